Background: an optimization exercise with open tools, aiming at a short achievable clock period and few clock cycles. Do not read the settings as production practice.
In this exercise RTL edits were held to simulation tests only and were not proved equivalent to the original.
Order is by start time. A run may have started before the one above it ended, and the first run may already hold edits.
Some runs may be left out. An edit can pass the tests and still lose a function that they never use.
The clock cells of runs 4 to 8 come from the design's own scripts or RTL, not from TritonCTS.
The clock input has no modelled driver; a real chip could not lean on it and would need a root buffer or a full tree.

--- design/flow/run.sh ---
#!/bin/bash
# synth_recipe.tcl (not shown) runs the flow's synth.tcl, then flattens the netlist and writes it again
# the make line also repeats each setting of config.mk as NAME=value (left out here)
make -C /OpenROAD-flow-scripts/flow DESIGN_CONFIG=/design/flow/config.mk WORK_HOME=/design/flow/orfs CLKGATE_MAP_FILE= SYNTH_SCRIPT=/design/flow/synth_recipe.tcl finish
--- design/flow/config.mk ---
export PLATFORM = sky130hd
export DESIGN_NAME = gbn_sender
export DESIGN_NICKNAME = gbn_sender
export VERILOG_FILES = /design/flow/design.v
export SDC_FILE = /design/flow/constraint.sdc
export NUM_CORES = 4
export LEC_CHECK = 0
export CAP_MARGIN = 20
export CORE_MARGIN = 2
export CORE_UTILIZATION = 30
export PLACE_DENSITY = 0.5
export SLEW_MARGIN = 20
--- design/flow/constraint.sdc ---
create_clock -name core_clock -period 10.0 [get_ports {clk}]
set_input_delay 2.0000 -clock core_clock [delete_from_list [all_inputs] [get_ports {clk}]]
set_output_delay 2.0000 -clock core_clock [all_outputs]
set_load 0.01 [all_outputs]
--- design/flow/design.v ---
module gbn_sender (
    input  wire         clk,
    input  wire         rst,
    input  wire         start,
    output wire         src_next,
    input  wire         src_rsp,
    input  wire         src_exh,
    input  wire         src_last,
    input  wire [7:0]   src_len,
    input  wire [239:0] src_data,
    output wire         src_seek,
    output wire [11:0]  src_seek_idx,
    output wire         tx_valid,
    output wire [263:0] tx_frame,
    input  wire         tx_ready,
    input  wire         tx_err,
    output wire         rx_req,
    input  wire         rx_rsp,
    input  wire         rx_err,
    input  wire         rx_timeout,
    input  wire         rx_short,
    input  wire [23:0]  rx_hdr,
    output wire         ev_valid,
    output wire         ev_kind,
    output wire [2:0]   ev_seq,
    output wire         done,
    output wire         fault,
    output wire [3:0]   cause
);
    localparam [1:0] K_ACK = 2'd0, K_DATA = 2'd1, K_EOTACK = 2'd2, K_EOT = 2'd3;
    localparam [3:0] F_SHORT    = 4'd1, F_FIELD    = 4'd2, F_SRC_ZERO = 4'd3,
                     F_CH_SEND  = 4'd4, F_CH_RECV  = 4'd5, F_UNDERFLOW = 4'd6,
                     F_OVERFLOW = 4'd7, F_SRC_PROTO = 4'd8;
    localparam [3:0] S_IDLE    = 4'd0,
                     S_CYCLE   = 4'd1,
                     S_FILLCHK = 4'd2,
                     S_SRCREQ  = 4'd3,
                     S_TX      = 4'd4,
                     S_RSNDCHK = 4'd5,
                     S_SEEK    = 4'd6,
                     S_WAIT    = 4'd7,
                     S_ACK     = 4'd8,
                     S_EOTWAIT = 4'd9,
                     S_EOTACK  = 4'd10,
                     S_DONE    = 4'd11,
                     S_FAULT   = 4'd12;
    localparam [1:0] M_NEW = 2'd0, M_OLD = 2'd1, M_EOT = 2'd2;
    reg  [3:0]   state;
    reg  [3:0]   seek_ret;
    reg  [1:0]   mode;
    reg  [3:0]   cause_r;
    reg  [2:0]   base;
    reg  [2:0]   next_seq;
    reg  [2:0]   outstanding;
    reg  [11:0]  sent_count;
    reg  [11:0]  acked_count;
    reg  [2:0]   fl_seq [0:6];
    reg  [11:0]  fl_off [0:6];
    reg          do_nothing;
    reg          resend;
    reg          send_eot;
    reg          src_done;
    reg          last_l;
    reg  [2:0]   ridx;
    reg  [11:0]  seek_idx;
    reg  [2:0]   rx_n;
    reg  [263:0] fb;
    assign src_next     = (state == S_SRCREQ);
    assign src_seek     = (state == S_SEEK);
    assign src_seek_idx = seek_idx;
    assign tx_valid     = (state == S_TX);
    assign tx_frame     = fb;
    assign rx_req       = (state == S_WAIT) || (state == S_EOTWAIT);
    assign ev_valid     = (state == S_ACK) || (state == S_EOTACK);
    assign ev_kind      = (state == S_EOTACK);
    assign ev_seq       = rx_n;
    assign done         = (state == S_DONE);
    assign fault        = (state == S_FAULT);
    assign cause        = cause_r;
    wire [7:0] rx_kind_b = rx_hdr[7:0];
    wire [7:0] rx_seq_b  = rx_hdr[15:8];
    wire [7:0] rx_len_b  = rx_hdr[23:16];
    wire       rx_illegal = (rx_kind_b > 8'd3) || (rx_seq_b > 8'd7) || (rx_len_b > 8'd30);
    wire [1:0] rx_kind   = rx_kind_b[1:0];
    wire [2:0] rx_seq    = rx_seq_b[2:0];
    reg [239:0] payload_masked;
    integer b;
    always @(*) begin
        for (b = 0; b < 30; b = b + 1)
            payload_masked[8*b +: 8] = (b < src_len) ? src_data[8*b +: 8] : 8'h00;
    end
    wire [2:0] data_seq = (mode == M_NEW) ? next_seq : fl_seq[ridx];
    reg       ack_found;
    reg [2:0] ack_count;
    integer i;
    always @(*) begin
        ack_found = 1'b0;
        ack_count = 3'd0;
        for (i = 6; i >= 0; i = i - 1) begin
            if ((i < outstanding) && (fl_seq[i] == rx_n)) begin
                ack_found = 1'b1;
                ack_count = i[2:0] + 3'd1;
            end
        end
    end
    wire ack_late = src_done && (outstanding < 3'd6) && (rx_n == sent_count[2:0]);
    wire [2:0] pop_n = ack_found ? ack_count : outstanding;
    wire [31:0] pop_w = {29'd0, pop_n};
    integer j;
    always @(posedge clk) begin
        if (rst) begin
            state       <= S_IDLE;
            seek_ret    <= S_IDLE;
            mode        <= M_NEW;
            cause_r     <= 4'd0;
            base        <= 3'd0;
            next_seq    <= 3'd0;
            outstanding <= 3'd0;
            sent_count  <= 12'd0;
            acked_count <= 12'd0;
            do_nothing  <= 1'b0;
            resend      <= 1'b0;
            send_eot    <= 1'b0;
            src_done    <= 1'b0;
            last_l      <= 1'b0;
            ridx        <= 3'd0;
            seek_idx    <= 12'd0;
            rx_n        <= 3'd0;
            fb          <= 264'd0;
            for (j = 0; j < 7; j = j + 1) begin
                fl_seq[j] <= 3'd0;
                fl_off[j] <= 12'd0;
            end
        end else begin
            case (state)
                S_IDLE:
                    if (start)
                        state <= S_CYCLE;
                S_CYCLE:
                    if (send_eot) begin
                        fb    <= {240'd0, 8'd0, 5'd0, base, 6'd0, K_EOT};
                        mode  <= M_EOT;
                        state <= S_TX;
                    end else begin
                        state <= S_FILLCHK;
                    end
                S_FILLCHK:
                    if (!do_nothing && !src_done && (outstanding < 3'd7)) begin
                        mode  <= M_NEW;
                        state <= S_SRCREQ;
                    end else begin
                        ridx  <= 3'd0;
                        state <= S_RSNDCHK;
                    end
                S_SRCREQ:
                    if (src_rsp) begin
                        if (src_exh) begin
                            if (mode == M_NEW) begin
                                src_done <= 1'b1;
                                state    <= S_FILLCHK;
                            end else begin
                                cause_r <= F_SRC_PROTO;
                                state   <= S_FAULT;
                            end
                        end else if (src_len == 8'd0) begin
                            cause_r <= F_SRC_ZERO;
                            state   <= S_FAULT;
                        end else if (src_len > 8'd30) begin
                            cause_r <= F_SRC_PROTO;
                            state   <= S_FAULT;
                        end else if ((mode == M_NEW) && (sent_count == 12'hFFF)) begin
                            cause_r <= F_OVERFLOW;
                            state   <= S_FAULT;
                        end else begin
                            fb     <= {payload_masked, src_len, 5'd0, data_seq, 6'd0, K_DATA};
                            last_l <= src_last;
                            state  <= S_TX;
                        end
                    end
                S_TX:
                    if (tx_ready) begin
                        if (tx_err) begin
                            cause_r <= F_CH_SEND;
                            state   <= S_FAULT;
                        end else begin
                            case (mode)
                                M_NEW: begin
                                    fl_seq[outstanding] <= next_seq;
                                    fl_off[outstanding] <= sent_count;
                                    outstanding <= outstanding + 3'd1;
                                    next_seq    <= next_seq + 3'd1;
                                    sent_count  <= sent_count + 12'd1;
                                    if (last_l)
                                        src_done <= 1'b1;
                                    state <= S_FILLCHK;
                                end
                                M_OLD: begin
                                    ridx  <= ridx + 3'd1;
                                    state <= S_RSNDCHK;
                                end
                                default:
                                    state <= S_EOTWAIT;
                            endcase
                        end
                    end
                S_RSNDCHK:
                    if (!resend) begin
                        state <= S_WAIT;
                    end else if (ridx < outstanding) begin
                        seek_idx <= fl_off[ridx];
                        seek_ret <= S_SRCREQ;
                        mode     <= M_OLD;
                        state    <= S_SEEK;
                    end else begin
                        seek_idx <= sent_count;
                        seek_ret <= S_WAIT;
                        resend   <= 1'b0;
                        state    <= S_SEEK;
                    end
                S_SEEK:
                    state <= seek_ret;
                S_WAIT:
                    if (rx_rsp) begin
                        if (rx_err) begin
                            cause_r <= F_CH_RECV;
                            state   <= S_FAULT;
                        end else if (rx_timeout) begin
                            if ((outstanding != 3'd0) && !do_nothing)
                                resend <= 1'b1;
                            if (outstanding == 3'd0) begin
                                do_nothing <= 1'b0;
                                if (src_done)
                                    send_eot <= 1'b1;
                            end
                            state <= S_CYCLE;
                        end else if (rx_short) begin
                            cause_r <= F_SHORT;
                            state   <= S_FAULT;
                        end else if (rx_illegal) begin
                            cause_r <= F_FIELD;
                            state   <= S_FAULT;
                        end else if ((rx_kind == K_ACK) && !do_nothing) begin
                            rx_n  <= rx_seq;
                            state <= S_ACK;
                        end else begin
                            state <= S_CYCLE;
                        end
                    end
                S_ACK:
                    if (ack_found || ack_late) begin
                        for (j = 0; j < 7; j = j + 1) begin
                            if (j + pop_w < 7) begin
                                fl_seq[j] <= fl_seq[j + pop_w];
                                fl_off[j] <= fl_off[j + pop_w];
                            end
                        end
                        base        <= base + pop_n;
                        acked_count <= acked_count + {9'd0, pop_n};
                        outstanding <= outstanding - pop_n;
                        state       <= S_CYCLE;
                    end else if (acked_count == 12'd0) begin
                        cause_r <= F_UNDERFLOW;
                        state   <= S_FAULT;
                    end else begin
                        outstanding <= 3'd0;
                        base        <= rx_n;
                        next_seq    <= rx_n;
                        acked_count <= acked_count - 12'd1;
                        sent_count  <= acked_count - 12'd1;
                        src_done    <= 1'b0;
                        do_nothing  <= 1'b1;
                        seek_idx    <= acked_count - 12'd1;
                        seek_ret    <= S_CYCLE;
                        state       <= S_SEEK;
                    end
                S_EOTWAIT:
                    if (rx_rsp) begin
                        if (rx_err) begin
                            cause_r <= F_CH_RECV;
                            state   <= S_FAULT;
                        end else if (rx_timeout) begin
                            state <= S_CYCLE;
                        end else if (rx_short) begin
                            cause_r <= F_SHORT;
                            state   <= S_FAULT;
                        end else if (rx_illegal) begin
                            cause_r <= F_FIELD;
                            state   <= S_FAULT;
                        end else if (rx_kind == K_EOTACK) begin
                            rx_n  <= rx_seq;
                            state <= S_EOTACK;
                        end else if (acked_count == 12'd0) begin
                            cause_r <= F_UNDERFLOW;
                            state   <= S_FAULT;
                        end else begin
                            outstanding <= 3'd0;
                            base        <= rx_seq;
                            next_seq    <= rx_seq;
                            acked_count <= acked_count - 12'd1;
                            sent_count  <= acked_count - 12'd1;
                            src_done    <= 1'b0;
                            do_nothing  <= 1'b1;
                            send_eot    <= 1'b0;
                            seek_idx    <= acked_count - 12'd1;
                            seek_ret    <= S_CYCLE;
                            state       <= S_SEEK;
                        end
                    end
                S_EOTACK:
                    state <= S_DONE;
                S_DONE:  state <= S_DONE;
                S_FAULT: state <= S_FAULT;
                default: state <= S_FAULT;
            endcase
        end
    end
endmodule
==> flow_summary.toml, run 1 <==
[synth]
syn-cell-area_mm2 = 0.0247
synthArstFlopShare = 0
syn_inst = 2891
seq_area_frac_synth = 0.410
synth-edff-count = 120
synth-main-ff-cell = "dfxtp_1"
yosysUniqueCellTypes = 95
synth.ff_latch_count = 445
yosys_warnings = 1
avgSynthCellArea_um2 = 8.54

[placement]
port_buffers = 563
dp_hpwl_um = 84000
finalWeightedCongestion = 0.914

[critical_path]
crit_type = "flip-flop to flip-flop"
crit_path_end_kind = "flip-flop"
crit_path_max_fanout = 42
cp.depth = 12
ff2ff_setup_slack_ps = 3940
critPathLaunchType = "flip-flop"
timing.rr.start = "outstanding[2]"
path_delay_family = "simple AND/OR/NAND/NOR gates"
cpMostUsedCell = "nand2_1"
endpoint = "fl_off[3][2]"
required_ps = 10490
crit_start = "outstanding[2]"
cp_slowest_cell = "xor2_4"
crit_chain = "nand2_1 > nor4_1 > nor4_4 > nand3_2 > nand2_4 > inv_4 > ha_1 > xor2_4 > nand2_1 > and3_1 > a311oi_1 > a211o_1"
ff2ff_path_depth = 12
critPathMaxStageDelay_ps = 1000
r2r-end = "fl_off[3][2]"
path_buf_inv = 1
cp.arrival_ps = 6550

[timing]
slew_viol_final = 0
tns_ps = 0
final.min_clock_period_ps = 6060
skew_ps = 26.7
rsz0062_at_grt = "no"
setup_viol = 0
fmax_mhz = 165
hold_viol = 0
worstMarginPinSlew_ps = 1250
slew-limit-headroom = 0.168
post-route-period-util = 0.606

[clock_network]
path_clk_slew_ps = 60
clock_path_buffers = 3
worstSkewPairLatency_ps = 640
cts_setup_buffers = 0
htreeDepth = 2
cts_resized = 0
clkSinkCount = 445
clock-root-buffer = "clkbuf_16"
cts_hold_buf = 0
cts_tree = "done"
cts_buffers = 54

[floorplanning]
core_mm2 = 0.0817
pin_count = 575
die_width_um = 291
dieArea_mm2 = 0.0846
num_rows = 105
initial_core_util = 0.302
dieHeight_um = 291

[detailed_routing]
totalWireLength_um = 122000
ant_nets = 0
vias = 26300
dr.pass1.iters = 8
viasPerCell = 5.93
post_drt_wl_per_cell_um = 27.6
drc = 0
drt_iter0_drc = 2751

[final_layout]
utilization = 0.403
areaGrowthSynthToFinish_pct = 33.4
layout_common_cells = "clkdlybuf4s50_1 (562), nand2_1 (376), dfxtp_1 (324)"
num-nets-final = 3605
final_common_cell = "clkdlybuf4s50_1"
drive_gt1_frac = 0.0754

[hold_path]
hold_path_class = "flip-flop to flip-flop"

[grt]
grt_pass1_vias = 25100
grt_start_max_net_pins = 158
antenna_found_initial = 22
track_usage = 0.276
grt_pass1_wl_um = 175000
grt-ovfl-total = 0

[flow_run]
cap_viol_max_count = 0

[outcome]
outcome = "finished clean"
==> worst min path at each step <==
| stage | from | endpoint | cells past startpoint |
|---|---|---|---|
| final | fb[148] | fb[148] | 2 |
| after CTS | fb[200] | fb[200] | 2 |
| after global placement | fb[263] | fb[263] | 2 |
| after global routing | fb[148] | fb[148] | 2 |
| after detailed placement | fb[185] | fb[185] | 2 |
| after floorplan | sent_count[10] | fl_off[7][10] | 0 |
==> routing by layer <==
metal,vias to the layer above,global-route usage,share of wire,wire [µm]
met4,4,0.111,0.038,4660
met2,1535,0.428,0.45,55500
met1,12900,0.356,0.40,49000
li1,11600,-,-,-
met3,273,0.0842,0.11,13300
met5,-,0,0.00020,25
==> through the flow <==
step	instance area, µm²	hold slack (ps)	worst slack (ps)	cells
3_5_place_dp	31000	443	3530	4308
6_report	32900	449	3940	4432
3_3_place_gp	31000	438	3580	4308
2_1_floorplan	24700	406	5060	2901
4_1_cts	32800	451	3970	4405
5_1_grt	32900	461	3690	4429
==> worst register-to-register path: stages (launching register included) <==
cell and delay [ps]:
dfxtp_1 740, nand2_1 430, nor4_1 640, nor4_4 170
nand3_2 460, nand2_4 500, inv_4 620, ha_1 530
xor2_4 1000, nand2_1 160, and3_1 210, a311oi_1 320
a211o_1 160
==> cells in the mapped netlist, types with 34 or more instances <==
| library cell | count | area (µm²) |
|---|---|---|
| nand2_1 | 377 | 1420 |
| a211o_1 | 34 | 298 |
| buf_2 | 56 | 280 |
| a31oi_1 | 79 | 494 |
| o21ai_0 | 118 | 591 |
| nor3_1 | 55 | 275 |
| a22oi_1 | 104 | 781 |
| clkbuf_1 | 178 | 668 |
| a211oi_1 | 79 | 593 |
| mux4_2 | 59 | 1330 |
| edfxtp_1 | 120 | 3600 |
| dfxtp_1 | 325 | 6510 |
| a21oi_1 | 293 | 1470 |
| and3_1 | 52 | 325 |
| nor2_1 | 251 | 942 |
| a311oi_1 | 43 | 377 |
| mux2i_1 | 37 | 370 |
| nand3_1 | 207 | 1040 |
==> cells by family after synthesis <==
kind of cell / count (synthesis) / share of synthesized area
compound gates: 933 / 0.248
xor+xnor: 41 / 0.0146
fa+ha+maj: 22 / 0.0121
buf+inv: 308 / 0.0532
flops: 445 / 0.410
mux: 98 / 0.0698
other cells: 1 / 0.000152
simple gates: 1043 / 0.193
==> sequential cells by signal, summed over array words and instances, names as in the netlist, 4 cells and up, named ones only <==
name	cells
fl_off	96
acked_count	12
fb	253
sent_count	12
fl_seq	24
state	4
cause_r	4
seek_idx	12
==> area by class of cell <==
cell class / instances / area (µm²)
antenna: 22 / 55.1
clock buffer: 77 / 1550
clock inverter: 20 / 228
fill: 8186 / 48800
inverter: 33 / 126
multi-input combinational: 2148 / 13400
sequential: 445 / 10100
tap: 1070 / 1340
timing repair buffer: 617 / 6090
Testbench counts, summed over its fixed seeds: cycles 42,269.
Power of run 1 is not shown: the default activity estimate is doubtful for this run.
==> run 2: changes to the inputs <==
==> design/flow/design.v (replaced) <==
module gbn_sender (
    input  wire         clk,
    input  wire         rst,
    input  wire         start,
    output wire         src_next,
    input  wire         src_rsp,
    input  wire         src_exh,
    input  wire         src_last,
    input  wire [7:0]   src_len,
    input  wire [239:0] src_data,
    output wire         src_seek,
    output wire [11:0]  src_seek_idx,
    output wire         tx_valid,
    output wire [263:0] tx_frame,
    input  wire         tx_ready,
    input  wire         tx_err,
    output wire         rx_req,
    input  wire         rx_rsp,
    input  wire         rx_err,
    input  wire         rx_timeout,
    input  wire         rx_short,
    input  wire [23:0]  rx_hdr,
    output wire         ev_valid,
    output wire         ev_kind,
    output wire [2:0]   ev_seq,
    output wire         done,
    output wire         fault,
    output wire [3:0]   cause
);
    localparam [3:0] F_SHORT    = 4'd1, F_FIELD    = 4'd2, F_SRC_ZERO = 4'd3,
                     F_CH_SEND  = 4'd4, F_CH_RECV  = 4'd5, F_UNDERFLOW = 4'd6,
                     F_OVERFLOW = 4'd7, F_SRC_PROTO = 4'd8;
    reg          st_idle, st_src, st_tx, st_seek, st_rx, st_ev, st_done, st_fault;
    reg          m_old;      
    reg          m_eot;      
    reg          sk_src;     
    reg  [3:0]   cause_r;
    reg  [2:0]   base;
    reg  [2:0]   next_seq;       
    reg  [2:0]   outstanding;
    reg  [11:0]  sent_count;     
    reg  [11:0]  acked_count;
    reg          do_nothing, resend, send_eot, src_done;
    reg  [2:0]   rs_rem;         
    reg  [11:0]  rs_off;
    reg  [2:0]   rs_seq;
    reg          last_l;
    reg  [11:0]  seek_idx;
    reg  [2:0]   rx_n;
    reg  [263:0] fb;
    assign src_next     = st_src;
    assign src_seek     = st_seek;
    assign src_seek_idx = seek_idx;
    assign tx_valid     = st_tx;
    assign tx_frame     = fb;
    assign rx_req       = st_rx;
    assign ev_valid     = st_ev;
    assign ev_kind      = m_eot;
    assign ev_seq       = rx_n;
    assign done         = st_done;
    assign fault        = st_fault;
    assign cause        = cause_r;
    wire       rx_illegal = (|rx_hdr[7:2]) || (|rx_hdr[15:11]) ||
                            (|rx_hdr[23:21]) || (&rx_hdr[20:16]);
    wire       rx_is_ack    = (rx_hdr[1:0] == 2'd0);
    wire       rx_is_eotack = (rx_hdr[1:0] == 2'd2);
    wire [2:0] rx_seq       = rx_hdr[10:8];
    wire       len_zero = (src_len == 8'd0);
    wire       len_big  = (|src_len[7:5]) || (&src_len[4:0]);
    reg [239:0] payload_masked;
    integer b;
    always @(*) begin
        for (b = 0; b < 30; b = b + 1)
            payload_masked[8*b +: 8] = (b < src_len[4:0]) ? src_data[8*b +: 8] : 8'h00;
    end
    wire [2:0]  out_p1    = outstanding + 3'd1;
    wire        sent_max  = &sent_count;
    wire        acked_z   = (acked_count == 12'd0);
    wire [11:0] acked_m1  = acked_count - 12'd1;
    wire        src_done1 = src_done | last_l;
    wire [2:0]  ack_d     = rx_n - base;
    wire        ack_found = (ack_d < outstanding);
    wire        ack_late  = src_done && (outstanding < 3'd6) && (rx_n == sent_count[2:0]);
    wire [2:0]  ack_pop   = ack_found ? (ack_d + 3'd1) : outstanding;
    always @(posedge clk) begin
        if (rst) begin
            st_idle     <= 1'b1;
            st_src      <= 1'b0;
            st_tx       <= 1'b0;
            st_seek     <= 1'b0;
            st_rx       <= 1'b0;
            st_ev       <= 1'b0;
            st_done     <= 1'b0;
            st_fault    <= 1'b0;
            m_old       <= 1'b0;
            m_eot       <= 1'b0;
            sk_src      <= 1'b0;
            cause_r     <= 4'd0;
            base        <= 3'd0;
            next_seq    <= 3'd0;
            outstanding <= 3'd0;
            sent_count  <= 12'd0;
            acked_count <= 12'd0;
            do_nothing  <= 1'b0;
            resend      <= 1'b0;
            send_eot    <= 1'b0;
            src_done    <= 1'b0;
            rs_rem      <= 3'd0;
            rs_off      <= 12'd0;
            rs_seq      <= 3'd0;
            last_l      <= 1'b0;
            seek_idx    <= 12'd0;
            rx_n        <= 3'd0;
            fb          <= 264'd0;
        end else begin
            if (st_src) begin
                fb[1:0]     <= 2'd1;
                fb[10:8]    <= m_old ? rs_seq : next_seq;
                fb[20:16]   <= src_len[4:0];
                fb[263:24]  <= payload_masked;
            end else if (!st_tx) begin
                fb[1:0]     <= 2'd3;
                fb[10:8]    <= base;
                fb[20:16]   <= 5'd0;
                fb[263:24]  <= 240'd0;
            end
            if (st_rx)
                rx_n <= rx_seq;
            if (st_idle) begin
                if (start) begin
                    st_idle <= 1'b0;
                    st_src  <= 1'b1;
                    m_old   <= 1'b0;
                end
            end
            if (st_src && src_rsp) begin
                st_src <= 1'b0;
                if (src_exh && !m_old) begin
                    src_done <= 1'b1;
                    if (resend) begin
                        st_seek  <= 1'b1;
                        sk_src   <= 1'b1;
                        seek_idx <= acked_count;
                        rs_off   <= acked_count;
                        rs_seq   <= base;
                        rs_rem   <= outstanding;
                    end else begin
                        st_rx <= 1'b1;
                        m_eot <= 1'b0;
                    end
                end else if (src_exh) begin
                    st_fault <= 1'b1;
                    cause_r  <= F_SRC_PROTO;
                end else if (len_zero) begin
                    st_fault <= 1'b1;
                    cause_r  <= F_SRC_ZERO;
                end else if (len_big) begin
                    st_fault <= 1'b1;
                    cause_r  <= F_SRC_PROTO;
                end else if (!m_old && sent_max) begin
                    st_fault <= 1'b1;
                    cause_r  <= F_OVERFLOW;
                end else begin
                    st_tx  <= 1'b1;
                    m_eot  <= 1'b0;
                    last_l <= src_last;
                end
            end
            if (st_tx && tx_ready) begin
                st_tx <= 1'b0;
                if (tx_err) begin
                    st_fault <= 1'b1;
                    cause_r  <= F_CH_SEND;
                end else if (m_eot) begin
                    st_rx <= 1'b1;
                end else if (m_old) begin
                    st_seek <= 1'b1;
                    if (rs_rem != 3'd1) begin
                        sk_src   <= 1'b1;
                        seek_idx <= rs_off + 12'd1;
                        rs_off   <= rs_off + 12'd1;
                        rs_seq   <= rs_seq + 3'd1;
                        rs_rem   <= rs_rem - 3'd1;
                    end else begin
                        sk_src   <= 1'b0;
                        seek_idx <= sent_count;
                        resend   <= 1'b0;
                    end
                end else begin
                    outstanding <= out_p1;
                    next_seq    <= next_seq + 3'd1;
                    sent_count  <= sent_count + 12'd1;
                    src_done    <= src_done1;
                    if (!src_done1 && (outstanding < 3'd6)) begin
                        st_src <= 1'b1;
                        m_old  <= 1'b0;
                    end else if (resend) begin
                        st_seek  <= 1'b1;
                        sk_src   <= 1'b1;
                        seek_idx <= acked_count;
                        rs_off   <= acked_count;
                        rs_seq   <= base;
                        rs_rem   <= out_p1;
                    end else begin
                        st_rx <= 1'b1;
                    end
                end
            end
            if (st_seek) begin
                st_seek <= 1'b0;
                if (sk_src) begin
                    st_src <= 1'b1;
                    m_old  <= 1'b1;
                end else begin
                    st_rx <= 1'b1;
                    m_eot <= 1'b0;
                end
            end
            if (st_rx && rx_rsp) begin
                st_rx <= 1'b0;
                if (rx_err) begin
                    st_fault <= 1'b1;
                    cause_r  <= F_CH_RECV;
                end else if (rx_timeout) begin
                    if (m_eot) begin
                        st_tx <= 1'b1;
                    end else if (outstanding == 3'd0) begin
                        do_nothing <= 1'b0;
                        if (src_done) begin
                            send_eot <= 1'b1;
                            st_tx    <= 1'b1;
                            m_eot    <= 1'b1;
                        end else begin
                            st_src <= 1'b1;
                            m_old  <= 1'b0;
                        end
                    end else begin
                        resend <= 1'b1;
                        if (!src_done && (outstanding != 3'd7)) begin
                            st_src <= 1'b1;
                            m_old  <= 1'b0;
                        end else begin
                            st_seek  <= 1'b1;
                            sk_src   <= 1'b1;
                            seek_idx <= acked_count;
                            rs_off   <= acked_count;
                            rs_seq   <= base;
                            rs_rem   <= outstanding;
                        end
                    end
                end else if (rx_short) begin
                    st_fault <= 1'b1;
                    cause_r  <= F_SHORT;
                end else if (rx_illegal) begin
                    st_fault <= 1'b1;
                    cause_r  <= F_FIELD;
                end else if (m_eot) begin
                    if (rx_is_eotack) begin
                        st_ev <= 1'b1;
                    end else if (acked_z) begin
                        st_fault <= 1'b1;
                        cause_r  <= F_UNDERFLOW;
                    end else begin
                        outstanding <= 3'd0;
                        base        <= rx_seq;
                        next_seq    <= rx_seq;
                        acked_count <= acked_m1;
                        sent_count  <= acked_m1;
                        src_done    <= 1'b0;
                        do_nothing  <= 1'b1;
                        send_eot    <= 1'b0;
                        seek_idx    <= acked_m1;
                        sk_src      <= 1'b0;
                        st_seek     <= 1'b1;
                        m_eot       <= 1'b0;
                    end
                end else if (rx_is_ack && !do_nothing) begin
                    st_ev <= 1'b1;
                end else if (!do_nothing && !src_done && (outstanding != 3'd7)) begin
                    st_src <= 1'b1;
                    m_old  <= 1'b0;
                end else begin
                    st_rx <= 1'b1;
                end
            end
            if (st_ev) begin
                st_ev <= 1'b0;
                if (m_eot) begin
                    st_done <= 1'b1;
                end else if (ack_found || ack_late) begin
                    outstanding <= outstanding - ack_pop;
                    base        <= base + ack_pop;
                    acked_count <= acked_count + {9'd0, ack_pop};
                    if (!src_done) begin
                        st_src <= 1'b1;
                        m_old  <= 1'b0;
                    end else begin
                        st_rx <= 1'b1;
                    end
                end else if (acked_z) begin
                    st_fault <= 1'b1;
                    cause_r  <= F_UNDERFLOW;
                end else begin
                    outstanding <= 3'd0;
                    base        <= rx_n;
                    next_seq    <= rx_n;
                    acked_count <= acked_m1;
                    sent_count  <= acked_m1;
                    src_done    <= 1'b0;
                    do_nothing  <= 1'b1;
                    seek_idx    <= acked_m1;
                    sk_src      <= 1'b0;
                    st_seek     <= 1'b1;
                end
            end
        end
    end
endmodule
==> run 2 against run 1 <==
  * Still clean
  * Hold slack lost 1.4 ps
  * Core utilization rose by 5.4 points
  * Critical path depth grew 5
  * Critical path type unchanged
  * Critical endpoint is now acked_count[8]
==> flow_summary.toml, run 2 <==
[synth]
synth-main-ff-cell = "dfxtp_1"
synth_top_area_share = 0.448
yosys.area_share.adder = 0.0212
avgSynthCellArea_um2 = 8.58
synth.area.top_cells = "dfxtp_1 (45%), a22oi_1 (13%), nor2_1 (8.5%), a21oi_1 (3.0%), clkbuf_1 (2.7%)"
syn-cell-area_mm2 = 0.0150
synth-simple-area-share = 0.175
synth_comb_area_leader = "compound AO/OA/AOI/OAI gates"
syn_inst = 1747
yosysUniqueCellTypes = 87
yosys.area_share.xor_xnor = 0.0290
synth.ff_latch_count = 335
yosys.cell_count.top_type = "nor2_1"
seq_area_frac_synth = 0.448
synth_area_leader_cell = "dfxtp_1"
synth-compound-area-share = 0.257
ys_top_cells_by_count = "nor2_1 (340), dfxtp_1 (335), a22oi_1 (251)"
yosys_warnings = 1
synth-edff-count = 0
muxShareOfSynthArea = 0.0190
synthArstFlopShare = 0

[timing]
setup_viol = 0
final.min_clock_period_ps = 4640
slew_viol_final = 0
worstMarginPinSlew_ps = 1200
hold_viol = 0
rsz0062_at_grt = "no"
skew_ps = 20.7
slew-limit-headroom = 0.197
fmax_mhz = 216
post-route-period-util = 0.464
tns_ps = 0

[critical_path]
required_ps = 10440
crit_path_max_fanout = 12
crit_type = "flip-flop to flip-flop"
ff2ff_setup_slack_ps = 5360
cp.arrival_ps = 5070
critPathLaunchType = "flip-flop"
crit_path_end_kind = "flip-flop"

[grt]
track_usage = 0.265
grt_start_max_net_pins = 246
grt_pass1_wl_um = 102000
grt_pass1_vias = 15100
grt-ovfl-total = 0
antenna_found_initial = 17

[final_layout]
regArea_mm2 = 0.00671
fill_cells = 4812
areaGrowthSynthToFinish_pct = 49.8
num-nets-final = 2543
multi_input_area_mm2 = 0.00757
layout_common_cells = "clkdlybuf4s50_1 (559), nor2_1 (340), dfxtp_1 (335)"
largest_register_ff_count = 250
final_common_cell = "clkdlybuf4s50_1"
drive_gt1_frac = 0.0485
regMostFlops = "fb"

[outcome]
outcome = "finished clean"

[detailed_routing]
ant_nets = 0
drc = 0
totalWireLength_um = 71800
vias = 15900
post_drt_wl_per_cell_um = 24.4
viasPerCell = 5.40
drt_iter0_drc = 1338
dr.pass1.iters = 5

[clock_network]
cts_tree = "done"
clkSinkCount = 335
cts_setup_buffers = 0
clock-root-buffer = "clkbuf_16"
worstSkewPairLatency_ps = 570
cts_buffers = 42
path_clk_slew_ps = 60
cts_hold_buf = 0
htreeDepth = 2
clock_path_buffers = 3
cts_resized = 0

[floorplanning]
core_mm2 = 0.0492
num_rows = 81
die_width_um = 227
dieArea_mm2 = 0.0517
pin_count = 575
initial_core_util = 0.305
dieHeight_um = 227

[flow_run]
cap_viol_max_count = 0

[hold_path]
hold_path_class = "flip-flop to flip-flop"

[placement]
dp_hpwl_um = 54100
port_buffers = 560
finalWeightedCongestion = 0.909
==> run 2: cell count changes in the layout (fill, tap and decap cells not counted), moves of 69 or more <==
cell and delta:
a21oi_1 -201, nand2_1 -276, a31oi_1 -69, nand3_1 -190, nor2_1 +92, edfxtp_1 -120, a22oi_1 +147, o21ai_0 -71
==> run 2: cell type report <==
type                            instances  area share
Clock inverter                         11     0.00585
Clock buffer                           64      0.0573
Multi-Input combinational cell       1245       0.338
Inverter                               38     0.00636
Tap cell                              664      0.0370
Antenna cell                            8    0.000892
Timing Repair Buffer                  574       0.256
Sequential cell                       335       0.299
==> run 2: kinds of logic after synthesis <==
family                     Yosys count
DFF                                335
xor gates and xnor gates            48
buffers and inverters              180
other                                1
AOI/OAI and AO/OA                  543
and+or+nand+nor                    589
muxes                               28
adders and majority gates           23
==> run 2: metal layers <==
layer | vias to the layer above | part of all wire | track usage
met5 | - | 0.0013 | 0
met4 | 14 | 0.024 | 0.0755
met3 | 120 | 0.072 | 0.0676
met2 | 649 | 0.51 | 0.469
met1 | 7783 | 0.39 | 0.315
li1 | 7311 | - | -
==> run 2: worst paths after layout <==
check                           startpoint              to  cells after the start
worst max-delay path               base[1]  acked_count[8]                     17
worst min register to register       fb[0]           fb[0]                      2
worst min-delay path                 fb[0]           fb[0]                      2
worst max register to register     base[1]  acked_count[8]                     17
==> run 2: per-stage QoR <==
step	setup WS, ps	hold slack (ps)	cell area, µm²	instances	util
3_5_place_dp	5010	444	21000	2855	0.427
6_report	5360	448	22400	2939	0.457
4_1_cts	5420	452	22400	2930	0.456
2_1_floorplan	6110	430	15000	1760	-
5_1_grt	5030	479	22400	2934	0.456
3_3_place_gp	5130	435	21000	2855	0.427
==> run 2: critical path, stage by stage (launching register included) <==
cell,delay [ps]
dfxtp_1,540
inv_1,200
fa_1,430
xnor3_1,230
ha_1,310
nand2_1,50
o21ai_0,420
buf_4,280
nand2_1,60
o21ai_0,210
ha_1,280
fa_1,230
a21o_1,130
nand2_1,130
nor3_1,340
a31o_2,210
a21oi_1,60
a2111oi_0,380
Testbench counts for the RTL of run 2, summed over its fixed seeds: cycles 23,695.
Power of run 2 is not shown: the default activity estimate is doubtful for this run.
==> run 3: changes to the inputs <==
--- a/design/flow/design.v
+++ b/design/flow/design.v
@@ -34,6 +34,7 @@
     reg          m_old;      
     reg          m_eot;      
     reg          sk_src;     
+    reg          sk_sync;    
     reg  [3:0]   cause_r;
     reg  [2:0]   base;
     reg  [2:0]   next_seq;       
@@ -46,7 +47,12 @@
     reg  [2:0]   rs_seq;
     reg          last_l;
     reg  [11:0]  seek_idx;
-    reg  [2:0]   rx_n;
+    reg          ev_kind_r;
+    reg  [2:0]   rx_n;           
+    reg  [2:0]   rx_np1;         
+    reg  [2:0]   ack_dp1;        
+    reg          ack_found;      
+    reg          ack_pop;        
     reg  [263:0] fb;
     assign src_next     = st_src;
     assign src_seek     = st_seek;
@@ -55,7 +61,7 @@
     assign tx_frame     = fb;
     assign rx_req       = st_rx;
     assign ev_valid     = st_ev;
-    assign ev_kind      = m_eot;
+    assign ev_kind      = ev_kind_r;
     assign ev_seq       = rx_n;
     assign done         = st_done;
     assign fault        = st_fault;
@@ -78,10 +84,18 @@
     wire        acked_z   = (acked_count == 12'd0);
     wire [11:0] acked_m1  = acked_count - 12'd1;
     wire        src_done1 = src_done | last_l;
-    wire [2:0]  ack_d     = rx_n - base;
-    wire        ack_found = (ack_d < outstanding);
-    wire        ack_late  = src_done && (outstanding < 3'd6) && (rx_n == sent_count[2:0]);
-    wire [2:0]  ack_pop   = ack_found ? (ack_d + 3'd1) : outstanding;
+    wire        rs_last   = (rs_rem == 3'd1);
+    reg  [7:0]  found_v, pop_v;
+    reg  [2:0]  dp1_v [0:7];
+    integer v;
+    always @(*) begin
+        for (v = 0; v < 8; v = v + 1) begin
+            dp1_v[v]   = v[2:0] - base + 3'd1;
+            found_v[v] = ((v[2:0] - base) < outstanding);
+            pop_v[v]   = found_v[v] ||
+                         (src_done && (outstanding < 3'd6) && (v[2:0] == sent_count[2:0]));
+        end
+    end
     always @(posedge clk) begin
         if (rst) begin
             st_idle     <= 1'b1;
@@ -95,6 +109,7 @@
             m_old       <= 1'b0;
             m_eot       <= 1'b0;
             sk_src      <= 1'b0;
+            sk_sync     <= 1'b0;
             cause_r     <= 4'd0;
             base        <= 3'd0;
             next_seq    <= 3'd0;
@@ -110,7 +125,12 @@
             rs_seq      <= 3'd0;
             last_l      <= 1'b0;
             seek_idx    <= 12'd0;
+            ev_kind_r   <= 1'b0;
             rx_n        <= 3'd0;
+            rx_np1      <= 3'd0;
+            ack_dp1     <= 3'd0;
+            ack_found   <= 1'b0;
+            ack_pop     <= 1'b0;
             fb          <= 264'd0;
         end else begin
             if (st_src) begin
@@ -118,14 +138,32 @@
                 fb[10:8]    <= m_old ? rs_seq : next_seq;
                 fb[20:16]   <= src_len[4:0];
                 fb[263:24]  <= payload_masked;
+                last_l      <= src_last;
             end else if (!st_tx) begin
                 fb[1:0]     <= 2'd3;
                 fb[10:8]    <= base;
                 fb[20:16]   <= 5'd0;
                 fb[263:24]  <= 240'd0;
             end
-            if (st_rx)
-                rx_n <= rx_seq;
+            if (st_rx) begin
+                rx_n      <= rx_seq;
+                rx_np1    <= rx_seq + 3'd1;
+                ack_dp1   <= dp1_v[rx_seq];
+                ack_found <= found_v[rx_seq];
+                ack_pop   <= pop_v[rx_seq];
+                ev_kind_r <= m_eot;
+            end
+            if (st_tx && m_old)
+                seek_idx <= rs_last ? sent_count : rs_off + 12'd1;
+            else if (st_ev || (st_rx && m_eot))
+                seek_idx <= acked_m1;
+            else
+                seek_idx <= acked_count;
+            if (st_rx || (!m_old && (st_src || st_tx))) begin
+                rs_off <= acked_count;
+                rs_seq <= base;
+                rs_rem <= st_tx ? out_p1 : outstanding;
+            end
             if (st_idle) begin
                 if (start) begin
                     st_idle <= 1'b0;
@@ -138,12 +176,8 @@
                 if (src_exh && !m_old) begin
                     src_done <= 1'b1;
                     if (resend) begin
-                        st_seek  <= 1'b1;
-                        sk_src   <= 1'b1;
-                        seek_idx <= acked_count;
-                        rs_off   <= acked_count;
-                        rs_seq   <= base;
-                        rs_rem   <= outstanding;
+                        st_seek <= 1'b1;
+                        sk_src  <= 1'b1;
                     end else begin
                         st_rx <= 1'b1;
                         m_eot <= 1'b0;
@@ -163,7 +197,6 @@
                 end else begin
                     st_tx  <= 1'b1;
                     m_eot  <= 1'b0;
-                    last_l <= src_last;
                 end
             end
             if (st_tx && tx_ready) begin
@@ -175,16 +208,14 @@
                     st_rx <= 1'b1;
                 end else if (m_old) begin
                     st_seek <= 1'b1;
-                    if (rs_rem != 3'd1) begin
-                        sk_src   <= 1'b1;
-                        seek_idx <= rs_off + 12'd1;
-                        rs_off   <= rs_off + 12'd1;
-                        rs_seq   <= rs_seq + 3'd1;
-                        rs_rem   <= rs_rem - 3'd1;
+                    if (!rs_last) begin
+                        sk_src <= 1'b1;
+                        rs_off <= rs_off + 12'd1;
+                        rs_seq <= rs_seq + 3'd1;
+                        rs_rem <= rs_rem - 3'd1;
                     end else begin
-                        sk_src   <= 1'b0;
-                        seek_idx <= sent_count;
-                        resend   <= 1'b0;
+                        sk_src <= 1'b0;
+                        resend <= 1'b0;
                     end
                 end else begin
                     outstanding <= out_p1;
@@ -195,12 +226,8 @@
                         st_src <= 1'b1;
                         m_old  <= 1'b0;
                     end else if (resend) begin
-                        st_seek  <= 1'b1;
-                        sk_src   <= 1'b1;
-                        seek_idx <= acked_count;
-                        rs_off   <= acked_count;
-                        rs_seq   <= base;
-                        rs_rem   <= out_p1;
+                        st_seek <= 1'b1;
+                        sk_src  <= 1'b1;
                     end else begin
                         st_rx <= 1'b1;
                     end
@@ -208,6 +235,7 @@
             end
             if (st_seek) begin
                 st_seek <= 1'b0;
+                sk_sync <= 1'b0;
                 if (sk_src) begin
                     st_src <= 1'b1;
                     m_old  <= 1'b1;
@@ -215,6 +243,16 @@
                     st_rx <= 1'b1;
                     m_eot <= 1'b0;
                 end
+                if (sk_sync) begin
+                    outstanding <= 3'd0;
+                    base        <= rx_np1 - 3'd1;
+                    next_seq    <= rx_np1 - 3'd1;
+                    acked_count <= acked_m1;
+                    sent_count  <= acked_m1;
+                    src_done    <= 1'b0;
+                    do_nothing  <= 1'b1;
+                    send_eot    <= 1'b0;
+                end
             end
             if (st_rx && rx_rsp) begin
                 st_rx <= 1'b0;
@@ -240,12 +278,8 @@
                             st_src <= 1'b1;
                             m_old  <= 1'b0;
                         end else begin
-                            st_seek  <= 1'b1;
-                            sk_src   <= 1'b1;
-                            seek_idx <= acked_count;
-                            rs_off   <= acked_count;
-                            rs_seq   <= base;
-                            rs_rem   <= outstanding;
+                            st_seek <= 1'b1;
+                            sk_src  <= 1'b1;
                         end
                     end
                 end else if (rx_short) begin
@@ -261,18 +295,10 @@
                         st_fault <= 1'b1;
                         cause_r  <= F_UNDERFLOW;
                     end else begin
-                        outstanding <= 3'd0;
-                        base        <= rx_seq;
-                        next_seq    <= rx_seq;
-                        acked_count <= acked_m1;
-                        sent_count  <= acked_m1;
-                        src_done    <= 1'b0;
-                        do_nothing  <= 1'b1;
-                        send_eot    <= 1'b0;
-                        seek_idx    <= acked_m1;
-                        sk_src      <= 1'b0;
-                        st_seek     <= 1'b1;
-                        m_eot       <= 1'b0;
+                        st_seek <= 1'b1;
+                        sk_src  <= 1'b0;
+                        sk_sync <= 1'b1;
+                        m_eot   <= 1'b0;
                     end
                 end else if (rx_is_ack && !do_nothing) begin
                     st_ev <= 1'b1;
@@ -287,10 +313,16 @@
                 st_ev <= 1'b0;
                 if (m_eot) begin
                     st_done <= 1'b1;
-                end else if (ack_found || ack_late) begin
-                    outstanding <= outstanding - ack_pop;
-                    base        <= base + ack_pop;
-                    acked_count <= acked_count + {9'd0, ack_pop};
+                end else if (ack_pop) begin
+                    if (ack_found) begin
+                        outstanding <= outstanding - ack_dp1;
+                        base        <= rx_np1;
+                        acked_count <= acked_count + {9'd0, ack_dp1};
+                    end else begin
+                        outstanding <= 3'd0;
+                        base        <= next_seq;
+                        acked_count <= sent_count;
+                    end
                     if (!src_done) begin
                         st_src <= 1'b1;
                         m_old  <= 1'b0;
@@ -301,16 +333,9 @@
                     st_fault <= 1'b1;
                     cause_r  <= F_UNDERFLOW;
                 end else begin
-                    outstanding <= 3'd0;
-                    base        <= rx_n;
-                    next_seq    <= rx_n;
-                    acked_count <= acked_m1;
-                    sent_count  <= acked_m1;
-                    src_done    <= 1'b0;
-                    do_nothing  <= 1'b1;
-                    seek_idx    <= acked_m1;
-                    sk_src      <= 1'b0;
-                    st_seek     <= 1'b1;
+                    st_seek <= 1'b1;
+                    sk_src  <= 1'b0;
+                    sk_sync <= 1'b1;
                 end
             end
         end
==> design/flow/flow/run.sh (new file) <==
#!/bin/bash
# Standard ORFS layout (standard.sh, standard synthesis unchanged) with
# two changes to how the layout is optimised:
#  - repair_timing aims for a larger setup margin, so it keeps improving the
#    design below the 10 ns clock period;
#  - the clkdlybuf4s* delay cells are not used as buffers (buffer_ports and
#    the resizer otherwise pick them for the port buffers).
# The clock, its period and the I/O constraints (constraint.sdc) are the standard flow's.
set -euo pipefail
cat >> config.mk <<'EOC'
export SETUP_SLACK_MARGIN = 8
export DONT_USE_CELLS += sky130_fd_sc_hd__clkdlybuf4s15_1 sky130_fd_sc_hd__clkdlybuf4s15_2 sky130_fd_sc_hd__clkdlybuf4s18_1 sky130_fd_sc_hd__clkdlybuf4s18_2 sky130_fd_sc_hd__clkdlybuf4s25_1 sky130_fd_sc_hd__clkdlybuf4s25_2 sky130_fd_sc_hd__clkdlybuf4s50_1 sky130_fd_sc_hd__clkdlybuf4s50_2
EOC
bash standard.sh > standard.log 2>&1
==> design/flow/standard.sh (new file) <==
#!/bin/bash
# synth_recipe.tcl (not shown) runs the flow's synth.tcl, then flattens the netlist and writes it again
# the make line also repeats each setting of config.mk as NAME=value (left out here)
make -C /OpenROAD-flow-scripts/flow DESIGN_CONFIG=/design/flow/config.mk WORK_HOME=/design/flow/orfs CLKGATE_MAP_FILE= SYNTH_SCRIPT=/design/flow/synth_recipe.tcl "${@:-finish}"
--- a/design/flow/config.mk
+++ b/design/flow/config.mk
@@ -10,3 +10,5 @@
 export CORE_UTILIZATION = 30
 export PLACE_DENSITY = 0.5
 export SLEW_MARGIN = 20
+export SETUP_SLACK_MARGIN = 8
+export DONT_USE_CELLS += sky130_fd_sc_hd__clkdlybuf4s15_1 sky130_fd_sc_hd__clkdlybuf4s15_2 sky130_fd_sc_hd__clkdlybuf4s18_1 sky130_fd_sc_hd__clkdlybuf4s18_2 sky130_fd_sc_hd__clkdlybuf4s25_1 sky130_fd_sc_hd__clkdlybuf4s25_2 sky130_fd_sc_hd__clkdlybuf4s50_1 sky130_fd_sc_hd__clkdlybuf4s50_2
removed: design/flow/run.sh
==> run 3 against run 2 <==
  * Still clean on timing, DRC and antenna
  * Synthesized area grew 2.2%
  * Setup slack improved by 1600 ps
  * Sequential cell count up 10
  * Core utilization increased by 11 points
  * Clock skew is essentially flat
  * Critical path type is now flip-flop to output pin
  * Critical endpoint is now rx_req
  * Largest cell class unchanged
  * Highest routed layer unchanged
==> flow_summary.toml, run 3 <==
[floorplanning]
die_width_um = 230
num_rows = 82
core_mm2 = 0.0503
dieHeight_um = 230
pin_count = 575
initial_core_util = 0.304
dieArea_mm2 = 0.0528

[critical_path]
cp.depth = 1
crit_start = "st_rx"
path_buf_inv = 1
ff2ff_path_depth = 8
endpoint = "rx_req"
critPathLaunchType = "flip-flop"
r2r-end = "ack_found"
cp_slowest_cell = "dfxtp_4"
crit_chain = "buf_6"
timing.rr.start = "base[1]"
ff2ff_setup_slack_ps = 7370
crit_type = "flip-flop to output pin"
required_ps = 8000
critPathMaxStageDelay_ps = 380
crit_path_end_kind = "output pin"
crit_path_max_fanout = 2
cp.arrival_ps = 1080
path_delay_family = "flip-flops"

[synth]
synth_top_area_share = 0.451
synth_area_leader_cell = "dfxtp_1"
yosys_warnings = 2
syn-cell-area_mm2 = 0.0153
synth.ff_latch_count = 345
ys_top_cells_by_count = "dfxtp_1 (345), nor2_1 (344), a22oi_1 (250)"
yosys.area_share.adder = 0.0361
yosys.cell_count.top_type = "dfxtp_1"
avgSynthCellArea_um2 = 8.66
synth.area.top_cells = "dfxtp_1 (45%), a22oi_1 (12%), nor2_1 (8.4%), ha_1 (3.4%), clkbuf_1 (2.9%)"
synth-simple-area-share = 0.178
synth-edff-count = 0
muxShareOfSynthArea = 0.0153
synth-compound-area-share = 0.233
synth-main-ff-cell = "dfxtp_1"
syn_inst = 1768
seq_area_frac_synth = 0.451
synthArstFlopShare = 0
synth_comb_area_leader = "compound AO/OA/AOI/OAI gates"
yosys.area_share.xor_xnor = 0.0349
yosysUniqueCellTypes = 75

[grt]
grt_start_max_net_pins = 81
grt_pass1_vias = 17500
antenna_found_initial = 12
track_usage = 0.274
grt-ovfl-total = 0
grt_pass1_wl_um = 111000

[detailed_routing]
totalWireLength_um = 78300
viasPerCell = 5.27
vias = 18100
drc = 0
dr.pass1.iters = 8
post_drt_wl_per_cell_um = 22.8
drt_iter0_drc = 1134
ant_nets = 0

[flow_run]
cap_viol_max_count = 0

[clock_network]
htreeDepth = 2
cts_hold_buf = 0
worstSkewPairLatency_ps = 580
clkSinkCount = 345
clock-root-buffer = "clkbuf_16"
cts_buffers = 42
clock_path_buffers = 3
path_clk_slew_ps = 60
cts_tree = "done"

[hold_path]
hold_path_class = "flip-flop to flip-flop"

[timing]
rsz0062_at_grt = "yes"
tns_ps = 0
slew-limit-headroom = 0.241
hold_viol = 0
slew_viol_final = 0
skew_ps = 21.1
worstMarginPinSlew_ps = 1140
final.min_clock_period_ps = 3080
fmax_mhz = 324
post-route-period-util = 0.308
setup_viol = 0

[final_layout]
design_area_mm2 = 0.0286
drive_gt1_frac = 0.483
final_common_cell = "buf_1"
fill_cells = 4354
multi_input_area_mm2 = 0.0107
regArea_mm2 = 0.00730
areaGrowthSynthToFinish_pct = 87.0
regMostFlops = "fb"
num-nets-final = 3050
largest_register_ff_count = 250
layout_common_cells = "buf_1 (560), buf_6 (346), nor2_1 (309)"

[placement]
finalWeightedCongestion = 0.884
dp_hpwl_um = 48400
place_area_mm2 = 0.0191
port_buffers = 560

[outcome]
outcome = "finished clean"
-- run 3: area by class of cell --
cell class | count | area share
inverter | 46 | 0.00717
antenna | 11 | 0.000962
clock inverter | 14 | 0.00441
sequential | 345 | 0.255
multi-input combinational | 1250 | 0.375
timing repair buffer | 1038 | 0.284
clock buffer | 62 | 0.0443
tap | 672 | 0.0294
-- run 3: cell families after synthesis --
family,Yosys count
mux,23
buf+inv,191
xor+xnor,61
simple gates,600
compound gates,504
flops,345
other cells,1
fa+ha+maj,43
-- run 3: timing repair --
action | CTS | global route
setup buffers | 257 | 166
pin swaps | 109 | 115
cloned | 38 | 4
endpoints found under the setup margin | 622 | 620
gates resized for setup | 1173 | 332
-- run 3: routing by layer --
layer  part of all wire  global-route usage  vias to the layer above
met3              0.069              0.0697                      163
met4              0.036               0.107                        8
met1               0.39               0.325                     8941
li1                   -                   -                     8298
met5            0.00065                   0                        -
met2               0.50               0.473                      708
-- run 3: through the flow --
step	hold WS, ps	utilization	std cells	setup WS [ps]
floorplan	449	-	1781	6530
global placement	437	0.380	2886	5550
detailed placement	443	0.380	2886	5510
CTS	462	0.525	3257	6880
global route	482	0.569	3429	6840
finish	469	0.569	3438	6920
-- run 3: worst min path at each step --
stage,startpoint,slack [ps],end,depth (start not counted)
floorplan,sk_sync,450,sk_sync,2
global placement,fb[0],440,fb[0],2
detailed placement,fb[0],440,fb[0],2
CTS,fb[0],460,fb[0],2
global route,fb[1],480,fb[1],2
finish,fb[1],470,fb[1],2
Testbench counts for the RTL of run 3, summed over its fixed seeds: cycles 23,695.
Power of run 3 is not shown: the default activity estimate is doubtful for this run.
==> run 4: changes to the inputs <==
==> design/flow/design.v (replaced) <==
module gbn_sender (
    input  wire         clk,
    input  wire         rst,
    input  wire         start,
    output wire         src_next,
    input  wire         src_rsp,
    input  wire         src_exh,
    input  wire         src_last,
    input  wire [7:0]   src_len,
    input  wire [239:0] src_data,
    output wire         src_seek,
    output wire [11:0]  src_seek_idx,
    output wire         tx_valid,
    output wire [263:0] tx_frame,
    input  wire         tx_ready,
    input  wire         tx_err,
    output wire         rx_req,
    input  wire         rx_rsp,
    input  wire         rx_err,
    input  wire         rx_timeout,
    input  wire         rx_short,
    input  wire [23:0]  rx_hdr,
    output wire         ev_valid,
    output wire         ev_kind,
    output wire [2:0]   ev_seq,
    output wire         done,
    output wire         fault,
    output wire [3:0]   cause
);
    reg          st_idle, st_src, st_tx, st_seek, st_rx, st_ev, st_done, st_fault;
    reg  [3:0]   cause_r;
    reg  [2:0]   base;
    reg  [2:0]   next_seq;       
    reg  [2:0]   outstanding;
    reg  [11:0]  sent_count;     
    reg  [11:0]  acked_count;
    reg          do_nothing, resend, send_eot, src_done;
    reg          m_old;          
    reg          sk_src;         
    reg          sk_sync;        
    reg  [2:0]   rs_idx;         
    reg          last_l;
    reg  [11:0]  seek_idx;
    reg          ev_kind_r;
    reg  [2:0]   rx_n;           
    reg  [7:0]   rx_oh;          
    reg  [263:0] fb;
    assign src_next     = st_src;
    assign src_seek     = st_seek;
    assign src_seek_idx = seek_idx;
    assign tx_valid     = st_tx;
    assign tx_frame     = fb;
    assign rx_req       = st_rx;
    assign ev_valid     = st_ev;
    assign ev_kind      = ev_kind_r;
    assign ev_seq       = rx_n;
    assign done         = st_done;
    assign fault        = st_fault;
    assign cause        = cause_r;
    wire         s_wait, s_exh, s_chunk, s_zero, s_big;
    wire         t_wait, t_ok, t_err;
    wire         r_wait, r_err, r_to, r_short, r_ill, r_k0, r_k2, r_kx0, r_kx2;
    wire [239:0] payload;
    wire [7:0]   seq_oh;
    gbn_sender_dec u_dec (
        .src_rsp(src_rsp), .src_exh(src_exh), .src_len(src_len), .src_data(src_data),
        .tx_ready(tx_ready), .tx_err(tx_err),
        .rx_rsp(rx_rsp), .rx_err(rx_err), .rx_timeout(rx_timeout), .rx_short(rx_short),
        .rx_hdr(rx_hdr),
        .s_wait(s_wait), .s_exh(s_exh), .s_chunk(s_chunk), .s_zero(s_zero), .s_big(s_big),
        .t_wait(t_wait), .t_ok(t_ok), .t_err(t_err),
        .r_wait(r_wait), .r_err(r_err), .r_to(r_to), .r_short(r_short), .r_ill(r_ill),
        .r_k0(r_k0), .r_k2(r_k2), .r_kx0(r_kx0), .r_kx2(r_kx2),
        .payload(payload), .seq_oh(seq_oh));
    wire        out_zero  = (outstanding == 3'd0);
    wire        out_full  = (outstanding == 3'd7);
    wire        sent_max  = &sent_count;
    wire        acked_z   = (acked_count == 12'd0);
    wire [11:0] acked_m1  = acked_count - 12'd1;
    wire        src_done1 = src_done | last_l;
    wire        rs_last   = (rs_idx + 3'd1 == outstanding);
    reg  [7:0]  found_v, pop_v;
    integer v;
    always @(*) begin
        for (v = 0; v < 8; v = v + 1) begin
            found_v[v] = ((v[2:0] - base) < outstanding);
            pop_v[v]   = found_v[v] |
                         (src_done & (outstanding < 3'd6) & (v[2:0] == sent_count[2:0]));
        end
    end
    reg  [7:0] found_r, pop_r;
    always @(posedge clk) begin
        found_r <= found_v;
        pop_r   <= pop_v;
    end
    wire       ack_found = |(rx_oh & found_r);
    wire       ack_pop   = |(rx_oh & pop_r);
    wire [2:0] ack_dp1   = rx_n - base + 3'd1;
    wire tx_new_src  = ~src_done1 & (outstanding < 3'd6);
    wire p_exh_seek  = st_src & ~m_old & resend;
    wire p_exh_rx    = st_src & ~m_old & ~resend;
    wire p_exh_fault = st_src & m_old;
    wire p_exh_done  = st_src & ~m_old;               
    wire p_chk_tx    = st_src & (m_old | ~sent_max);
    wire p_chk_fault = st_src & ~m_old & sent_max;
    wire p_txok_src  = st_tx & ~send_eot & ~m_old & tx_new_src;
    wire p_txok_seek = st_tx & ~send_eot & (m_old | (~tx_new_src & resend));
    wire p_txok_rx   = st_tx & (send_eot | (~m_old & ~tx_new_src & ~resend));
    wire p_push      = st_tx & ~send_eot & ~m_old;
    wire p_rs_end    = st_tx & ~send_eot & m_old & rs_last;
    wire p_rs_step   = st_tx & m_old;
    wire p_rs_hold   = st_seek | (st_src & m_old);
    wire p_seek_src  = st_seek & sk_src;
    wire p_seek_rx   = st_seek & ~sk_src;
    wire do_sync     = st_seek & sk_sync;
    wire p_to_src    = st_rx & ~send_eot & ~src_done & ~out_full;
    wire p_to_tx     = st_rx & (send_eot | (out_zero & src_done));
    wire p_to_seek   = st_rx & ~send_eot & ~out_zero & (src_done | out_full);
    wire p_to0       = st_rx & ~send_eot & out_zero;                 
    wire p_to0_eot   = st_rx & ~send_eot & out_zero & src_done;      
    wire p_toN       = st_rx & ~send_eot & ~out_zero & ~do_nothing;  
    wire p_k0_ev     = st_rx & ~send_eot & ~do_nothing;
    wire p_k0_rx     = st_rx & ~send_eot & do_nothing;
    wire p_kx0_src   = st_rx & ~send_eot & ~do_nothing & ~src_done & ~out_full;
    wire p_kx0_rx    = st_rx & ~send_eot & (do_nothing | src_done | out_full);
    wire p_k2_ev     = st_rx & send_eot;
    wire p_kx2_seek  = st_rx & send_eot & ~acked_z;
    wire p_kx2_fault = st_rx & send_eot & acked_z;
    wire ev_pop      = st_ev & ~send_eot & ack_pop;
    wire p_ev_src    = ev_pop & ~src_done;
    wire p_ev_rx     = ev_pop & src_done;
    wire p_ev_fault  = st_ev & ~send_eot & ~ack_pop & acked_z;
    wire p_ev_seek   = st_ev & ~send_eot & ~ack_pop & ~acked_z;
    wire p_ev_done   = st_ev & send_eot;
    reg  [2:0]  out_oth, base_oth, nseq_oth;
    reg  [11:0] acked_oth, sent_oth;
    always @(*) begin
        out_oth   = outstanding;
        base_oth  = base;
        nseq_oth  = next_seq;
        acked_oth = acked_count;
        sent_oth  = sent_count;
        if (do_sync) begin
            out_oth   = 3'd0;
            base_oth  = rx_n;
            nseq_oth  = rx_n;
            acked_oth = acked_m1;
            sent_oth  = acked_m1;
        end
        if (ev_pop) begin
            if (ack_found) begin
                out_oth   = outstanding - ack_dp1;
                base_oth  = rx_n + 3'd1;
                acked_oth = acked_count + {9'd0, ack_dp1};
            end else begin
                out_oth   = 3'd0;
                base_oth  = next_seq;
                acked_oth = sent_count;
            end
        end
    end
    wire         n_idle, n_src, n_tx, n_seek, n_rx, n_ev, n_done, n_fault;
    wire [3:0]   n_cause;
    wire [2:0]   n_out, n_nseq, n_rs_idx, n_rx_n;
    wire [11:0]  n_sent;
    wire         n_src_done, n_dn, n_send_eot, n_resend, n_last;
    wire [7:0]   n_rx_oh;
    wire [239:0] n_payload;
    wire [4:0]   n_len;
    gbn_sender_mix u_mix (
        .rst(rst), .start(start),
        .s_wait(s_wait), .s_exh(s_exh), .s_chunk(s_chunk), .s_zero(s_zero), .s_big(s_big),
        .t_wait(t_wait), .t_ok(t_ok), .t_err(t_err),
        .r_wait(r_wait), .r_err(r_err), .r_to(r_to), .r_short(r_short), .r_ill(r_ill),
        .r_k0(r_k0), .r_k2(r_k2), .r_kx0(r_kx0), .r_kx2(r_kx2),
        .p_idle(st_idle), .p_src(st_src),
        .p_exh_seek(p_exh_seek), .p_exh_rx(p_exh_rx), .p_exh_fault(p_exh_fault),
        .p_exh_done(p_exh_done), .p_chk_tx(p_chk_tx), .p_chk_fault(p_chk_fault),
        .p_tx(st_tx), .p_txok_src(p_txok_src), .p_txok_seek(p_txok_seek),
        .p_txok_rx(p_txok_rx), .p_push(p_push), .p_rs_end(p_rs_end),
        .p_rs_step(p_rs_step), .p_rs_hold(p_rs_hold),
        .p_seek_src(p_seek_src), .p_seek_rx(p_seek_rx), .do_sync(do_sync),
        .p_rx(st_rx), .p_to_src(p_to_src), .p_to_tx(p_to_tx), .p_to_seek(p_to_seek),
        .p_to0(p_to0), .p_to0_eot(p_to0_eot), .p_toN(p_toN),
        .p_k0_ev(p_k0_ev), .p_k0_rx(p_k0_rx), .p_kx0_src(p_kx0_src), .p_kx0_rx(p_kx0_rx),
        .p_k2_ev(p_k2_ev), .p_kx2_seek(p_kx2_seek), .p_kx2_fault(p_kx2_fault),
        .p_ev_src(p_ev_src), .p_ev_rx(p_ev_rx), .p_ev_fault(p_ev_fault),
        .p_ev_seek(p_ev_seek), .p_ev_done(p_ev_done),
        .st_done(st_done), .st_fault(st_fault), .cause_r(cause_r),
        .last_l(last_l), .src_last(src_last),
        .out_push(outstanding + 3'd1), .out_oth(out_oth),
        .nseq_push(next_seq + 3'd1), .nseq_oth(nseq_oth),
        .sent_push(sent_count + 12'd1), .sent_oth(sent_oth),
        .src_done(src_done), .do_nothing(do_nothing), .send_eot(send_eot), .resend(resend),
        .rs_idx(rs_idx), .rs_idx_p1(rs_idx + 3'd1),
        .rx_seq(rx_hdr[10:8]), .seq_oh(seq_oh), .rx_n(rx_n), .rx_oh(rx_oh),
        .payload(payload), .src_len5(src_len[4:0]),
        .fb_payload(fb[263:24]), .fb_len(fb[20:16]),
        .n_idle(n_idle), .n_src(n_src), .n_tx(n_tx), .n_seek(n_seek), .n_rx(n_rx),
        .n_ev(n_ev), .n_done(n_done), .n_fault(n_fault), .n_cause(n_cause),
        .n_out(n_out), .n_nseq(n_nseq), .n_sent(n_sent),
        .n_src_done(n_src_done), .n_dn(n_dn), .n_send_eot(n_send_eot), .n_resend(n_resend),
        .n_rs_idx(n_rs_idx), .n_last(n_last), .n_rx_n(n_rx_n), .n_rx_oh(n_rx_oh),
        .n_payload(n_payload), .n_len(n_len));
    always @(posedge clk) begin
        st_idle     <= n_idle;
        st_src      <= n_src;
        st_tx       <= n_tx;
        st_seek     <= n_seek;
        st_rx       <= n_rx;
        st_ev       <= n_ev;
        st_done     <= n_done;
        st_fault    <= n_fault;
        cause_r     <= n_cause;
        fb[263:24]  <= n_payload;
        fb[20:16]   <= n_len;
        rx_n        <= n_rx_n;
        rx_oh       <= n_rx_oh;
        last_l      <= n_last;
        rs_idx      <= n_rs_idx;
    end
    always @(posedge clk) begin
        if (rst) begin
            base        <= 3'd0;
            next_seq    <= 3'd0;
            outstanding <= 3'd0;
            sent_count  <= 12'd0;
            acked_count <= 12'd0;
            do_nothing  <= 1'b0;
            resend      <= 1'b0;
            send_eot    <= 1'b0;
            src_done    <= 1'b0;
            fb[15:0]    <= 16'd0;
            fb[23:21]   <= 3'd0;
            seek_idx    <= 12'd0;
            ev_kind_r   <= 1'b0;
        end else begin
            base        <= base_oth;
            acked_count <= acked_oth;
            outstanding <= n_out;
            next_seq    <= n_nseq;
            sent_count  <= n_sent;
            do_nothing  <= n_dn;
            resend      <= n_resend;
            send_eot    <= n_send_eot;
            src_done    <= n_src_done;
            ev_kind_r   <= send_eot;
            if (st_src) begin
                fb[7:0]  <= 8'd1;
                fb[15:8] <= {5'd0, m_old ? base + rs_idx : next_seq};
            end else if (!st_tx) begin
                fb[7:0]  <= 8'd3;
                fb[15:8] <= {5'd0, base};
            end
            fb[23:21] <= 3'd0;
            if (st_tx && m_old)
                seek_idx <= rs_last ? sent_count : acked_count + {9'd0, rs_idx} + 12'd1;
            else if (st_ev || (st_rx && send_eot))
                seek_idx <= acked_m1;
            else
                seek_idx <= acked_count;
        end
    end
    always @(posedge clk) begin
        sk_src  <= st_src | (st_tx & ~(m_old & rs_last)) | (st_rx & ~send_eot);
        sk_sync <= st_ev | (st_rx & send_eot);
        m_old   <= st_seek | (m_old & (st_src | st_tx));
    end
endmodule
module gbn_sender_dec (
    input  wire         src_rsp,
    input  wire         src_exh,
    input  wire [7:0]   src_len,
    input  wire [239:0] src_data,
    input  wire         tx_ready,
    input  wire         tx_err,
    input  wire         rx_rsp,
    input  wire         rx_err,
    input  wire         rx_timeout,
    input  wire         rx_short,
    input  wire [23:0]  rx_hdr,
    output wire         s_wait, s_exh, s_chunk, s_zero, s_big,
    output wire         t_wait, t_ok, t_err,
    output wire         r_wait, r_err, r_to, r_short, r_ill, r_k0, r_k2, r_kx0, r_kx2,
    output reg  [239:0] payload,
    output wire [7:0]   seq_oh
);
    wire len_zero = (src_len == 8'd0);
    wire len_big  = (|src_len[7:5]) | (&src_len[4:0]);
    assign s_wait  = ~src_rsp;
    assign s_exh   = src_rsp & src_exh;
    assign s_zero  = src_rsp & ~src_exh & len_zero;
    assign s_big   = src_rsp & ~src_exh & len_big;
    assign s_chunk = src_rsp & ~src_exh & ~len_zero & ~len_big;
    assign t_wait  = ~tx_ready;
    assign t_ok    = tx_ready & ~tx_err;
    assign t_err   = tx_ready & tx_err;
    wire illegal = (|rx_hdr[7:2]) | (|rx_hdr[15:11]) | (|rx_hdr[23:21]) | (&rx_hdr[20:16]);
    wire frame   = rx_rsp & ~rx_err & ~rx_timeout & ~rx_short & ~illegal;
    assign r_wait  = ~rx_rsp;
    assign r_err   = rx_rsp & rx_err;
    assign r_to    = rx_rsp & ~rx_err & rx_timeout;
    assign r_short = rx_rsp & ~rx_err & ~rx_timeout & rx_short;
    assign r_ill   = rx_rsp & ~rx_err & ~rx_timeout & ~rx_short & illegal;
    assign r_k0    = frame & (rx_hdr[1:0] == 2'd0);
    assign r_k2    = frame & (rx_hdr[1:0] == 2'd2);
    assign r_kx0   = frame & (rx_hdr[1:0] != 2'd0);
    assign r_kx2   = frame & (rx_hdr[1:0] != 2'd2);
    assign seq_oh = 8'd1 << rx_hdr[10:8];
    integer b;
    always @(*) begin
        for (b = 0; b < 30; b = b + 1)
            payload[8*b +: 8] = (b < src_len[4:0]) ? src_data[8*b +: 8] : 8'h00;
    end
endmodule
module gbn_sender_mix (
    input  wire         rst, start,
    input  wire         s_wait, s_exh, s_chunk, s_zero, s_big,
    input  wire         t_wait, t_ok, t_err,
    input  wire         r_wait, r_err, r_to, r_short, r_ill, r_k0, r_k2, r_kx0, r_kx2,
    input  wire         p_idle, p_src,
    input  wire         p_exh_seek, p_exh_rx, p_exh_fault, p_exh_done, p_chk_tx, p_chk_fault,
    input  wire         p_tx, p_txok_src, p_txok_seek, p_txok_rx, p_push, p_rs_end,
    input  wire         p_rs_step, p_rs_hold,
    input  wire         p_seek_src, p_seek_rx, do_sync,
    input  wire         p_rx, p_to_src, p_to_tx, p_to_seek, p_to0, p_to0_eot, p_toN,
    input  wire         p_k0_ev, p_k0_rx, p_kx0_src, p_kx0_rx, p_k2_ev, p_kx2_seek, p_kx2_fault,
    input  wire         p_ev_src, p_ev_rx, p_ev_fault, p_ev_seek, p_ev_done,
    input  wire         st_done, st_fault,
    input  wire [3:0]   cause_r,
    input  wire         last_l, src_last,
    input  wire [2:0]   out_push, out_oth, nseq_push, nseq_oth,
    input  wire [11:0]  sent_push, sent_oth,
    input  wire         src_done, do_nothing, send_eot, resend,
    input  wire [2:0]   rs_idx, rs_idx_p1,
    input  wire [2:0]   rx_seq,
    input  wire [7:0]   seq_oh,
    input  wire [2:0]   rx_n,
    input  wire [7:0]   rx_oh,
    input  wire [239:0] payload,
    input  wire [4:0]   src_len5,
    input  wire [239:0] fb_payload,
    input  wire [4:0]   fb_len,
    output wire         n_idle, n_src, n_tx, n_seek, n_rx, n_ev, n_done, n_fault,
    output wire [3:0]   n_cause,
    output wire [2:0]   n_out, n_nseq,
    output wire [11:0]  n_sent,
    output wire         n_src_done, n_dn, n_send_eot, n_resend,
    output wire [2:0]   n_rs_idx,
    output wire         n_last,
    output wire [2:0]   n_rx_n,
    output wire [7:0]   n_rx_oh,
    output wire [239:0] n_payload,
    output wire [4:0]   n_len
);
    assign n_idle = rst | (p_idle & ~start);
    assign n_src  = ~rst & ((p_idle & start) | (p_src & s_wait) | (p_txok_src & t_ok) |
                            p_seek_src | (p_to_src & r_to) | (p_kx0_src & r_kx0) | p_ev_src);
    assign n_tx   = ~rst & ((p_chk_tx & s_chunk) | (p_tx & t_wait) | (p_to_tx & r_to));
    assign n_seek = ~rst & ((p_exh_seek & s_exh) | (p_txok_seek & t_ok) | (p_to_seek & r_to) |
                            (p_kx2_seek & r_kx2) | p_ev_seek);
    assign n_rx   = ~rst & ((p_exh_rx & s_exh) | (p_txok_rx & t_ok) | p_seek_rx |
                            (p_rx & r_wait) | (p_kx0_rx & r_kx0) | (p_k0_rx & r_k0) | p_ev_rx);
    assign n_ev   = ~rst & ((p_k0_ev & r_k0) | (p_k2_ev & r_k2));
    assign n_done = ~rst & (st_done | p_ev_done);
    wire f_short = p_rx & r_short;
    wire f_field = p_rx & r_ill;
    wire f_zero  = p_src & s_zero;
    wire f_send  = p_tx & t_err;
    wire f_recv  = p_rx & r_err;
    wire f_under = (p_kx2_fault & r_kx2) | p_ev_fault;
    wire f_over  = p_chk_fault & s_chunk;
    wire f_proto = (p_exh_fault & s_exh) | (p_src & s_big);
    assign n_fault = ~rst & (st_fault | f_short | f_field | f_zero | f_send | f_recv |
                             f_under | f_over | f_proto);
    assign n_cause[0] = ~rst & (cause_r[0] | f_short | f_zero | f_recv | f_over);
    assign n_cause[1] = ~rst & (cause_r[1] | f_field | f_zero | f_under | f_over);
    assign n_cause[2] = ~rst & (cause_r[2] | f_send | f_recv | f_under | f_over);
    assign n_cause[3] = ~rst & (cause_r[3] | f_proto);
    wire push = p_push & t_ok;
    assign n_out      = push ? out_push  : out_oth;
    assign n_nseq     = push ? nseq_push : nseq_oth;
    assign n_sent     = push ? sent_push : sent_oth;
    assign n_src_done = (p_exh_done & s_exh) | (push & last_l) | (src_done & ~do_sync);
    assign n_dn       = do_sync | (do_nothing & ~(p_to0 & r_to));
    assign n_send_eot = (p_to0_eot & r_to) | (send_eot & ~do_sync);
    assign n_resend   = (p_toN & r_to) | (resend & ~(p_rs_end & t_ok));
    assign n_rs_idx = p_rs_step ? (t_wait ? rs_idx : rs_idx_p1) :
                      p_rs_hold ? rs_idx : 3'd0;
    assign n_last    = p_src ? src_last : last_l;
    assign n_rx_n    = p_rx ? rx_seq : rx_n;
    assign n_rx_oh   = p_rx ? seq_oh : rx_oh;
    assign n_payload = ({240{p_src}} & payload) | ({240{p_tx}} & fb_payload);
    assign n_len     = ({5{p_src}} & src_len5) | ({5{p_tx}} & fb_len);
endmodule
==> design/flow/flow/run.sh (replaced) <==
#!/bin/bash
# The standard layout (standard.sh, with the standard synthesis unchanged)
# with these changes to how the layout is optimised:
#  - repair_timing aims for a larger setup margin, so it keeps improving the
#    design below the 10 ns clock period;
#  - the clkdlybuf4s* delay cells are not used as buffers (buffer_ports and
#    the resizer otherwise pick them for the port buffers);
#  - the clock tree is built by flow/pre_cts.tcl: the clock port drives
#    MT_ROOTS root buffers, each root buffer a group of leaf buffers, each
#    leaf buffer a cluster of about MT_LEAF register clock pins.
# The clock, its period and the I/O constraints (constraint.sdc) are the standard flow's.
set -euo pipefail
here=$(pwd)
cat >> config.mk <<EOC
export SETUP_SLACK_MARGIN = 8
export DONT_USE_CELLS += sky130_fd_sc_hd__clkdlybuf4s15_1 sky130_fd_sc_hd__clkdlybuf4s15_2 sky130_fd_sc_hd__clkdlybuf4s18_1 sky130_fd_sc_hd__clkdlybuf4s18_2 sky130_fd_sc_hd__clkdlybuf4s25_1 sky130_fd_sc_hd__clkdlybuf4s25_2 sky130_fd_sc_hd__clkdlybuf4s50_1 sky130_fd_sc_hd__clkdlybuf4s50_2
export PRE_CTS_TCL = $here/flow/pre_cts.tcl
export MT_LEAF = 15
export MT_ROOTS = 4
EOC
bash standard.sh > standard.log 2>&1
==> design/flow/flow/mytree.tcl (new file) <==
# Manual two-level clock tree: the clock port drives a few root buffers, each
# root buffer drives a group of leaf buffers, each leaf buffer a compact
# cluster of register clock pins (clusters by recursive bisection of the
# register positions, so all clusters have nearly the same number of pins).

proc mt_center {inst} {
  set b [$inst getBBox]
  return [list [expr {([$b xMin] + [$b xMax]) / 2}] [expr {([$b yMin] + [$b yMax]) / 2}]]
}

# items: list of {x y payload}; returns k groups
proc mt_bisect {items k} {
  if {$k <= 1 || [llength $items] <= 1} { return [list $items] }
  set xs [lmap i $items {lindex $i 0}]
  set ys [lmap i $items {lindex $i 1}]
  set dx [expr {[tcl::mathfunc::max {*}$xs] - [tcl::mathfunc::min {*}$xs]}]
  set dy [expr {[tcl::mathfunc::max {*}$ys] - [tcl::mathfunc::min {*}$ys]}]
  set axis [expr {$dx >= $dy ? 0 : 1}]
  set sorted [lsort -integer -index $axis $items]
  set k1 [expr {$k / 2}]
  set n [llength $sorted]
  set cut [expr {int(round(double($n) * $k1 / $k))}]
  return [concat [mt_bisect [lrange $sorted 0 [expr {$cut - 1}]] $k1] \
                 [mt_bisect [lrange $sorted $cut end] [expr {$k - $k1}]]]
}

proc mt_centroid {items} {
  set sx 0; set sy 0
  foreach i $items { set sx [expr {$sx + [lindex $i 0]}]; set sy [expr {$sy + [lindex $i 1]}] }
  set n [llength $items]
  return [list [expr {$sx / $n}] [expr {$sy / $n}]]
}

proc mt_add_buf {block master name x y in_net out_name} {
  set inst [odb::dbInst_create $block $master $name]
  set w [[$inst getMaster] getWidth]
  set h [[$inst getMaster] getHeight]
  $inst setLocation [expr {$x - $w / 2}] [expr {$y - $h / 2}]
  $inst setPlacementStatus PLACED
  set out [odb::dbNet_create $block $out_name]
  $out setSigType CLOCK
  [$inst findITerm A] connect $in_net
  [$inst findITerm X] connect $out
  return [list $inst $out]
}

proc build_manual_clock_tree {clk_name leaf_size n_roots leaf_master root_master} {
  set block [ord::get_db_block]
  set db [ord::get_db]
  set clk [$block findNet $clk_name]
  set lm [$db findMaster $leaf_master]
  set rm [$db findMaster $root_master]
  set sinks {}
  foreach it [$clk getITerms] {
    lassign [mt_center [$it getInst]] x y
    lappend sinks [list $x $y $it]
  }
  set n [llength $sinks]
  set k [expr {($n + $leaf_size - 1) / $leaf_size}]
  set clusters [mt_bisect $sinks $k]
  set leaves {}
  set li 0
  foreach c $clusters {
    lassign [mt_centroid $c] x y
    lappend leaves [list $x $y $c $li]
    incr li
  }
  set rgroups [mt_bisect $leaves $n_roots]
  set ri 0
  foreach g $rgroups {
    lassign [mt_centroid $g] x y
    lassign [mt_add_buf $block $rm "clkroot_$ri" $x $y $clk "clknet_root_$ri"] rinst rnet
    foreach l $g {
      lassign $l lx ly c idx
      lassign [mt_add_buf $block $lm "clkleaf_$idx" $lx $ly $rnet "clknet_leaf_$idx"] linst lnet
      foreach s $c {
        set it [lindex $s 2]
        $it disconnect
        $it connect $lnet
      }
    }
    incr ri
  }
  puts "manual clock tree: $n sinks, [llength $clusters] leaf buffers, [llength $rgroups] root buffers"
}
==> design/flow/flow/pre_cts.tcl (new file) <==
# Run by ORFS's cts.tcl (PRE_CTS_TCL) before clock_tree_synthesis: builds a
# two-level clock tree by hand (mytree.tcl) and makes the call to
# clock_tree_synthesis that follows do nothing. The rest of cts.tcl (detailed
# placement, timing repair) runs as usual.
source [file join [file dirname $::env(PRE_CTS_TCL)] mytree.tcl]
build_manual_clock_tree clk $::env(MT_LEAF) $::env(MT_ROOTS) sky130_fd_sc_hd__clkbuf_16 sky130_fd_sc_hd__clkbuf_16
set_propagated_clock [all_clocks]
rename clock_tree_synthesis orfs_clock_tree_synthesis
proc clock_tree_synthesis {args} {
  puts "clock_tree_synthesis not run: the clock tree was built before it"
}
--- a/design/flow/config.mk
+++ b/design/flow/config.mk
@@ -10,5 +10,9 @@
 export CORE_UTILIZATION = 30
 export PLACE_DENSITY = 0.5
 export SLEW_MARGIN = 20
+export SYNTH_HIERARCHICAL = 1
 export SETUP_SLACK_MARGIN = 8
 export DONT_USE_CELLS += sky130_fd_sc_hd__clkdlybuf4s15_1 sky130_fd_sc_hd__clkdlybuf4s15_2 sky130_fd_sc_hd__clkdlybuf4s18_1 sky130_fd_sc_hd__clkdlybuf4s18_2 sky130_fd_sc_hd__clkdlybuf4s25_1 sky130_fd_sc_hd__clkdlybuf4s25_2 sky130_fd_sc_hd__clkdlybuf4s50_1 sky130_fd_sc_hd__clkdlybuf4s50_2
+export PRE_CTS_TCL = /design/flow/flow/pre_cts.tcl
+export MT_LEAF = 15
+export MT_ROOTS = 4
==> run 4 against run 3 <==
  * Still clean
  * Core utilization is 8.3 points lower
  * Die area is 4.4% higher
  * Setup slack better by 57 ps
  * Cell count is 7.5% lower
  * Final area is 11% lower
  * First-iteration DRC count is 23% lower
  * Global-route usage is 4.0 points lower
  * Critical path depth is 6 higher
  * Via count is 12% lower
  * Register-to-register slack worse by 120 ps
  * Sequential share of layout area is 3.0 points higher
  * Maximum frequency is 1.9% higher
  * Critical endpoint is now st_rx
==> flow_summary.toml, run 4 <==
[outcome]
outcome = "finished clean"

[critical_path]
required_ps = 10250
cp_slowest_cell = "nor4_4"
crit_path_end_kind = "flip-flop"
crit_chain = "buf_6 > nor4_4 > nand3_2 > buf_1 > nor4_2 > a22oi_1 > a31oi_1"
critPathMaxStageDelay_ps = 360
critPathLaunchType = "input port"
crit_type = "input port to flip-flop"
crit_path_max_fanout = 3
crit_start = "rx_hdr[23]"
path_buf_inv = 2
path_delay_family = "simple AND/OR/NAND/NOR gates"
timing.rr.start = "rx_n[1]"
cp.arrival_ps = 3280

[detailed_routing]
drt_iter0_drc = 870
post_drt_wl_per_cell_um = 21.8
vias = 15900
dr.pass1.iters = 5
drc = 0
totalWireLength_um = 69400
viasPerCell = 5.01
ant_nets = 0

[final_layout]
layout_common_cells = "buf_1 (522), buf_6 (317), dfxtp_2 (275)"
fill_cells = 4972
areaGrowthSynthToFinish_pct = 60.1
multi_input_area_mm2 = 0.00970
final_common_cell = "buf_1"
drive_gt1_frac = 0.419
regArea_mm2 = 0.00730
regMostFlops = "fb"
largest_register_ff_count = 250
num-nets-final = 2816

[placement]
port_buffers = 560
finalWeightedCongestion = 0.869
pre_cts_ws_ps = 5390
dp_hpwl_um = 46200

[synth]
synth_top_area_share = 0.433
synth-edff-count = 0
synth-main-ff-cell = "dfxtp_1"
seq_area_frac_synth = 0.433
synth-simple-area-share = 0.191
syn-cell-area_mm2 = 0.0160
synth_comb_area_leader = "compound AO/OA/AOI/OAI gates"
synth.area.top_cells = "dfxtp_1 (43%), a22o_1 (14%), and2_1 (5.6%), nor2b_1 (4.9%), ha_1 (3.1%)"
yosys.cell_count.top_type = "dfxtp_1"
ys_top_cells_by_count = "dfxtp_1 (346), a22o_1 (253), and2_1 (143)"
yosys_warnings = 8
yosysUniqueCellTypes = 81
synth-compound-area-share = 0.220
synth_area_leader_cell = "dfxtp_1"
yosys.area_share.adder = 0.0355
synthArstFlopShare = 0
synth.ff_latch_count = 346
yosys.area_share.xor_xnor = 0.0392
muxShareOfSynthArea = 0.0286
avgSynthCellArea_um2 = 9.78
syn_inst = 1636

[timing]
post-route-period-util = 0.303
fmax_mhz = 330
worst_slack_ps = 6970
setup_viol = 0
hold_viol = 0
rsz0062_at_grt = "yes"
worstMarginPinSlew_ps = 1100
holdWs_ps = 464
tns_ps = 0
skew_ps = 27.8
slew_viol_final = 0
slew-limit-headroom = 0.269
final.min_clock_period_ps = 3030

[floorplanning]
die_width_um = 235
initial_core_util = 0.304
core_mm2 = 0.0527
num_rows = 84
dieArea_mm2 = 0.0552
dieHeight_um = 235
pin_count = 575

[grt]
grt_start_max_net_pins = 101
track_usage = 0.234
grt-ovfl-total = 0
grt_pass1_vias = 15400
grt_pass1_wl_um = 101000
antenna_found_initial = 13

[clock_network]
path_clk_slew_ps = 70
cts_hold_buf = 0
worstSkewPairLatency_ps = 350

[hold_path]
hold_path_class = "flip-flop to flip-flop"
hold_start = "cause_r[2]"

[flow_run]
cap_viol_max_count = 0
[run 4: layer usage]
layer  global-route usage  wire [µm]  vias to the layer above
met4               0.0424       1480                       14
met2                0.432      35700                      515
met5                    0         79                        -
met3               0.0411       4150                       83
met1                0.284      28000                     7844
li1                     -          -                     7482
[run 4: stage by stage]
step,std cells,utilization,cell area (µm²)
finish,3180,0.486,25600
global route,3178,0.486,25600
CTS,3075,0.464,24500
detailed placement,2782,0.365,19200
global placement,2782,0.365,19200
floorplan,1649,-,17100
[run 4: Yosys stat by module (local to each module, per instance)]
module	cells inside	copies in the design
gbn_sender_mix	390	1
gbn_sender	914	1
gbn_sender_dec	332	1
[run 4: final cells by class]
| type | count | share of cell area |
|---|---|---|
| diodes | 5 | 0.000489 |
| plain buffers | 28 | 0.0274 |
| inverters | 47 | 0.00831 |
| multi-input cells | 1133 | 0.379 |
| flip-flops and latches | 346 | 0.285 |
| well taps | 688 | 0.0336 |
| repair buffers | 933 | 0.266 |
[run 4: worst paths after layout]
check | end | slack, ps | cells past startpoint
worst max-delay path | st_rx | 6970 | 7
worst max register to register | acked_count[10] | 7250 | 16
worst min-delay path | cause_r[2] | 460 | 2
worst min register to register | cause_r[2] | 460 | 2
[run 4: cell families after synthesis]
kind of cell	Yosys count
fa+ha+maj	43
flops	346
compound gates	437
buf+inv	174
other cells	1
xor+xnor	70
simple gates	527
mux	38
[run 4: what timing repair did]
item | in CTS | in global routing
pin swaps | 89 | 70
resized for setup | 1026 | 203
setup buffers | 250 | 99
hold endpoints to repair | 0 | 0
setup endpoints to repair | 605 | 606
cloned | 15 | 1
[run 4: tightest hold or removal path, stage by stage, from the launching register on]
cell     delay [ps]
dfxtp_2         330
inv_1            50
a21oi_1          50
Testbench counts for the RTL of run 4, summed over its fixed seeds: cycles 23,695.
Power of run 4 is not shown: the default activity estimate is doubtful for this run.
==> run 5: changes to the inputs <==
--- a/design/flow/design.v
+++ b/design/flow/design.v
@@ -27,6 +27,9 @@
     output wire         fault,
     output wire [3:0]   cause
 );
+    localparam [3:0] F_SHORT    = 4'd1, F_FIELD    = 4'd2, F_SRC_ZERO = 4'd3,
+                     F_CH_SEND  = 4'd4, F_CH_RECV  = 4'd5, F_UNDERFLOW = 4'd6,
+                     F_OVERFLOW = 4'd7, F_SRC_PROTO = 4'd8;
     reg          st_idle, st_src, st_tx, st_seek, st_rx, st_ev, st_done, st_fault;
     reg  [3:0]   cause_r;
     reg  [2:0]   base;
@@ -159,8 +162,7 @@
             end
         end
     end
-    wire         n_idle, n_src, n_tx, n_seek, n_rx, n_ev, n_done, n_fault;
-    wire [3:0]   n_cause;
+    wire         n_idle, n_src, n_tx, n_seek, n_rx, n_ev, n_done;
     wire [2:0]   n_out, n_nseq, n_rs_idx, n_rx_n;
     wire [11:0]  n_sent;
     wire         n_src_done, n_dn, n_send_eot, n_resend, n_last;
@@ -197,11 +199,24 @@
         .payload(payload), .src_len5(src_len[4:0]),
         .fb_payload(fb[263:24]), .fb_len(fb[20:16]),
         .n_idle(n_idle), .n_src(n_src), .n_tx(n_tx), .n_seek(n_seek), .n_rx(n_rx),
-        .n_ev(n_ev), .n_done(n_done), .n_fault(n_fault), .n_cause(n_cause),
+        .n_ev(n_ev), .n_done(n_done),
         .n_out(n_out), .n_nseq(n_nseq), .n_sent(n_sent),
         .n_src_done(n_src_done), .n_dn(n_dn), .n_send_eot(n_send_eot), .n_resend(n_resend),
         .n_rs_idx(n_rs_idx), .n_last(n_last), .n_rx_n(n_rx_n), .n_rx_oh(n_rx_oh),
         .n_payload(n_payload), .n_len(n_len));
+    reg  q_src, q_tx, q_rx, q_old, q_s_exh, q_s_zero, q_s_big, q_r_err, q_r_short, q_r_ill;
+    wire limbo = ~(st_idle | st_src | st_tx | st_seek | st_rx | st_ev | st_done | st_fault);
+    reg  [3:0] f_code;
+    always @(*) begin
+        if (q_tx)
+            f_code = F_CH_SEND;
+        else if (q_rx)
+            f_code = q_r_err ? F_CH_RECV : q_r_short ? F_SHORT : q_r_ill ? F_FIELD : F_UNDERFLOW;
+        else if (q_src)
+            f_code = (q_s_exh | q_s_big) ? F_SRC_PROTO : q_s_zero ? F_SRC_ZERO : F_OVERFLOW;
+        else
+            f_code = F_UNDERFLOW;    
+    end
     always @(posedge clk) begin
         st_idle     <= n_idle;
         st_src      <= n_src;
@@ -210,8 +225,18 @@
         st_rx       <= n_rx;
         st_ev       <= n_ev;
         st_done     <= n_done;
-        st_fault    <= n_fault;
-        cause_r     <= n_cause;
+        st_fault    <= ~rst & (st_fault | limbo);
+        cause_r     <= rst ? 4'd0 : limbo ? f_code : cause_r;
+        q_src       <= st_src;
+        q_tx        <= st_tx;
+        q_rx        <= st_rx;
+        q_old       <= m_old;
+        q_s_exh     <= s_exh;
+        q_s_zero    <= s_zero;
+        q_s_big     <= s_big;
+        q_r_err     <= r_err;
+        q_r_short   <= r_short;
+        q_r_ill     <= r_ill;
         fb[263:24]  <= n_payload;
         fb[20:16]   <= n_len;
         rx_n        <= n_rx_n;
@@ -307,10 +332,21 @@
     assign r_kx0   = frame & (rx_hdr[1:0] != 2'd0);
     assign r_kx2   = frame & (rx_hdr[1:0] != 2'd2);
     assign seq_oh = 8'd1 << rx_hdr[10:8];
+    wire [1:0] lh = src_len[4:3];
+    wire [2:0] ll = src_len[2:0];
+    wire [3:0] h_eq = 4'd1 << lh;
+    wire [3:0] h_gt = {1'b0, lh == 2'd3, lh >= 2'd2, lh != 2'd0};
+    wire [7:0] l_gt;
+    genvar g;
+    generate
+        for (g = 0; g < 8; g = g + 1) begin : lgt
+            assign l_gt[g] = (ll > g);
+        end
+    endgenerate
     integer b;
     always @(*) begin
         for (b = 0; b < 30; b = b + 1)
-            payload[8*b +: 8] = (b < src_len[4:0]) ? src_data[8*b +: 8] : 8'h00;
+            payload[8*b +: 8] = (h_gt[b / 8] | (h_eq[b / 8] & l_gt[b % 8])) ? src_data[8*b +: 8] : 8'h00;
     end
 endmodule
 module gbn_sender_mix (
@@ -341,8 +377,7 @@
     input  wire [4:0]   src_len5,
     input  wire [239:0] fb_payload,
     input  wire [4:0]   fb_len,
-    output wire         n_idle, n_src, n_tx, n_seek, n_rx, n_ev, n_done, n_fault,
-    output wire [3:0]   n_cause,
+    output wire         n_idle, n_src, n_tx, n_seek, n_rx, n_ev, n_done,
     output wire [2:0]   n_out, n_nseq,
     output wire [11:0]  n_sent,
     output wire         n_src_done, n_dn, n_send_eot, n_resend,
@@ -363,20 +398,6 @@
                             (p_rx & r_wait) | (p_kx0_rx & r_kx0) | (p_k0_rx & r_k0) | p_ev_rx);
     assign n_ev   = ~rst & ((p_k0_ev & r_k0) | (p_k2_ev & r_k2));
     assign n_done = ~rst & (st_done | p_ev_done);
-    wire f_short = p_rx & r_short;
-    wire f_field = p_rx & r_ill;
-    wire f_zero  = p_src & s_zero;
-    wire f_send  = p_tx & t_err;
-    wire f_recv  = p_rx & r_err;
-    wire f_under = (p_kx2_fault & r_kx2) | p_ev_fault;
-    wire f_over  = p_chk_fault & s_chunk;
-    wire f_proto = (p_exh_fault & s_exh) | (p_src & s_big);
-    assign n_fault = ~rst & (st_fault | f_short | f_field | f_zero | f_send | f_recv |
-                             f_under | f_over | f_proto);
-    assign n_cause[0] = ~rst & (cause_r[0] | f_short | f_zero | f_recv | f_over);
-    assign n_cause[1] = ~rst & (cause_r[1] | f_field | f_zero | f_under | f_over);
-    assign n_cause[2] = ~rst & (cause_r[2] | f_send | f_recv | f_under | f_over);
-    assign n_cause[3] = ~rst & (cause_r[3] | f_proto);
     wire push = p_push & t_ok;
     assign n_out      = push ? out_push  : out_oth;
     assign n_nseq     = push ? nseq_push : nseq_oth;
==> run 5 against run 4 <==
  * Clock skew decreased by 11 ps
  * Largest cell class unchanged
  * Highest routed layer is now met4
  * Setup slack improved by 27 ps
  * Critical endpoint is now fb[89]
  * Critical path type unchanged
  * Via count grew 0.80%
  * Routed wire length down 2.4%
  * Still clean
  * Core utilization shrank 0.15 points
==> flow_summary.toml, run 5 <==
[floorplanning]
core_mm2 = 0.0537
dieHeight_um = 237
pin_count = 575
initial_core_util = 0.302
num_rows = 85
die_width_um = 237
dieArea_mm2 = 0.0560

[final_layout]
largest_register_ff_count = 250
final_common_cell = "buf_1"
areaGrowthSynthToFinish_pct = 60.4
regMostFlops = "fb"
layout_common_cells = "buf_1 (520), buf_6 (324), dfxtp_2 (273)"
num-nets-final = 2833
design_area_mm2 = 0.0260
drive_gt1_frac = 0.430

[critical_path]
ff2ff_path_depth = 15
cpMostUsedCell = "buf_12"
cp.depth = 7
crit_path_max_fanout = 8
critPathLaunchType = "input port"
path_delay_family = "simple AND/OR/NAND/NOR gates"
crit_type = "input port to flip-flop"
required_ps = 10210
crit_chain = "buf_12 > buf_12 > or3_4 > a21oi_4 > buf_12 > nor2b_2 > a22o_1"
path_buf_inv = 3
crit_path_end_kind = "flip-flop"
critPathMaxStageDelay_ps = 390
cp_slowest_cell = "or3_4"
cp.arrival_ps = 3210

[grt]
grt-ovfl-total = 0
grtUsageMet1 = 0.274
grt_util_met2 = 0.414
grt_start_max_net_pins = 108
top_usage_layer = "met2"
use_met3 = 0.0311
grt_pass1_wl_um = 99500
antenna_found_initial = 5
grt_pass1_vias = 15500
track_usage = 0.227

[timing]
slew_viol_final = 0
hold_viol = 0
rsz0062_at_grt = "yes"
final.min_clock_period_ps = 3000
holdWs_ps = 474
tns_ps = 0
slew-limit-headroom = 0.373
post-route-period-util = 0.300
fmax_mhz = 333
worstMarginPinSlew_ps = 933
setup_viol = 0
skew_ps = 17.3

[placement]
place_area_mm2 = 0.0195
port_buffers = 560
dp_hpwl_um = 44200
finalWeightedCongestion = 0.857

[synth]
syn-cell-area_mm2 = 0.0162
syn_inst = 1650
yosys_warnings = 8
avgSynthCellArea_um2 = 9.84

[detailed_routing]
dr.pass1.iters = 5
viasPerCell = 5.01
ant_nets = 0
drt_iter0_drc = 792
post_drt_wl_per_cell_um = 21.1
drc = 0
vias = 16100
totalWireLength_um = 67800

[clock_network]
cts_hold_buf = 0
path_clk_slew_ps = 70
worstSkewPairLatency_ps = 340

[outcome]
outcome = "finished clean"

[hold_path]
hold_path_class = "flip-flop to flip-flop"
worstHoldPathCells = 2

[flow_run]
cap_viol_max_count = 0
[run 5: metal layers]
layer  share of wire  vias to the layer above
met5               0                        -
met4           0.034                        0
met3           0.054                      102
met2            0.51                      511
met1            0.40                     7915
li1                -                     7537
[run 5: per-stage QoR]
stage               cells   util  setup WS, ps
floorplan            1663      -          6820
global placement     2806  0.362          5830
detailed placement   2806  0.362          5730
CTS                  3102  0.465          7000
global route         3205  0.485          6970
finish               3206  0.485          7000
[run 5: layout make-up]
cell class	instances	area (µm²)
tap	696	871
sequential	355	7500
inverter	43	191
buffer	28	701
timing repair buffer	934	6890
antenna	6	15.0
multi-input combinational	1144	9860
fill	5050	27700
[run 5: repair_timing]
action                     4_1_cts  5_1_grt
setup endpoints to repair      612      612
resized for setup             1088      186
hold endpoints to repair         0        0
setup buffers                  254       96
pin swaps                      140       48
gates cloned                    14        2
[run 5: worst paths after layout]
path / start / end / slack, ps
worst max-delay path: src_len[0] / fb[89] / 7000
worst min-delay path: fb[1] / fb[1] / 470
worst max register to register: rx_n[1] / acked_count[9] / 7310
worst min register to register: fb[1] / fb[1] / 470
[run 5: worst reg2reg max path: stages, from the launching register on]
cell and delay [ps]:
dfxtp_4 360, buf_6 110, inv_4 30, ha_4 240, inv_2 40, ha_4 150, xnor2_2 120, xnor2_1 170
inv_1 100, ha_4 310, nand3_4 110, buf_2 160, a211oi_4 210, xor2_1 200, mux2i_1 120, a211oi_2 190
Testbench counts for the RTL of run 5, summed over its fixed seeds: cycles 23,696.
Power of run 5 is not shown: the default activity estimate is doubtful for this run.
==> run 6: changes to the inputs <==
--- a/design/flow/design.v
+++ b/design/flow/design.v
@@ -63,7 +63,7 @@
     wire         s_wait, s_exh, s_chunk, s_zero, s_big;
     wire         t_wait, t_ok, t_err;
     wire         r_wait, r_err, r_to, r_short, r_ill, r_k0, r_k2, r_kx0, r_kx2;
-    wire [239:0] payload;
+    wire [29:0]  keep;
     wire [7:0]   seq_oh;
     gbn_sender_dec u_dec (
         .src_rsp(src_rsp), .src_exh(src_exh), .src_len(src_len), .src_data(src_data),
@@ -74,7 +74,7 @@
         .t_wait(t_wait), .t_ok(t_ok), .t_err(t_err),
         .r_wait(r_wait), .r_err(r_err), .r_to(r_to), .r_short(r_short), .r_ill(r_ill),
         .r_k0(r_k0), .r_k2(r_k2), .r_kx0(r_kx0), .r_kx2(r_kx2),
-        .payload(payload), .seq_oh(seq_oh));
+        .keep(keep), .seq_oh(seq_oh));
     wire        out_zero  = (outstanding == 3'd0);
     wire        out_full  = (outstanding == 3'd7);
     wire        sent_max  = &sent_count;
@@ -196,7 +196,7 @@
         .src_done(src_done), .do_nothing(do_nothing), .send_eot(send_eot), .resend(resend),
         .rs_idx(rs_idx), .rs_idx_p1(rs_idx + 3'd1),
         .rx_seq(rx_hdr[10:8]), .seq_oh(seq_oh), .rx_n(rx_n), .rx_oh(rx_oh),
-        .payload(payload), .src_len5(src_len[4:0]),
+        .keep(keep), .src_data(src_data), .src_len5(src_len[4:0]),
         .fb_payload(fb[263:24]), .fb_len(fb[20:16]),
         .n_idle(n_idle), .n_src(n_src), .n_tx(n_tx), .n_seek(n_seek), .n_rx(n_rx),
         .n_ev(n_ev), .n_done(n_done),
@@ -307,7 +307,7 @@
     output wire         s_wait, s_exh, s_chunk, s_zero, s_big,
     output wire         t_wait, t_ok, t_err,
     output wire         r_wait, r_err, r_to, r_short, r_ill, r_k0, r_k2, r_kx0, r_kx2,
-    output reg  [239:0] payload,
+    output reg  [29:0]  keep,
     output wire [7:0]   seq_oh
 );
     wire len_zero = (src_len == 8'd0);
@@ -346,7 +346,7 @@
     integer b;
     always @(*) begin
         for (b = 0; b < 30; b = b + 1)
-            payload[8*b +: 8] = (h_gt[b / 8] | (h_eq[b / 8] & l_gt[b % 8])) ? src_data[8*b +: 8] : 8'h00;
+            keep[b] = h_gt[b / 8] | (h_eq[b / 8] & l_gt[b % 8]);
     end
 endmodule
 module gbn_sender_mix (
@@ -373,7 +373,8 @@
     input  wire [7:0]   seq_oh,
     input  wire [2:0]   rx_n,
     input  wire [7:0]   rx_oh,
-    input  wire [239:0] payload,
+    input  wire [29:0]  keep,
+    input  wire [239:0] src_data,
     input  wire [4:0]   src_len5,
     input  wire [239:0] fb_payload,
     input  wire [4:0]   fb_len,
@@ -398,7 +399,7 @@
                             (p_rx & r_wait) | (p_kx0_rx & r_kx0) | (p_k0_rx & r_k0) | p_ev_rx);
     assign n_ev   = ~rst & ((p_k0_ev & r_k0) | (p_k2_ev & r_k2));
     assign n_done = ~rst & (st_done | p_ev_done);
-    wire push = p_push & t_ok;
+    wire push = p_push & ~t_wait;
     assign n_out      = push ? out_push  : out_oth;
     assign n_nseq     = push ? nseq_push : nseq_oth;
     assign n_sent     = push ? sent_push : sent_oth;
@@ -411,6 +412,12 @@
     assign n_last    = p_src ? src_last : last_l;
     assign n_rx_n    = p_rx ? rx_seq : rx_n;
     assign n_rx_oh   = p_rx ? seq_oh : rx_oh;
-    assign n_payload = ({240{p_src}} & payload) | ({240{p_tx}} & fb_payload);
+    genvar g;
+    generate
+        for (g = 0; g < 30; g = g + 1) begin : pl
+            assign n_payload[8*g +: 8] = ({8{p_src & keep[g]}} & src_data[8*g +: 8]) |
+                                         ({8{p_tx}} & fb_payload[8*g +: 8]);
+        end
+    endgenerate
     assign n_len     = ({5{p_src}} & src_len5) | ({5{p_tx}} & fb_len);
 endmodule
==> run 6 against run 5 <==
  * Setup slack better by 110 ps
  * Sequential cell count unchanged
  * First-iteration DRC count up 16%
  * Cell count down 11%
  * Global-route usage up 1.4 points
==> flow_summary.toml, run 6 <==
[outcome]
outcome = "finished clean"

[detailed_routing]
dr.pass1.iters = 5
viasPerCell = 5.01
drc = 0
drt_iter0_drc = 922
post_drt_wl_per_cell_um = 23.2
ant_nets = 0
vias = 14400
wl_met1_um = 26900
totalWireLength_um = 66500
top_layer_used = "met5"
wl_met3_um = 5720
route.met2.wl_um = 31500

[synth]
syn_inst = 1443
avgSynthCellArea_um2 = 10.3
yosys_warnings = 8
syn-cell-area_mm2 = 0.0148

[critical_path]
crit_type = "input port to flip-flop"
crit_path_max_fanout = 8
critPathLaunchType = "input port"
required_ps = 10210
crit_path_end_kind = "flip-flop"
cp.arrival_ps = 3100

[placement]
port_buffers = 560
pre_cts_ws_ps = 6080
finalWeightedCongestion = 0.877
place_area_mm2 = 0.0179
dp_hpwl_um = 46200

[floorplanning]
initial_core_util = 0.303
dieHeight_um = 226
core_mm2 = 0.0488
num_rows = 81
dieArea_mm2 = 0.0512
die_width_um = 226
pin_count = 575

[timing]
hold_viol = 0
slew-limit-headroom = 0.282
worst_slack_ps = 7110
fmax_mhz = 346
worstMarginPinSlew_ps = 1080
slew_viol_final = 0
tns_ps = 0
setup_viol = 0
skew_ps = 28.9
final.min_clock_period_ps = 2890
post-route-period-util = 0.289
rsz0062_at_grt = "yes"

[clock_network]
path_clk_slew_ps = 70
worstSkewPairLatency_ps = 340
cts_hold_buf = 0

[grt]
grt-ovfl-total = 0
grt_pass1_wl_um = 92500
track_usage = 0.241
grt_start_max_net_pins = 90
antenna_found_initial = 10
grt_pass1_vias = 13900

[final_layout]
areaGrowthSynthToFinish_pct = 59.2
design_area_mm2 = 0.0236
layout_common_cells = "buf_1 (460), buf_6 (314), dfxtp_2 (271)"
final_common_cell = "buf_1"
largest_register_ff_count = 250
drive_gt1_frac = 0.417
num-nets-final = 2529
regMostFlops = "fb"

[flow_run]
cap_viol_max_count = 0

[hold_path]
hold_path_class = "flip-flop to flip-flop"
-- run 6: metal layers --
layer	GRT usage	up-vias
li1	-	6686
met2	0.401	524
met5	0.0156	-
met1	0.298	7043
met4	0.0698	12
met3	0.0719	120
-- run 6: final timing paths --
kind / endpoint / slack [ps] / startpoint / cells past startpoint
setup / recovery: fb[125] / 7110 / src_len[0] / 9
hold / removal: fb[1] / 470 / fb[1] / 2
setup reg to reg: acked_count[11] / 7250 / rx_n[1] / 15
hold reg to reg: fb[1] / 470 / fb[1] / 2
-- run 6: area by class of cell --
type                    count  area [µm²]
diodes                      5        12.5
plain buffers              28         701
fillers                  4566       25200
inverters                  50         229
multi-input cells         929        8060
flip-flops and latches    355        7520
well taps                 664         831
repair buffers            838        6260
-- run 6: stage by stage --
stage / cells / util / hold slack [ps]
5_1_grt: 2869 / 0.483 / 491
3_5_place_dp: 2564 / 0.366 / 448
6_report: 2869 / 0.483 / 470
2_1_floorplan: 1456 / - / 409
3_3_place_gp: 2564 / 0.366 / 446
4_1_cts: 2784 / 0.468 / 478
-- run 6: critical path, stage by stage --
cell	delay, ps
buf_8	100
buf_6	110
buf_8	120
buf_6	110
nor2_4	80
buf_1	100
o21bai_1	80
and2_4	210
a22o_1	190
-- run 6: repair_timing --
action / in CTS / in global routing
gates resized for setup: 1050 / 107
cloned: 11 / 0
pin swaps: 51 / 63
setup buffers: 181 / 80
hold endpoints to repair: 0 / 0
endpoints found under the setup margin: 612 / 612
Testbench counts for the RTL of run 6, summed over its fixed seeds: cycles 23,696.
Power of run 6 is not shown: the default activity estimate is doubtful for this run.
==> run 7: changes to the inputs <==
--- a/design/flow/design.v
+++ b/design/flow/design.v
@@ -60,21 +60,7 @@
     assign done         = st_done;
     assign fault        = st_fault;
     assign cause        = cause_r;
-    wire         s_wait, s_exh, s_chunk, s_zero, s_big;
-    wire         t_wait, t_ok, t_err;
-    wire         r_wait, r_err, r_to, r_short, r_ill, r_k0, r_k2, r_kx0, r_kx2;
-    wire [29:0]  keep;
-    wire [7:0]   seq_oh;
-    gbn_sender_dec u_dec (
-        .src_rsp(src_rsp), .src_exh(src_exh), .src_len(src_len), .src_data(src_data),
-        .tx_ready(tx_ready), .tx_err(tx_err),
-        .rx_rsp(rx_rsp), .rx_err(rx_err), .rx_timeout(rx_timeout), .rx_short(rx_short),
-        .rx_hdr(rx_hdr),
-        .s_wait(s_wait), .s_exh(s_exh), .s_chunk(s_chunk), .s_zero(s_zero), .s_big(s_big),
-        .t_wait(t_wait), .t_ok(t_ok), .t_err(t_err),
-        .r_wait(r_wait), .r_err(r_err), .r_to(r_to), .r_short(r_short), .r_ill(r_ill),
-        .r_k0(r_k0), .r_k2(r_k2), .r_kx0(r_kx0), .r_kx2(r_kx2),
-        .keep(keep), .seq_oh(seq_oh));
+    wire         s_exh, s_zero, s_big, r_err, r_short, r_ill;
     wire        out_zero  = (outstanding == 3'd0);
     wire        out_full  = (outstanding == 3'd7);
     wire        sent_max  = &sent_count;
@@ -169,12 +155,14 @@
     wire [7:0]   n_rx_oh;
     wire [239:0] n_payload;
     wire [4:0]   n_len;
-    gbn_sender_mix u_mix (
+    gbn_sender_next u_next (
         .rst(rst), .start(start),
-        .s_wait(s_wait), .s_exh(s_exh), .s_chunk(s_chunk), .s_zero(s_zero), .s_big(s_big),
-        .t_wait(t_wait), .t_ok(t_ok), .t_err(t_err),
-        .r_wait(r_wait), .r_err(r_err), .r_to(r_to), .r_short(r_short), .r_ill(r_ill),
-        .r_k0(r_k0), .r_k2(r_k2), .r_kx0(r_kx0), .r_kx2(r_kx2),
+        .src_rsp(src_rsp), .src_exh(src_exh), .src_len(src_len),
+        .tx_ready(tx_ready), .tx_err(tx_err),
+        .rx_rsp(rx_rsp), .rx_err(rx_err), .rx_timeout(rx_timeout), .rx_short(rx_short),
+        .rx_hdr(rx_hdr),
+        .s_exh(s_exh), .s_zero(s_zero), .s_big(s_big),
+        .r_err(r_err), .r_short(r_short), .r_ill(r_ill),
         .p_idle(st_idle), .p_src(st_src),
         .p_exh_seek(p_exh_seek), .p_exh_rx(p_exh_rx), .p_exh_fault(p_exh_fault),
         .p_exh_done(p_exh_done), .p_chk_tx(p_chk_tx), .p_chk_fault(p_chk_fault),
@@ -195,8 +183,8 @@
         .sent_push(sent_count + 12'd1), .sent_oth(sent_oth),
         .src_done(src_done), .do_nothing(do_nothing), .send_eot(send_eot), .resend(resend),
         .rs_idx(rs_idx), .rs_idx_p1(rs_idx + 3'd1),
-        .rx_seq(rx_hdr[10:8]), .seq_oh(seq_oh), .rx_n(rx_n), .rx_oh(rx_oh),
-        .keep(keep), .src_data(src_data), .src_len5(src_len[4:0]),
+        .rx_n(rx_n), .rx_oh(rx_oh),
+        .src_data(src_data),
         .fb_payload(fb[263:24]), .fb_len(fb[20:16]),
         .n_idle(n_idle), .n_src(n_src), .n_tx(n_tx), .n_seek(n_seek), .n_rx(n_rx),
         .n_ev(n_ev), .n_done(n_done),
@@ -292,11 +280,11 @@
         m_old   <= st_seek | (m_old & (st_src | st_tx));
     end
 endmodule
-module gbn_sender_dec (
+module gbn_sender_next (
+    input  wire         rst, start,
     input  wire         src_rsp,
     input  wire         src_exh,
     input  wire [7:0]   src_len,
-    input  wire [239:0] src_data,
     input  wire         tx_ready,
     input  wire         tx_err,
     input  wire         rx_rsp,
@@ -304,14 +292,45 @@
     input  wire         rx_timeout,
     input  wire         rx_short,
     input  wire [23:0]  rx_hdr,
-    output wire         s_wait, s_exh, s_chunk, s_zero, s_big,
-    output wire         t_wait, t_ok, t_err,
-    output wire         r_wait, r_err, r_to, r_short, r_ill, r_k0, r_k2, r_kx0, r_kx2,
-    output reg  [29:0]  keep,
-    output wire [7:0]   seq_oh
+    output wire         s_exh, s_zero, s_big, r_err, r_short, r_ill,
+    input  wire         p_idle, p_src,
+    input  wire         p_exh_seek, p_exh_rx, p_exh_fault, p_exh_done, p_chk_tx, p_chk_fault,
+    input  wire         p_tx, p_txok_src, p_txok_seek, p_txok_rx, p_push, p_rs_end,
+    input  wire         p_rs_step, p_rs_hold,
+    input  wire         p_seek_src, p_seek_rx, do_sync,
+    input  wire         p_rx, p_to_src, p_to_tx, p_to_seek, p_to0, p_to0_eot, p_toN,
+    input  wire         p_k0_ev, p_k0_rx, p_kx0_src, p_kx0_rx, p_k2_ev, p_kx2_seek, p_kx2_fault,
+    input  wire         p_ev_src, p_ev_rx, p_ev_fault, p_ev_seek, p_ev_done,
+    input  wire         st_done, st_fault,
+    input  wire [3:0]   cause_r,
+    input  wire         last_l, src_last,
+    input  wire [2:0]   out_push, out_oth, nseq_push, nseq_oth,
+    input  wire [11:0]  sent_push, sent_oth,
+    input  wire         src_done, do_nothing, send_eot, resend,
+    input  wire [2:0]   rs_idx, rs_idx_p1,
+    input  wire [2:0]   rx_n,
+    input  wire [7:0]   rx_oh,
+    input  wire [239:0] src_data,
+    input  wire [239:0] fb_payload,
+    input  wire [4:0]   fb_len,
+    output wire         n_idle, n_src, n_tx, n_seek, n_rx, n_ev, n_done,
+    output wire [2:0]   n_out, n_nseq,
+    output wire [11:0]  n_sent,
+    output wire         n_src_done, n_dn, n_send_eot, n_resend,
+    output wire [2:0]   n_rs_idx,
+    output wire         n_last,
+    output wire [2:0]   n_rx_n,
+    output wire [7:0]   n_rx_oh,
+    output wire [239:0] n_payload,
+    output wire [4:0]   n_len
 );
     wire len_zero = (src_len == 8'd0);
     wire len_big  = (|src_len[7:5]) | (&src_len[4:0]);
+    wire s_wait, s_chunk, t_wait, t_ok, t_err, r_wait, r_to, r_k0, r_k2, r_kx0, r_kx2;
+    reg  [29:0] keep;
+    wire [7:0]  seq_oh;
+    wire [2:0]  rx_seq = rx_hdr[10:8];
+    wire [4:0]  src_len5 = src_len[4:0];
     assign s_wait  = ~src_rsp;
     assign s_exh   = src_rsp & src_exh;
     assign s_zero  = src_rsp & ~src_exh & len_zero;
@@ -348,47 +367,6 @@
         for (b = 0; b < 30; b = b + 1)
             keep[b] = h_gt[b / 8] | (h_eq[b / 8] & l_gt[b % 8]);
     end
-endmodule
-module gbn_sender_mix (
-    input  wire         rst, start,
-    input  wire         s_wait, s_exh, s_chunk, s_zero, s_big,
-    input  wire         t_wait, t_ok, t_err,
-    input  wire         r_wait, r_err, r_to, r_short, r_ill, r_k0, r_k2, r_kx0, r_kx2,
-    input  wire         p_idle, p_src,
-    input  wire         p_exh_seek, p_exh_rx, p_exh_fault, p_exh_done, p_chk_tx, p_chk_fault,
-    input  wire         p_tx, p_txok_src, p_txok_seek, p_txok_rx, p_push, p_rs_end,
-    input  wire         p_rs_step, p_rs_hold,
-    input  wire         p_seek_src, p_seek_rx, do_sync,
-    input  wire         p_rx, p_to_src, p_to_tx, p_to_seek, p_to0, p_to0_eot, p_toN,
-    input  wire         p_k0_ev, p_k0_rx, p_kx0_src, p_kx0_rx, p_k2_ev, p_kx2_seek, p_kx2_fault,
-    input  wire         p_ev_src, p_ev_rx, p_ev_fault, p_ev_seek, p_ev_done,
-    input  wire         st_done, st_fault,
-    input  wire [3:0]   cause_r,
-    input  wire         last_l, src_last,
-    input  wire [2:0]   out_push, out_oth, nseq_push, nseq_oth,
-    input  wire [11:0]  sent_push, sent_oth,
-    input  wire         src_done, do_nothing, send_eot, resend,
-    input  wire [2:0]   rs_idx, rs_idx_p1,
-    input  wire [2:0]   rx_seq,
-    input  wire [7:0]   seq_oh,
-    input  wire [2:0]   rx_n,
-    input  wire [7:0]   rx_oh,
-    input  wire [29:0]  keep,
-    input  wire [239:0] src_data,
-    input  wire [4:0]   src_len5,
-    input  wire [239:0] fb_payload,
-    input  wire [4:0]   fb_len,
-    output wire         n_idle, n_src, n_tx, n_seek, n_rx, n_ev, n_done,
-    output wire [2:0]   n_out, n_nseq,
-    output wire [11:0]  n_sent,
-    output wire         n_src_done, n_dn, n_send_eot, n_resend,
-    output wire [2:0]   n_rs_idx,
-    output wire         n_last,
-    output wire [2:0]   n_rx_n,
-    output wire [7:0]   n_rx_oh,
-    output wire [239:0] n_payload,
-    output wire [4:0]   n_len
-);
     assign n_idle = rst | (p_idle & ~start);
     assign n_src  = ~rst & ((p_idle & start) | (p_src & s_wait) | (p_txok_src & t_ok) |
                             p_seek_src | (p_to_src & r_to) | (p_kx0_src & r_kx0) | p_ev_src);
@@ -412,11 +390,11 @@
     assign n_last    = p_src ? src_last : last_l;
     assign n_rx_n    = p_rx ? rx_seq : rx_n;
     assign n_rx_oh   = p_rx ? seq_oh : rx_oh;
-    genvar g;
+    genvar h;
     generate
-        for (g = 0; g < 30; g = g + 1) begin : pl
-            assign n_payload[8*g +: 8] = ({8{p_src & keep[g]}} & src_data[8*g +: 8]) |
-                                         ({8{p_tx}} & fb_payload[8*g +: 8]);
+        for (h = 0; h < 30; h = h + 1) begin : pl
+            assign n_payload[8*h +: 8] = ({8{p_src & keep[h]}} & src_data[8*h +: 8]) |
+                                         ({8{p_tx}} & fb_payload[8*h +: 8]);
         end
     endgenerate
     assign n_len     = ({5{p_src}} & src_len5) | ({5{p_tx}} & fb_len);
==> run 7 against run 6 <==
  * Synthesized cell count shrank 3.3%
  * Cell count grew 0.70%
  * Via count grew 0.74%
  * Routed wire length shrank 0.37%
==> flow_summary.toml, run 7 <==
[grt]
antenna_found_initial = 12
grt_pass1_vias = 14200
track_usage = 0.248
grt-ovfl-total = 0
grt_start_max_net_pins = 98
grt_pass1_wl_um = 93800

[timing]
final.min_clock_period_ps = 2850
setup_viol = 0
worstMarginPinSlew_ps = 1010
worst_slack_ps = 7150
slew-limit-headroom = 0.324
skew_ps = 23.7
slew_viol_final = 0
rsz0062_at_grt = "yes"
post-route-period-util = 0.285
tns_ps = 0
hold_viol = 0
fmax_mhz = 351

[final_layout]
num-nets-final = 2596
final_common_cell = "buf_1"
regArea_mm2 = 0.00752
drive_gt1_frac = 0.410
areaGrowthSynthToFinish_pct = 65.3
fill_cells = 4432
largest_register_ff_count = 250
layout_common_cells = "buf_1 (521), buf_6 (315), dfxtp_2 (261)"
multi_input_area_mm2 = 0.00803
regMostFlops = "fb"

[hold_path]
hold_path_class = "flip-flop to flip-flop"

[outcome]
outcome = "finished clean"

[critical_path]
crit_path_max_fanout = 3
required_ps = 8000
crit_path_end_kind = "output pin"
crit_type = "flip-flop to output pin"
crit_chain = "buf_6"
cp_slowest_cell = "dfxtp_4"
critPathLaunchType = "flip-flop"
endpoint = "tx_valid"
ff2ff_setup_slack_ps = 7360
path_buf_inv = 1
r2r-end = "acked_count[9]"
cp.depth = 1
crit_start = "st_tx"
ff2ff_path_depth = 15
critPathMaxStageDelay_ps = 400
path_delay_family = "flip-flops"
timing.rr.start = "rx_n[1]"
cp.arrival_ps = 850

[detailed_routing]
dr.pass1.iters = 5
drt_iter0_drc = 717
vias = 14500
post_drt_wl_per_cell_um = 22.9
drc = 0
viasPerCell = 5.02
totalWireLength_um = 66300
ant_nets = 0

[synth]
syn_inst = 1396
yosys_warnings = 8
avgSynthCellArea_um2 = 10.3
syn-cell-area_mm2 = 0.0144

[placement]
port_buffers = 560
pre_cts_ws_ps = 5900
dp_hpwl_um = 46600
finalWeightedCongestion = 0.835

[floorplanning]
core_mm2 = 0.0476
dieArea_mm2 = 0.0499
initial_core_util = 0.303
die_width_um = 223
dieHeight_um = 223
pin_count = 575
num_rows = 80

[clock_network]
worstSkewPairLatency_ps = 350
path_clk_slew_ps = 70
cts_hold_buf = 0

[flow_run]
cap_viol_max_count = 0
## run 7: cell count changes in the layout (fill, tap and decap cells not counted), moves of 6 or more
| cell | previous run | this run |
|---|---|---|
| and2_4 | 32 | 3 |
| nand2b_4 | 2 | 10 |
| buf_1 | 460 | 521 |
| nand2_1 | 61 | 54 |
| buf_4 | 3 | 10 |
| nor2_4 | 11 | 17 |
| a22oi_1 | 13 | 4 |
| dfxtp_2 | 271 | 261 |
| a21oi_4 | 6 | 19 |
| mux2_4 | 32 | 22 |
| buf_2 | 19 | 28 |
## run 7: area by class of cell
type / instances / area share
multi-input combinational: 911 / 0.336
sequential: 355 / 0.315
timing repair buffer: 920 / 0.277
tap: 615 / 0.0322
buffer: 28 / 0.0293
inverter: 52 / 0.00953
antenna: 7 / 0.000733
timing repair inverter: 1 / 0.000314
## run 7: per-stage QoR
stage | cells | cell area, µm² | hold WS [ps] | util
global placement | 2497 | 17800 | 434 | 0.375
CTS | 2756 | 23000 | 462 | 0.483
global route | 2888 | 23900 | 495 | 0.501
detailed placement | 2497 | 17800 | 431 | 0.375
finish | 2889 | 23900 | 485 | 0.501
floorplan | 1409 | 15600 | 405 | -
## run 7: what timing repair did
item / in CTS / in global routing
pin swaps: 79 / 69
resized for setup: 1010 / 93
cloned: 10 / 1
endpoints found under the setup margin: 612 / 609
setup buffers: 221 / 125
## run 7: worst min-delay path by stage
stage | depth (start not counted) | end | startpoint | slack [ps]
after floorplan | 0 | q_src | st_src | 410
after global placement | 2 | fb[20] | fb[20] | 430
after detailed placement | 2 | fb[20] | fb[20] | 430
after CTS | 2 | fb[20] | fb[20] | 460
after global routing | 1 | fb[261] | fb[261] | 490
final | 1 | fb[17] | fb[17] | 480
## run 7: layer usage
| layer | share of wire | up-vias | GRT usage | wire (µm) |
|---|---|---|---|---|
| met3 | 0.049 | 99 | 0.0390 | 3230 |
| met1 | 0.37 | 7124 | 0.279 | 24600 |
| met4 | 0.040 | 4 | 0.0903 | 2660 |
| met5 | 0.00038 | - | 0 | 25 |
| li1 | - | 6820 | - | - |
| met2 | 0.54 | 444 | 0.470 | 35800 |
Testbench counts for the RTL of run 7, summed over its fixed seeds: cycles 23,696.
Power of run 7 is not shown: the default activity estimate is doubtful for this run.
==> run 8: changes to the inputs <==
--- a/design/flow/design.v
+++ b/design/flow/design.v
@@ -48,15 +48,17 @@
     reg  [2:0]   rx_n;           
     reg  [7:0]   rx_oh;          
     reg  [263:0] fb;
-    assign src_next     = st_src;
-    assign src_seek     = st_seek;
+    reg          o_src, o_tx, o_seek, o_rx, o_ev;
+    reg  [2:0]   o_seq;
+    assign src_next     = o_src;
+    assign src_seek     = o_seek;
     assign src_seek_idx = seek_idx;
-    assign tx_valid     = st_tx;
+    assign tx_valid     = o_tx;
     assign tx_frame     = fb;
-    assign rx_req       = st_rx;
-    assign ev_valid     = st_ev;
+    assign rx_req       = o_rx;
+    assign ev_valid     = o_ev;
     assign ev_kind      = ev_kind_r;
-    assign ev_seq       = rx_n;
+    assign ev_seq       = o_seq;
     assign done         = st_done;
     assign fault        = st_fault;
     assign cause        = cause_r;
@@ -149,7 +151,8 @@
         end
     end
     wire         n_idle, n_src, n_tx, n_seek, n_rx, n_ev, n_done;
-    wire [2:0]   n_out, n_nseq, n_rs_idx, n_rx_n;
+    wire [2:0]   n_out, n_nseq, n_rs_idx, n_rx_n, n_o_seq;
+    wire         n_o_src, n_o_tx, n_o_seek, n_o_rx, n_o_ev;
     wire [11:0]  n_sent;
     wire         n_src_done, n_dn, n_send_eot, n_resend, n_last;
     wire [7:0]   n_rx_oh;
@@ -186,6 +189,8 @@
         .rx_n(rx_n), .rx_oh(rx_oh),
         .src_data(src_data),
         .fb_payload(fb[263:24]), .fb_len(fb[20:16]),
+        .n_o_src(n_o_src), .n_o_tx(n_o_tx), .n_o_seek(n_o_seek), .n_o_rx(n_o_rx),
+        .n_o_ev(n_o_ev), .o_seq(o_seq), .n_o_seq(n_o_seq),
         .n_idle(n_idle), .n_src(n_src), .n_tx(n_tx), .n_seek(n_seek), .n_rx(n_rx),
         .n_ev(n_ev), .n_done(n_done),
         .n_out(n_out), .n_nseq(n_nseq), .n_sent(n_sent),
@@ -208,6 +213,12 @@
     always @(posedge clk) begin
         st_idle     <= n_idle;
         st_src      <= n_src;
+        o_src       <= n_o_src;
+        o_tx        <= n_o_tx;
+        o_seek      <= n_o_seek;
+        o_rx        <= n_o_rx;
+        o_ev        <= n_o_ev;
+        o_seq       <= n_o_seq;
         st_tx       <= n_tx;
         st_seek     <= n_seek;
         st_rx       <= n_rx;
@@ -313,6 +324,9 @@
     input  wire [239:0] src_data,
     input  wire [239:0] fb_payload,
     input  wire [4:0]   fb_len,
+    input  wire [2:0]   o_seq,
+    output wire         n_o_src, n_o_tx, n_o_seek, n_o_rx, n_o_ev,
+    output wire [2:0]   n_o_seq,
     output wire         n_idle, n_src, n_tx, n_seek, n_rx, n_ev, n_done,
     output wire [2:0]   n_out, n_nseq,
     output wire [11:0]  n_sent,
@@ -376,6 +390,11 @@
     assign n_rx   = ~rst & ((p_exh_rx & s_exh) | (p_txok_rx & t_ok) | p_seek_rx |
                             (p_rx & r_wait) | (p_kx0_rx & r_kx0) | (p_k0_rx & r_k0) | p_ev_rx);
     assign n_ev   = ~rst & ((p_k0_ev & r_k0) | (p_k2_ev & r_k2));
+    assign n_o_src  = n_src;
+    assign n_o_tx   = n_tx;
+    assign n_o_seek = n_seek;
+    assign n_o_rx   = n_rx;
+    assign n_o_ev   = n_ev;
     assign n_done = ~rst & (st_done | p_ev_done);
     wire push = p_push & ~t_wait;
     assign n_out      = push ? out_push  : out_oth;
@@ -389,6 +408,7 @@
                       p_rs_hold ? rs_idx : 3'd0;
     assign n_last    = p_src ? src_last : last_l;
     assign n_rx_n    = p_rx ? rx_seq : rx_n;
+    assign n_o_seq   = p_rx ? rx_seq : o_seq;
     assign n_rx_oh   = p_rx ? seq_oh : rx_oh;
     genvar h;
     generate
--- a/design/flow/flow/run.sh
+++ b/design/flow/flow/run.sh
@@ -7,7 +7,9 @@
 #    the resizer otherwise pick them for the port buffers);
 #  - the clock tree is built by flow/pre_cts.tcl: the clock port drives
 #    MT_ROOTS root buffers, each root buffer a group of leaf buffers, each
-#    leaf buffer a cluster of about MT_LEAF register clock pins.
+#    leaf buffer a cluster of about MT_LEAF register clock pins;
+#  - flow/pre_io.tcl, run before the pins are placed, keeps each payload
+#    bit's input pin (src_data) and output pin (tx_frame) side by side.
 # The clock, its period and the I/O constraints (constraint.sdc) are the standard flow's.
 set -euo pipefail
 here=$(pwd)
@@ -15,6 +17,7 @@
 export SETUP_SLACK_MARGIN = 8
 export DONT_USE_CELLS += sky130_fd_sc_hd__clkdlybuf4s15_1 sky130_fd_sc_hd__clkdlybuf4s15_2 sky130_fd_sc_hd__clkdlybuf4s18_1 sky130_fd_sc_hd__clkdlybuf4s18_2 sky130_fd_sc_hd__clkdlybuf4s25_1 sky130_fd_sc_hd__clkdlybuf4s25_2 sky130_fd_sc_hd__clkdlybuf4s50_1 sky130_fd_sc_hd__clkdlybuf4s50_2
 export PRE_CTS_TCL = $here/flow/pre_cts.tcl
+export PRE_IO_PLACEMENT_TCL = $here/flow/pre_io.tcl
 export MT_LEAF = 15
 export MT_ROOTS = 4
 EOC
==> design/flow/flow/pre_io.tcl (new file) <==
# Keep each payload byte's input and output pins together: src_data bit i
# and tx_frame bit 24+i side by side, so that the register between them
# (the frame buffer) sits next to both.
for {set b 0} {$b < 30} {incr b} {
  set names {}
  for {set i 0} {$i < 8} {incr i} {
    lappend names "src_data\[[expr {8*$b + $i}]\]" "tx_frame\[[expr {8*$b + 24 + $i}]\]"
  }
  set_io_pin_constraint -group -order -pin_names $names
}
--- a/design/flow/config.mk
+++ b/design/flow/config.mk
@@ -14,5 +14,6 @@
 export SETUP_SLACK_MARGIN = 8
 export DONT_USE_CELLS += sky130_fd_sc_hd__clkdlybuf4s15_1 sky130_fd_sc_hd__clkdlybuf4s15_2 sky130_fd_sc_hd__clkdlybuf4s18_1 sky130_fd_sc_hd__clkdlybuf4s18_2 sky130_fd_sc_hd__clkdlybuf4s25_1 sky130_fd_sc_hd__clkdlybuf4s25_2 sky130_fd_sc_hd__clkdlybuf4s50_1 sky130_fd_sc_hd__clkdlybuf4s50_2
 export PRE_CTS_TCL = /design/flow/flow/pre_cts.tcl
+export PRE_IO_PLACEMENT_TCL = /design/flow/flow/pre_io.tcl
 export MT_LEAF = 15
 export MT_ROOTS = 4
==> run 8 against run 7 <==
  * Still clean
  * Synthesized cell count up 1.5%
  * Register-to-register slack improved by 110 ps
  * Clock skew is 13 ps higher
  * Critical path depth grew 4
  * Core utilization shrank 0.62 points
  * Sequential cell count is 8 higher
  * Cell count down 3.3%
  * First-iteration DRC count is 34% lower
  * Maximum frequency shrank 3.7%
  * Via count shrank 4.3%
  * Highest routed layer unchanged
==> flow_summary.toml, run 8 <==
[outcome]
outcome = "finished clean"

[placement]
placed_cells = 2515
dp_hpwl_um = 39000
place_area_mm2 = 0.0182
port_buffers = 560
finalWeightedCongestion = 0.820

[timing]
slew_viol_final = 0
hold_viol = 0
holdWs_ps = 463
rsz0062_at_grt = "yes"
slew-limit-headroom = 0.358
skew_ps = 36.8
final.min_clock_period_ps = 2960
worstMarginPinSlew_ps = 961
tns_ps = 0
setup_viol = 0
fmax_mhz = 338
post-route-period-util = 0.296

[detailed_routing]
totalWireLength_um = 57700
vias = 13900
viasPerCell = 4.96
dr.pass1.iters = 4
drc = 0
ant_nets = 0
post_drt_wl_per_cell_um = 20.6
drt_iter0_drc = 476

[final_layout]
fill_cells = 4433
num-nets-final = 2504
drive_gt1_frac = 0.431
instances_no_fill = 2793
multi_input_area_mm2 = 0.00817
layout_common_cells = "buf_1 (423), buf_6 (317), dfxtp_2 (287)"
regArea_mm2 = 0.00765
design_area_mm2 = 0.0237
areaGrowthSynthToFinish_pct = 62.1
final_common_cell = "buf_1"
regMostFlops = "fb"
largest_register_ff_count = 250

[clock_network]
worstSkewPairLatency_ps = 350
path_clk_slew_ps = 60

[critical_path]
cp.arrival_ps = 3190
critPathLaunchType = "input port"
crit_type = "input port to flip-flop"
required_ps = 10230
crit_path_end_kind = "flip-flop"
crit_path_max_fanout = 3

[floorplanning]
dieArea_mm2 = 0.0506
initial_core_util = 0.305
dieHeight_um = 225
core_mm2 = 0.0479
num_rows = 80
die_width_um = 225
pin_count = 575

[grt]
antenna_found_initial = 4
grt_start_max_net_pins = 106
grt_pass1_vias = 13900
grt-ovfl-total = 0
grt_pass1_wl_um = 83600
track_usage = 0.213

[flow_run]
cap_viol_max_count = 0

[synth]
yosys_warnings = 8
syn_inst = 1417
avgSynthCellArea_um2 = 10.3
syn-cell-area_mm2 = 0.0146

[hold_path]
hold_path_class = "flip-flop to flip-flop"
==> run 8: cell types whose count changed in the layout (fill, tap and decap cells not counted), sizes merged, moves of 3 or more <==
cell	change
buf	-110
dfxtp	+8
diode	-4
o21ai	+4
clkbuf	+3
inv	+3
==> run 8: worst max-delay path, cell delays in order <==
cell and delay [ps]:
buf_1 70, or4_4 540, nor2_4 240, nand3_4 160, o22ai_4 170
==> run 8: area by class of cell <==
| class | count | area share |
|---|---|---|
| timing repair buffer | 812 | 0.260 |
| buffer | 29 | 0.0306 |
| antenna | 3 | 0.000316 |
| multi-input combinational | 915 | 0.344 |
| inverter | 56 | 0.00996 |
| sequential | 363 | 0.322 |
| tap | 615 | 0.0324 |
==> run 8: repair_timing <==
| action | CTS | global route |
|---|---|---|
| cloned | 12 | 0 |
| pin swaps | 77 | 80 |
| resized for setup | 937 | 109 |
| hold buffers | 0 | 0 |
| endpoints found under the setup margin | 621 | 624 |
| setup buffers | 139 | 95 |
==> run 8: final timing paths <==
kind | start | end | slack [ps] | cells after the start
worst max-delay path | rx_hdr[15] | st_src | 7040 | 5
worst min-delay path | o_seq[1] | o_seq[1] | 460 | 2
worst max register to register | rx_n[1] | acked_count[9] | 7470 | 13
worst min register to register | o_seq[1] | o_seq[1] | 460 | 2
==> run 8: layer usage <==
metal	wire [µm]	share of wire	GRT usage	up-vias
li1	-	-	-	6649
met3	3210	0.056	0.0364	84
met5	23	0.00040	0	-
met2	29700	0.51	0.382	399
met4	1580	0.027	0.0553	4
met1	23200	0.40	0.262	6726
==> run 8: through the flow <==
step            util  setup slack (ps)
2_1_floorplan      -              6930
3_3_place_gp   0.379              5630
3_5_place_dp   0.379              5860
4_1_cts        0.478              7060
5_1_grt        0.495              7020
6_report       0.495              7040
Testbench counts for the RTL of run 8, summed over its fixed seeds: cycles 23,696.
Power of run 8 is not shown: the default activity estimate is doubtful for this run.

[what the ideal ports hide]
In the flow no input, the clock included, has a driving cell. The finished layouts below were timed again as built, in two steps. Step 1 (the two cells are an assumption about what drives the block):
set clk [get_ports {clk}]
set_driving_cell -lib_cell sky130_fd_sc_hd__clkbuf_16 $clk
set_driving_cell -lib_cell sky130_fd_sc_hd__buf_2 [delete_from_list [all_inputs] $clk]
Step 2 also shifts input and output timing later by t, the mid clock arrival at the registers, as if the neighbouring blocks saw the same clock. Slacks: ideal ports / drivers / drivers and shift; pairs: ideal ports / drivers.
run	t, ns	setup WS [ns]	worst setup path at the end	slew at the worst register clock pin (ns)	worst data-port slew with drivers (ns)
run 1	0.686	3.941 / 3.941 / 3.441	input to register	0.07 / 0.07	0.21
run 2	0.625	5.365 / 5.365 / 4.919	input to register	0.06 / 0.06	0.15
run 3	0.635	6.915 / 6.853 / 6.296	input to register	0.07 / 0.07	0.33
run 4	0.458	6.972 / 6.978 / 6.521	input to register	0.08 / 0.08	0.44
run 5	0.458	6.999 / 6.975 / 6.517	input to register	0.08 / 0.08	0.21
run 6	0.451	7.108 / 7.029 / 6.660	input to register	0.08 / 0.08	0.21
run 7	0.452	7.152 / 7.030 / 6.828	input to register	0.08 / 0.08	0.19
run 8	0.458	7.041 / 7.070 / 6.681	input to register	0.08 / 0.08	0.27
After both steps setup and hold are still met in every run listed. For run 3, which loses most, drivers alone change the setup slack by -0.062 ns; drivers and shift together by -0.619 ns.
